This is an optimization exercise on Yosys and OpenROAD, whose aim is a short achievable clock period and few clock cycles, not a production implementation.
Only simulation tests tie the RTL to the original design; equivalence was not proved.
Runs are listed by start time; runs that overlapped did not see each other's results, and the first one shown may already differ from the original design.
Some runs may be left out. An edit can pass the tests and still lose a function that they never use.
Power figures rest on the tool's default switching activity, not on a simulated workload.

`design.v`:
```
module pq_delta (
    input  wire        clk,
    input  wire        rst,
    input  wire        cmd_valid,
    output wire        cmd_ready,
    input  wire [63:0] cmd_word,
    input  wire [63:0] cmd_arg0,
    input  wire [31:0] cmd_inlen,
    input  wire [31:0] cmd_cap,
    input  wire        in_valid,
    output wire        in_ready,
    input  wire [7:0]  in_data,
    output wire        out_valid,
    input  wire        out_ready,
    output wire [63:0] out_data,
    output wire        done,
    output reg  [2:0]  done_status,
    output reg  [31:0] done_pos,
    output reg  [31:0] done_count
);
    localparam [7:0] OPC_DELTA32 = 8'h05;
    localparam [7:0] OPC_DELTA64 = 8'h06;
    localparam       MAX_MB      = 32;      
    localparam [2:0] ST_OK        = 3'd0;
    localparam [2:0] ST_TRUNCATED = 3'd1;
    localparam [2:0] ST_MALFORMED = 3'd2;
    localparam [2:0] ST_INVALID   = 3'd3;
    localparam [2:0] ST_BAD_ARG   = 3'd4;
    localparam [2:0] ST_CAPACITY  = 3'd5;
    localparam [3:0] S_IDLE  = 4'd0;
    localparam [3:0] S_SETUP = 4'd1;
    localparam [3:0] S_HVAR  = 4'd2;    
    localparam [3:0] S_HCHK  = 4'd3;    
    localparam [3:0] S_DIV   = 4'd4;    
    localparam [3:0] S_HCHK2 = 4'd5;    
    localparam [3:0] S_FIRST = 4'd6;    
    localparam [3:0] S_MVAR  = 4'd7;    
    localparam [3:0] S_WCHK  = 4'd8;    
    localparam [3:0] S_WID   = 4'd9;    
    localparam [3:0] S_MB    = 4'd10;   
    localparam [3:0] S_UNP   = 4'd11;   
    localparam [3:0] S_DONE  = 4'd12;
    reg [3:0]  state;
    reg [63:0] cmd;
    reg [31:0] lim;
    reg [31:0] cap;
    wire [7:0] opc   = cmd[7:0];
    wire       w64   = (opc == OPC_DELTA64);
    reg [31:0] p;
    reg [31:0] n;
    reg [63:0] acc;           
    reg [3:0]  k;             
    reg [1:0]  hidx;          
    reg [63:0] block_size;
    reg [63:0] nmb;
    reg [63:0] num_values;
    reg [63:0] fz;
    reg [63:0] quot;          
    reg [5:0]  rem;           
    reg [6:0]  div_i;
    reg [63:0] prev;
    reg [63:0] min_delta;
    reg [6:0]  wid [0:MAX_MB-1];
    reg [5:0]  widx;          
    reg        wid_bad;
    reg [6:0]  w;             
    reg [38:0] bytes_left;    
    reg [31:0] emit_left;     
    reg [70:0] bbuf;
    reg [6:0]  bcnt;
    reg        arg_fault;
    reg [2:0]  arg_code;
    always @(*) begin
        arg_fault = 1'b1;
        arg_code  = ST_OK;
        if (opc != OPC_DELTA32 && opc != OPC_DELTA64)
            arg_code = ST_INVALID;
        else if (cmd[63:17] != 47'd0)
            arg_code = ST_BAD_ARG;
        else if (cmd[16])
            arg_code = ST_BAD_ARG;
        else if (cmd[15:8] != 8'd0)
            arg_code = ST_BAD_ARG;
        else
            arg_fault = 1'b0;
    end
    wire [3:0]  k_next   = k + 4'd1;
    wire        var_bad  = (k_next == 4'd10) && (in_data >= 8'h02);
    wire [63:0] var_add  = {57'd0, in_data[6:0]} << (7 * k);
    wire [63:0] var_val  = acc | var_add;
    wire        var_last = !in_data[7];
    function [63:0] unzigzag_w(input [63:0] u, input is64);
        reg [63:0] v;
        begin
            v = {1'b0, u[63:1]} ^ {64{u[0]}};
            unzigzag_w = is64 ? v : {32'd0, v[31:0]};
        end
    endfunction
    wire [6:0]  div_trial = {rem, quot[63]};
    wire        div_ge    = (div_trial >= {1'b0, nmb[5:0]});
    wire [6:0]  div_sub   = div_trial - {1'b0, nmb[5:0]};
    wire [60:0] groups     = quot[63:3];           
    wire [6:0]  w_cur      = wid[widx[4:0]];
    wire [38:0] mb_bytes   = groups[31:0] * w_cur;
    wire        mb_short   = ((groups[60:32] != 29'd0) && (w_cur != 7'd0)) ||
                             (({7'd0, p} + mb_bytes) > {7'd0, lim});
    wire [63:0] to_emit    = num_values - {32'd0, n};
    wire [31:0] mb_emit    = (n >= num_values[31:0]) ? 32'd0 :
                             (quot < to_emit) ? quot[31:0] : to_emit[31:0];
    wire [63:0] d_mask  = (w == 7'd64) ? 64'hFFFF_FFFF_FFFF_FFFF
                                       : ((64'd1 << w) - 64'd1);
    wire [63:0] delta   = bbuf[63:0] & d_mask;
    wire [63:0] sum     = prev + delta + min_delta;
    wire [63:0] next_v  = w64 ? sum : {32'd0, sum[31:0]};
    assign cmd_ready = (state == S_IDLE);
    assign done      = (state == S_DONE);
    assign in_ready = ((state == S_HVAR || state == S_MVAR) && p != lim) ||
                      (state == S_WID) ||
                      (state == S_UNP && emit_left != 32'd0 && bcnt < w) ||
                      (state == S_UNP && emit_left == 32'd0 && bytes_left != 39'd0);
    assign out_valid = (state == S_FIRST) ||
                       (state == S_UNP && emit_left != 32'd0 && bcnt >= w);
    assign out_data = (state == S_FIRST) ? prev : next_v;
    task finish_ok;
        begin
            done_status <= ST_OK;
            done_pos    <= p;
            done_count  <= n;
            state       <= S_DONE;
        end
    endtask
    task finish_fault(input [2:0] code, input [31:0] pos);
        begin
            done_status <= code;
            done_pos    <= pos;
            done_count  <= 32'd0;
            state       <= S_DONE;
        end
    endtask
    always @(posedge clk) begin
        if (rst) begin
            state       <= S_IDLE;
            done_status <= ST_OK;
            done_pos    <= 32'd0;
            done_count  <= 32'd0;
        end else begin
            case (state)
            S_IDLE: begin
                if (cmd_valid) begin
                    cmd   <= cmd_word;
                    lim   <= cmd_inlen;
                    cap   <= cmd_cap;
                    p     <= 32'd0;
                    n     <= 32'd0;
                    state <= S_SETUP;
                end
            end
            S_SETUP: begin
                acc  <= 64'd0;
                k    <= 4'd0;
                hidx <= 2'd0;
                if (arg_fault)
                    finish_fault(arg_code, 32'd0);
                else
                    state <= S_HVAR;
            end
            S_HVAR, S_MVAR: begin
                if (p == lim) begin
                    finish_fault(ST_TRUNCATED, p);
                end else if (in_valid) begin
                    p <= p + 32'd1;
                    k <= k_next;
                    if (var_bad) begin
                        finish_fault(ST_MALFORMED, p + 32'd1);
                    end else if (var_last) begin
                        acc <= 64'd0;
                        k   <= 4'd0;
                        if (state == S_MVAR) begin
                            min_delta <= unzigzag_w(var_val, w64);
                            state     <= S_WCHK;
                        end else begin
                            hidx <= hidx + 2'd1;
                            case (hidx)
                            2'd0: block_size <= var_val;
                            2'd1: nmb        <= var_val;
                            2'd2: num_values <= var_val;
                            default: begin
                                fz    <= var_val;
                                state <= S_HCHK;
                            end
                            endcase
                        end
                    end else begin
                        acc <= var_val;
                    end
                end
            end
            S_HCHK: begin
                if (nmb == 64'd0 || block_size == 64'd0 || nmb > MAX_MB) begin
                    finish_fault(ST_MALFORMED, p);
                end else begin
                    quot  <= block_size;
                    rem   <= 6'd0;
                    div_i <= 7'd0;
                    state <= S_DIV;
                end
            end
            S_DIV: begin
                quot  <= {quot[62:0], div_ge};
                rem   <= div_ge ? div_sub[5:0] : div_trial[5:0];
                div_i <= div_i + 7'd1;
                if (div_i == 7'd63)
                    state <= S_HCHK2;
            end
            S_HCHK2: begin
                if (rem != 6'd0 || quot[2:0] != 3'd0)
                    finish_fault(ST_MALFORMED, p);
                else if (num_values > {32'd0, cap})
                    finish_fault(ST_CAPACITY, p);
                else begin
                    prev <= unzigzag_w(fz, w64);
                    if (num_values == 64'd0)
                        finish_ok;
                    else
                        state <= S_FIRST;
                end
            end
            S_FIRST: begin
                if (out_ready) begin
                    n <= n + 32'd1;
                    if (num_values == 64'd1) begin
                        done_status <= ST_OK;
                        done_pos    <= p;
                        done_count  <= n + 32'd1;
                        state       <= S_DONE;
                    end else begin
                        acc   <= 64'd0;
                        k     <= 4'd0;
                        state <= S_MVAR;
                    end
                end
            end
            S_WCHK: begin
                widx    <= 6'd0;
                wid_bad <= 1'b0;
                if (({1'b0, p} + {27'd0, nmb[5:0]}) > {1'b0, lim})
                    finish_fault(ST_TRUNCATED, p);
                else
                    state <= S_WID;
            end
            S_WID: begin
                if (in_valid) begin
                    p <= p + 32'd1;
                    wid[widx[4:0]] <= in_data[6:0];
                    if (in_data > (w64 ? 8'd64 : 8'd32))
                        wid_bad <= 1'b1;
                    widx <= widx + 6'd1;
                    if ({58'd0, widx} + 64'd1 == nmb) begin
                        if (wid_bad || in_data > (w64 ? 8'd64 : 8'd32))
                            finish_fault(ST_MALFORMED, p + 32'd1);
                        else begin
                            widx  <= 6'd0;
                            state <= S_MB;
                        end
                    end
                end
            end
            S_MB: begin
                if ({58'd0, widx} == nmb) begin
                    if ({32'd0, n} < num_values) begin
                        acc   <= 64'd0;
                        k     <= 4'd0;
                        state <= S_MVAR;
                    end else
                        finish_ok;
                end else if (mb_short) begin
                    finish_fault(ST_TRUNCATED, p);
                end else begin
                    w          <= w_cur;
                    bytes_left <= mb_bytes;
                    emit_left  <= mb_emit;
                    bbuf       <= 71'd0;
                    bcnt       <= 7'd0;
                    state      <= S_UNP;
                end
            end
            S_UNP: begin
                if (emit_left != 32'd0) begin
                    if (bcnt < w) begin
                        if (in_valid) begin
                            bbuf       <= bbuf | ({63'd0, in_data} << bcnt);
                            bcnt       <= bcnt + 7'd8;
                            bytes_left <= bytes_left - 39'd1;
                            p          <= p + 32'd1;
                        end
                    end else if (out_ready) begin
                        bbuf      <= bbuf >> w;
                        bcnt      <= bcnt - w;
                        prev      <= next_v;
                        n         <= n + 32'd1;
                        emit_left <= emit_left - 32'd1;
                    end
                end else if (bytes_left != 39'd0) begin
                    if (in_valid) begin
                        bytes_left <= bytes_left - 39'd1;
                        p          <= p + 32'd1;
                    end
                end else begin
                    widx  <= widx + 6'd1;
                    state <= S_MB;
                end
            end
            S_DONE: begin
                state <= S_IDLE;
            end
            default: state <= S_IDLE;
            endcase
        end
    end
endmodule
```
`run.sh`:
```
#!/bin/bash
# synth_recipe.tcl (not shown) runs the flow's synth.tcl, then flattens the netlist and writes it again
# the make line also repeats each setting of config.mk as NAME=value (left out here)
make -C /OpenROAD-flow-scripts/flow DESIGN_CONFIG=/design/flow/config.mk WORK_HOME=/design/flow/orfs CLKGATE_MAP_FILE= SYNTH_SCRIPT=/design/flow/synth_recipe.tcl finish
```
`config.mk`:
```
export PLATFORM = sky130hd
export DESIGN_NAME = pq_delta
export DESIGN_NICKNAME = pq_delta
export VERILOG_FILES = /design/flow/design.v
export SDC_FILE = /design/flow/constraint.sdc
export NUM_CORES = 4
export LEC_CHECK = 0
export CAP_MARGIN = 20
export CORE_MARGIN = 2
export CORE_UTILIZATION = 40
export PLACE_DENSITY = 0.6
export SLEW_MARGIN = 20
```
`constraint.sdc`:
```
create_clock -name core_clock -period 13.0 [get_ports {clk}]
set_input_delay 2.6000 -clock core_clock [delete_from_list [all_inputs] [get_ports {clk}]]
set_output_delay 2.6000 -clock core_clock [all_outputs]
set_load 0.01 [all_outputs]
```
==> flow_metrics.py, run 1 <==
metrics = {
    "yosys": {
        "synthSimpleGateAreaFrac_pct": 14.9,
        "synth-seq-cells": 1186,
        "ys_async_sr_fraction_pct": 0,
        "ys_warn_count": 1,
        "yosys.area_share.adder_pct": 12.0,
        "synth_nets": 8719,
        "synth-xor-area-share_pct": 5.79,
        "synth_compound_area_share_pct": 13.4,
        "synth_comb_area_leader": "simple AND/OR/NAND/NOR gates",
        "synth_area_um2": 79900,
        "synth.area.mux_share_pct": 6.02,
        "avgSynthCellArea_um2": 10.1,
        "synth-seq-area-share_pct": 43.6,
        "synth_cell_types": 97,
        "synth_ff_type": "edfxtp_1",
        "syn_inst": 7878,
        "synth_edf_count": 1110,
    },
    "placement": {
        "globalplace.congestion": 0.994,
        "hpwl_um": 203000,
        "port_buffers": 275,
    },
    "timing": {
        "relSlewSlack_pct": 18.2,
        "rsz0062_at_grt": "false",
        "tns_ns": 0,
        "post-route-period-util_pct": 96.0,
        "fmax_mhz": 80.2,
        "worst_pin_slew_ns": 1.22,
        "maxSlewViolCount": 0,
        "finClkSkew_ns": 0.0544,
        "period_needed_ns": 12.48,
        "setup_viol": 0,
        "hold_viol_final": 0,
    },
    "detailed_routing": {
        "wl_per_cell_um": 25.2,
        "drc": 0,
        "ant_nets": 0,
        "dr.pass1.iters": 8,
        "num_vias": 63600,
        "routed_via_density": 5.90,
        "wl_um": 272000,
        "dr.first_iter.drc_count": 7531,
    },
    "global_route": {
        "antenna_found_initial": 19,
        "gr-usage-all-layers_pct": 26.1,
        "grt_overflow_total": 0,
        "grt_pass1_vias": 61100,
        "grt_pass1_wl_um": 400000,
        "grt_max_degree": 100,
    },
    "floorplanning": {
        "rows": 164,
        "core_region_area_um2": 199000,
        "io_pins": 340,
        "dieArea_um2": 203000,
        "start_util_pct": 40.1,
        "die_w_um": 451,
        "fp.dieH_um": 451,
    },
    "layout": {
        "areaGrowthSynthToFinish_pct": 13.2,
        "final_common_cell": "edfxtp_1",
        "fillers": 18700,
        "fin_nets": 8851,
        "multiInputGateArea_um2": 41800,
        "layout_common_cells": "edfxtp_1 (1110), nand2_1 (880), nor2_1 (849)",
        "seq_area_um2": 34900,
        "drive_gt1_share_pct": 8.35,
    },
    "cts": {
        "clk_pin_slew_worst_paths_ns": 0.06,
        "clockBufferDepth": 3,
        "clock-sinks": 1186,
        "htree_levels": 4,
        "cts_buffers": 139,
        "cts_root_buffer": "clkbuf_16",
        "clkLatencyLatePin_ns": 0.83,
        "tritoncts": "built",
    },
    "critical_path": {
        "cp_top_family": "compound AO/OA/AOI/OAI gates",
        "crit_slowest_cell": "mux4_2",
        "cp_data_required_time_ns": 13.51,
        "critPathArrivalTime_ns": 12.98,
        "path_max_fanout": 36,
        "critPathMaxStageDelay_ns": 0.59,
        "path_buf_inv": 6,
        "crit_path_end_kind": "flop",
        "critPathLaunchType": "flop",
        "worstSetupPathType": "reg2reg",
    },
    "run": {
        "drv_cap": 0,
    },
    "hold_path": {
        "hp-class": "reg2reg",
    },
    "outcome": {
        "status": "complete, no violations",
    },
}
-- state kept, by name, summed over array words and instances (netlist names), 64 cells and up, named ones only --
| name | cells |
|---|---|
| nmb | 64 |
| acc | 64 |
| bbuf | 71 |
| fz | 64 |
| min_delta | 64 |
| num_values | 64 |
| block_size | 64 |
| cmd | 64 |
| prev | 64 |
| wid | 224 |
| quot | 64 |
-- cell type report --
type | count | area share, %
antenna | 4 | 0.0111
sequential | 1186 | 38.5
clock buffer | 168 | 4.09
tap | 2656 | 3.68
multi-input combinational | 5789 | 46.3
timing repair buffer | 417 | 4.33
inverter | 477 | 1.98
clock inverter | 87 | 1.09
-- worst paths after layout --
path	from	endpoint	slack, ns	cells after the start
hold / removal	done_pos[10]	done_pos[10]	0.47	2
hold reg to reg	done_pos[10]	done_pos[10]	0.47	2
setup / recovery	flop	bbuf[39]	0.52	45
setup reg to reg	flop	bbuf[39]	0.52	45
-- per-layer routing --
layer	share of wire [%]	vias to the layer above	global-route usage [%]	wire, um
li1	-	28700	-	-
met1	42	31200	36.6	115000
met2	44	3068	39.5	119000
met3	8.8	601	4.53	23900
met4	4.9	14	11.7	13200
met5	0.036	-	0	97
-- cell usage after synthesis, drive strengths merged (71+ instances only) --
library cell	instances	share of area, %
o21ai	425	2.7
o22ai	83	0.65
ha	418	6.5
mux4	125	3.5
mux2	88	1.4
a211oi	85	0.80
nor4	118	0.94
nor2b	110	0.86
nand3	134	0.85
a31oi	71	0.56
nand4	97	0.76
mux2i	84	1.1
edfxtp	1110	42
clkbuf	335	1.6
fa	218	5.5
a21o	168	1.6
buf	91	0.51
nand2	884	4.2
inv	473	2.2
nor2	855	4.0
nor3	150	0.95
dfxtp	76	1.9
xor2	229	2.5
xnor2	299	3.3
a21oi	505	3.2
-- kinds of logic (layout without fill, tap and decap cells) --
kind of cell / count (synthesis) / in the layout
fa+ha+maj: 637 / 637
simple gates: 2621 / 2621
xor+xnor: 528 / 528
other cells: 0 / 4
flops: 1186 / 1186
compound gates: 1706 / 1706
buf+inv: 903 / 1149
mux: 297 / 297
-- repair_timing --
action,in CTS,in global routing
setup buffers,0,0
hold buffers,0,0
setup endpoints to repair,0,37
resized for setup,0,2
-- stage by stage --
| stage | hold WS, ns | instances | area [um^2] | util, % | setup WS (ns) |
|---|---|---|---|---|---|
| final | 0.467 | 10800 | 90400 | 45.4 | 0.525 |
| after global routing | 0.496 | 10800 | 90400 | 45.4 | 0.0855 |
| after CTS | 0.469 | 10800 | 90300 | 45.4 | 0.629 |
| after detailed placement | 0.462 | 10500 | 85700 | 43.0 | 0.636 |
| after global placement | 0.460 | 10500 | 85600 | 43.0 | 0.658 |
| after floorplan | 0.488 | 7878 | 79900 | - | 0.550 |
-- worst min-delay path, cell delays in order, from the launching register on --
cell	delay [ns]
dfxtp_1	0.31
nand3_1	0.06
a21oi_1	0.05
Testbench counts, summed over its fixed seeds: cycles 402,304.
Power of run 1 is left out: the tool's default activity adds up to more than one toggle a clock period on the data nets, which glitch-free logic cannot reach.
==> run 2, diff against run 1 <==
==> design.v (replaced) <==
module pq_delta (
    input  wire        clk,
    input  wire        rst,
    input  wire        cmd_valid,
    output wire        cmd_ready,
    input  wire [63:0] cmd_word,
    input  wire [63:0] cmd_arg0,
    input  wire [31:0] cmd_inlen,
    input  wire [31:0] cmd_cap,
    input  wire        in_valid,
    output wire        in_ready,
    input  wire [7:0]  in_data,
    output wire        out_valid,
    input  wire        out_ready,
    output wire [63:0] out_data,
    output wire        done,
    output reg  [2:0]  done_status,
    output reg  [31:0] done_pos,
    output reg  [31:0] done_count
);
    localparam [7:0] OPC_DELTA32 = 8'h05;
    localparam [7:0] OPC_DELTA64 = 8'h06;
    localparam [2:0] ST_OK        = 3'd0;
    localparam [2:0] ST_TRUNCATED = 3'd1;
    localparam [2:0] ST_MALFORMED = 3'd2;
    localparam [2:0] ST_INVALID   = 3'd3;
    localparam [2:0] ST_BAD_ARG   = 3'd4;
    localparam [2:0] ST_CAPACITY  = 3'd5;
    localparam [3:0] P_IDLE  = 4'd0;
    localparam [3:0] P_HDR   = 4'd1;    
    localparam [3:0] P_MVAR  = 4'd2;    
    localparam [3:0] P_WWAIT = 4'd3;    
    localparam [3:0] P_WID   = 4'd4;    
    localparam [3:0] P_BODY  = 4'd5;    
    localparam [3:0] P_DIV   = 4'd6;    
    localparam [3:0] P_HCHK2 = 4'd7;    
    localparam [3:0] P_GDIV  = 4'd8;    
    localparam [3:0] P_GMUL  = 4'd9;    
    localparam [3:0] P_END   = 4'd10;   
    localparam       AW  = 7;           
    localparam       NB  = 1 << AW;     
    localparam       ND  = 32;          
    reg [3:0]  pstate;
    reg        cr;                      
    reg        ir;                      
    reg        done_q;
    reg        hfirst;
    reg [63:0] cmdw;
    reg [31:0] lim;
    reg [31:0] cap;
    wire [7:0] opc = cmdw[7:0];
    wire       w64 = (opc == OPC_DELTA64);
    reg [31:0] p;
    reg [3:0]  k;                       
    reg [1:0]  hidx;                    
    reg [63:0] bs, nmb, nv, fz;         
    reg [63:0] md_raw;                  
    reg [2:0]  pend_status;
    reg [31:0] pend_pos;
    reg [31:0] pend_count;
    reg [63:0] nper;
    reg [63:0] quot;
    reg [5:0]  drem;
    reg [6:0]  div_i;
    reg        hdr_post;                
    reg        gpow2;                   
    reg [5:0]  lg;                      
    reg [31:0] rem_blk;                 
    reg        final_blk;
    reg [32:0] p_wend;                  
    reg        md_post;
    reg [63:0] md_val;
    reg [12:0] L;                       
    reg [5:0]  widx;
    reg [12:0] S;                       
    reg        wv;                      
    reg [7:0]  w_q;
    reg        wlast_q;
    reg        bad_acc;
    reg        trunc_seen;
    reg [12:0] stopS;
    reg        tpend;
    reg        tvalid;
    reg [34:0] tstop;
    reg [31:0] rem_pp;                  
    reg [33:0] R;                       
    reg        bfirst;
    reg [61:0] gd_r;
    reg [32:0] gd_a;
    reg [32:0] gd_q;
    reg [5:0]  gd_i;
    reg [47:0] gm_b, gm_t;
    reg [4:0]  gm_i;
    reg [7:0]  bmem [0:NB-1];
    reg [AW:0] wcount, rcount;
    reg [6:0]  d_w     [0:ND-1];
    reg        d_first [0:ND-1];
    reg        d_last  [0:ND-1];
    reg        d_nblk  [0:ND-1];    
    reg [5:0]  dwp, dcp, drp;
    reg [31:0] e_last;              
    reg [63:0] fz_val;              
    reg [63:0] bmd     [0:15];
    reg [4:0]  bwp, brp;
    reg        blk_has;
    reg        cv;
    reg [6:0]  cw;
    reg [31:0] ce;
    reg        ce1;
    reg [63:0] cmd_v;
    reg        cfirst, clast;
    reg [63:0] cmask;
    reg [2:0]  o;
    reg        drain;
    reg        u2v;
    reg [71:0] u2win;
    reg [2:0]  u2o;
    reg [63:0] u2mask;
    reg [63:0] u2md;
    reg        u2first;
    reg        u3v;
    reg [63:0] u3x;
    reg        u3first;
    reg [63:0] prev;
    reg        hv;
    reg [63:0] hd;
    reg [63:0] ovf [0:3];
    reg [1:0]  ovr, ovw;
    reg [2:0]  ovn;
    reg [2:0]  cnt;
    reg        arg_fault;
    reg [2:0]  arg_code;
    always @(*) begin
        arg_fault = 1'b1;
        arg_code  = ST_OK;
        if (opc != OPC_DELTA32 && opc != OPC_DELTA64)
            arg_code = ST_INVALID;
        else if (cmdw[63:17] != 47'd0)
            arg_code = ST_BAD_ARG;
        else if (cmdw[16])
            arg_code = ST_BAD_ARG;
        else if (cmdw[15:8] != 8'd0)
            arg_code = ST_BAD_ARG;
        else
            arg_fault = 1'b0;
    end
    function [63:0] unzigzag_w(input [63:0] u, input is64);
        reg [63:0] v;
        begin
            v = {1'b0, u[63:1]} ^ {64{u[0]}};
            unzigzag_w = is64 ? v : {32'd0, v[31:0]};
        end
    endfunction
    function [63:0] put_group(input [63:0] t, input [3:0] kk, input [7:0] b);
        reg [63:0] r;
        integer j;
        begin
            r = t;
            for (j = 0; j < 9; j = j + 1)
                if (kk == j) r[7*j +: 7] = b[6:0];
            if (kk == 4'd9) r[63] = b[0];
            put_group = r;
        end
    endfunction
    function [63:0] wmask(input [6:0] w);
        integer j;
        begin
            for (j = 0; j < 64; j = j + 1)
                wmask[j] = (j < w);
        end
    endfunction
    wire        take    = in_valid & ir;
    wire        vend    = ~in_data[7];
    wire        v10bad  = (k == 4'd9) && (in_data[7:1] != 7'd0);
    wire [31:0] p1      = p + 32'd1;
    wire        p_eq_lim = (p == lim);
    wire [32:0] p1_nmb  = {1'b0, p1} + {27'd0, nmb[5:0]};
    wire        wchk_bad = (p1_nmb > {1'b0, lim});
    wire        h_bad   = (nmb == 64'd0) || (bs == 64'd0) || (nmb > 64'd32);
    reg         pow2;
    reg  [2:0]  sh;
    always @(*) begin
        pow2 = 1'b1;
        sh   = 3'd0;
        case (nmb[5:0])
        6'd1:  sh = 3'd0;
        6'd2:  sh = 3'd1;
        6'd4:  sh = 3'd2;
        6'd8:  sh = 3'd3;
        6'd16: sh = 3'd4;
        6'd32: sh = 3'd5;
        default: pow2 = 1'b0;
        endcase
    end
    wire [63:0] nper_f  = bs >> sh;
    wire [63:0] lowmask = ~(64'hFFFF_FFFF_FFFF_FFF8 << sh);    
    wire        rem_bad = ((bs & lowmask) != 64'd0);
    wire        cap_bad = (nv > {32'd0, cap});
    wire [60:0] g = nper[63:3];
    reg         g_p2;
    reg  [5:0]  g_lg;
    integer     gi;
    always @(*) begin
        g_lg = 6'd0;
        for (gi = 0; gi < 61; gi = gi + 1)
            if (g[gi]) g_lg = gi[5:0];
        g_p2 = ((g & (g - 61'd1)) == 61'd0);
    end
    wire [32:0] avail   = {1'b0, lim} - p_wend;
    wire [32:0] avail_s = avail >> lg;
    wire [12:0] L_f     = (avail_s > 33'd8191) ? 13'd8191 : avail_s[12:0];
    wire [73:0] b_sh    = {61'd0, S} << lg;
    wire [33:0] b_sat   = (b_sh[73:34] != 40'd0) ? {34{1'b1}} : b_sh[33:0];
    wire [73:0] t_sh    = {61'd0, stopS} << lg;
    wire [33:0] t_sat   = (t_sh[73:34] != 40'd0) ? {34{1'b1}} : t_sh[33:0];
    wire        pp_wbad = w64 ? (w_q > 8'd64) : (w_q > 8'd32);
    wire        pp_full = (nper[63:32] != 32'd0) || (nper[31:0] >= rem_pp);
    wire [31:0] pp_e    = pp_full ? rem_pp : nper[31:0];
    wire        pp_trn  = !trunc_seen && (S > L);
    wire        pp_wr   = wv && !trunc_seen && !pp_trn && (rem_pp != 32'd0);
    wire        pp_mal  = wv && wlast_q && (bad_acc || pp_wbad);
    wire        tfire   = tvalid && ({3'd0, p} >= tstop);
    wire [5:0]  d_used  = dwp - drp;
    wire [4:0]  bk_used = bwp - brp;
    wire        d_room  = (({1'b0, d_used} + {6'd0, wv} + {1'b0, nmb[5:0]}) <= 7'd32) &&
                          (bk_used <= 5'd13);
    wire [AW:0] b_avail = wcount - rcount;
    wire        b_room  = (b_avail <= NB - 2);
    wire [7:0]  ow      = {5'd0, o} + {1'b0, cw};
    wire [3:0]  need    = (ow + 8'd7) >> 3;
    wire        dq_av   = (drp != dcp);
    wire        issue   = cv && !drain && (cnt < 3'd4) && (b_avail >= need);
    wire        pop     = hv && out_ready;
    wire [31:0] ld_e    = d_first[drp[4:0]] ? 32'd1 :
                          d_last[drp[4:0]]  ? e_last : nper[31:0];
    reg  [71:0] win;
    integer     wi;
    always @(*) begin
        for (wi = 0; wi < 9; wi = wi + 1)
            win[8*wi +: 8] = bmem[(rcount[AW-1:0] + wi) % NB];
    end
    wire [71:0] u2sh    = u2win >> u2o;
    wire [63:0] u2val   = u2sh[63:0] & u2mask;
    wire [63:0] u2x     = u2val + u2md;
    wire [63:0] u3sum   = u3first ? u3x : (prev + u3x);
    wire [63:0] u3w     = w64 ? u3sum : {32'd0, u3sum[31:0]};
    wire [2:0]  cnt_nx  = cnt + {2'd0, issue} - {2'd0, pop};
    wire        drained = !cv && (drp == dcp) && (cnt_nx == 3'd0) && !hdr_post;
    wire        done_nx = (pstate == P_END) && !wv && !tpend && !tfire && drained;
    assign cmd_ready = cr;
    assign in_ready  = ir;
    assign done      = done_q;
    assign out_valid = hv;
    assign out_data  = hd;
    reg [3:0]  ns;
    reg [33:0] r_eff;
    always @(posedge clk) begin
        if (rst) begin
            pstate      <= P_IDLE;
            cr          <= 1'b1;
            ir          <= 1'b0;
            done_q      <= 1'b0;
            done_status <= ST_OK;
            done_pos    <= 32'd0;
            done_count  <= 32'd0;
            hdr_post    <= 1'b0;
            md_post     <= 1'b0;
            wv          <= 1'b0;
            tpend       <= 1'b0;
            tvalid      <= 1'b0;
            wcount      <= 6'd0;
            dwp         <= 6'd0;
            dcp         <= 6'd0;
            bwp         <= 5'd0;
        end else begin
            ns       = pstate;
            done_q   <= 1'b0;
            hdr_post <= 1'b0;
            md_post  <= 1'b0;
            wv       <= 1'b0;
            hfirst   <= 1'b0;
            r_eff    = bfirst ? b_sat : R;
            if (pstate == P_IDLE) begin
                bs  <= 64'd0;
                nmb <= 64'd0;
                nv  <= 64'd0;
                fz  <= 64'd0;
            end else if (pstate == P_HDR && take) begin
                case (hidx)
                2'd0: bs  <= put_group(bs,  k, in_data);
                2'd1: nmb <= put_group(nmb, k, in_data);
                2'd2: nv  <= put_group(nv,  k, in_data);
                default: fz <= put_group(fz, k, in_data);
                endcase
            end
            if (pstate != P_MVAR)
                md_raw <= 64'd0;
            else if (take)
                md_raw <= put_group(md_raw, k, in_data);
            if (pstate == P_BODY && ir)
                bmem[wcount[AW-1:0]] <= in_data;
            case (pstate)
            P_IDLE: begin
                cmdw   <= cmd_word;
                lim    <= cmd_inlen;
                cap    <= cmd_cap;
                p      <= 32'd0;
                k      <= 4'd0;
                hidx   <= 2'd0;
                wcount <= 0;
                dwp    <= 6'd0;
                dcp    <= 6'd0;
                bwp    <= 5'd0;
                trunc_seen <= 1'b0;
                tvalid <= 1'b0;
                tpend  <= 1'b0;
                bad_acc <= 1'b0;
                if (cmd_valid && cr) begin
                    ns     = P_HDR;
                    hfirst <= 1'b1;
                end
            end
            P_HDR: begin
                if (hfirst && arg_fault) begin
                    pend_status <= arg_code; pend_pos <= 32'd0; ns = P_END;
                end else if (p_eq_lim) begin
                    pend_status <= ST_TRUNCATED; pend_pos <= p; ns = P_END;
                end else if (take) begin
                    p <= p1;
                    k <= k + 4'd1;
                    if (v10bad) begin
                        pend_status <= ST_MALFORMED; pend_pos <= p1; ns = P_END;
                    end else if (vend) begin
                        k    <= 4'd0;
                        hidx <= hidx + 2'd1;
                        if (hidx == 2'd3) begin
                            if (h_bad) begin
                                pend_status <= ST_MALFORMED; pend_pos <= p1; ns = P_END;
                            end else if (!pow2) begin
                                quot  <= bs;
                                drem  <= 6'd0;
                                div_i <= 7'd0;
                                ns = P_DIV;
                            end else if (rem_bad) begin
                                pend_status <= ST_MALFORMED; pend_pos <= p1; ns = P_END;
                            end else if (cap_bad) begin
                                pend_status <= ST_CAPACITY; pend_pos <= p1; ns = P_END;
                            end else begin
                                nper    <= nper_f;
                                rem_blk <= nv[31:0] - 32'd1;
                                rem_pp  <= nv[31:0] - 32'd1;
                                pend_status <= ST_OK;
                                pend_pos    <= p1;
                                pend_count  <= nv[31:0];
                                if (nv != 64'd0) hdr_post <= 1'b1;
                                if (nv[31:1] == 31'd0) ns = P_END;
                                else ns = P_MVAR;
                            end
                        end
                    end
                end
            end
            P_DIV: begin
                quot  <= {quot[62:0], ({drem, quot[63]} >= {1'b0, nmb[5:0]})};
                drem  <= ({drem, quot[63]} >= {1'b0, nmb[5:0]}) ?
                         ({drem, quot[63]} - {1'b0, nmb[5:0]}) : {drem[4:0], quot[63]};
                div_i <= div_i + 7'd1;
                if (div_i == 7'd63) ns = P_HCHK2;
            end
            P_HCHK2: begin
                if (drem != 6'd0 || quot[2:0] != 3'd0) begin
                    pend_status <= ST_MALFORMED; pend_pos <= p; ns = P_END;
                end else if (cap_bad) begin
                    pend_status <= ST_CAPACITY; pend_pos <= p; ns = P_END;
                end else begin
                    nper    <= quot;
                    rem_blk <= nv[31:0] - 32'd1;
                    rem_pp  <= nv[31:0] - 32'd1;
                    pend_status <= ST_OK;
                    pend_pos    <= p;
                    pend_count  <= nv[31:0];
                    if (nv != 64'd0) hdr_post <= 1'b1;
                    if (nv[31:1] == 31'd0) ns = P_END;
                    else ns = P_MVAR;
                end
            end
            P_MVAR: begin
                if (p_eq_lim) begin
                    pend_status <= ST_TRUNCATED; pend_pos <= p; ns = P_END;
                end else if (take) begin
                    p <= p1;
                    k <= k + 4'd1;
                    if (v10bad) begin
                        pend_status <= ST_MALFORMED; pend_pos <= p1; ns = P_END;
                    end else if (vend) begin
                        k <= 4'd0;
                        if (wchk_bad) begin
                            pend_status <= ST_TRUNCATED; pend_pos <= p1; ns = P_END;
                        end else begin
                            md_post <= 1'b1;
                            p_wend  <= p1_nmb;
                            widx    <= 6'd0;
                            S       <= 13'd0;
                            if (bs[63:32] == 32'd0 && rem_blk > bs[31:0]) begin
                                final_blk <= 1'b0;
                                rem_blk   <= rem_blk - bs[31:0];
                            end else
                                final_blk <= 1'b1;
                            if (!g_p2) begin
                                gd_i <= 6'd0;
                                ns = P_GDIV;
                            end else if (d_room)
                                ns = P_WID;
                            else
                                ns = P_WWAIT;
                        end
                    end
                end
            end
            P_GDIV: begin
                gd_i <= gd_i + 6'd1;
                if (gd_i == 6'd0) begin
                    gd_a <= avail;
                    gd_r <= 62'd0;
                    gd_q <= 33'd0;
                end else if (gd_i <= 6'd33) begin
                    if ({gd_r[60:0], gd_a[32]} >= {1'b0, g}) begin
                        gd_r <= {gd_r[60:0], gd_a[32]} - {1'b0, g};
                        gd_q <= {gd_q[31:0], 1'b1};
                    end else begin
                        gd_r <= {gd_r[60:0], gd_a[32]};
                        gd_q <= {gd_q[31:0], 1'b0};
                    end
                    gd_a <= {gd_a[31:0], 1'b0};
                end else begin
                    L  <= (gd_q > 33'd8191) ? 13'd8191 : gd_q[12:0];
                    ns = P_WWAIT;
                end
            end
            P_WWAIT: begin
                if (d_room) ns = P_WID;
            end
            P_WID: begin
                if (take) begin
                    p       <= p1;
                    w_q     <= in_data;
                    wv      <= 1'b1;
                    wlast_q <= ({58'd0, widx} + 64'd1 == nmb);
                    S       <= S + {5'd0, in_data};
                    widx    <= widx + 6'd1;
                    if ({58'd0, widx} + 64'd1 == nmb) begin
                        if (S == 13'd0 && in_data == 8'd0) begin
                            if (final_blk) begin
                                pend_status <= ST_OK;
                                pend_pos    <= p1;
                                ns = P_END;
                            end else
                                ns = P_MVAR;
                        end else if (gpow2) begin
                            bfirst <= 1'b1;
                            ns = P_BODY;
                        end else begin
                            gm_i <= 5'd0;
                            ns = P_GMUL;
                        end
                    end
                end
            end
            P_GMUL: begin
                gm_i <= gm_i + 5'd1;
                if (gm_i == 5'd0) begin
                    gm_b <= 48'd0;
                    gm_t <= 48'd0;
                end else if (gm_i <= 5'd13) begin
                    if (S[gm_i - 5'd1])
                        gm_b <= gm_b + ({13'd0, (g[60:34] != 27'd0) ? 35'h4_0000_0000 : {1'b0, g[33:0]}} << (gm_i - 5'd1));
                    if (stopS[gm_i - 5'd1])
                        gm_t <= gm_t + ({13'd0, (g[60:34] != 27'd0) ? 35'h4_0000_0000 : {1'b0, g[33:0]}} << (gm_i - 5'd1));
                end else begin
                    R      <= (gm_b[47:34] != 14'd0) ? {34{1'b1}} : gm_b[33:0];
                    tstop  <= {2'd0, p_wend} + {1'b0, (gm_t[47:34] != 14'd0) ? {34{1'b1}} : gm_t[33:0]};
                    tvalid <= trunc_seen;
                    bfirst <= 1'b0;
                    ns = P_BODY;
                end
            end
            P_BODY: begin
                bfirst <= 1'b0;
                if (take) begin
                    p      <= p1;
                    wcount <= wcount + 1'b1;
                    R      <= r_eff - 34'd1;
                    if (r_eff == 34'd1) begin
                        if (final_blk) begin
                            pend_status <= ST_OK;
                            pend_pos    <= p1;
                            ns = P_END;
                        end else
                            ns = P_MVAR;
                    end
                end else
                    R <= r_eff;
            end
            P_END: begin
                if (done_nx) begin
                    done_q      <= 1'b1;
                    done_status <= pend_status;
                    done_pos    <= pend_pos;
                    done_count  <= (pend_status == ST_OK) ? pend_count : 32'd0;
                    ns = P_IDLE;
                end
            end
            default: ns = P_IDLE;
            endcase
            if (hdr_post) begin
                d_w[dwp[4:0]]     <= 7'd0;
                d_first[dwp[4:0]] <= 1'b1;
                d_last[dwp[4:0]]  <= (nv[31:0] == 32'd1);
                d_nblk[dwp[4:0]]  <= 1'b0;
                fz_val <= unzigzag_w(fz, w64);
                dwp <= dwp + 6'd1;
                dcp <= dcp + 6'd1;
                gpow2 <= g_p2;
                lg    <= g_lg;
            end
            if (md_post) begin
                md_val  <= unzigzag_w(md_raw, w64);
                bmd[bwp[3:0]] <= unzigzag_w(md_raw, w64);
                blk_has <= 1'b0;
                if (gpow2) L <= L_f;
            end
            if (wv) begin
                bad_acc <= bad_acc | pp_wbad;
                if (pp_trn) begin
                    trunc_seen <= 1'b1;
                    stopS      <= S - {5'd0, w_q};
                    tpend      <= gpow2;
                end
                if (pp_wr) begin
                    d_w[dwp[4:0]]     <= w_q[6:0];
                    d_first[dwp[4:0]] <= 1'b0;
                    d_last[dwp[4:0]]  <= pp_full;
                    d_nblk[dwp[4:0]]  <= !blk_has;
                    blk_has <= 1'b1;
                    if (pp_full) e_last <= pp_e;
                    rem_pp <= rem_pp - pp_e;
                end
                if (wlast_q) begin
                    bad_acc <= 1'b0;
                    if (bad_acc || pp_wbad) begin
                        dwp <= dcp;
                    end else begin
                        dwp <= dwp + {5'd0, pp_wr};
                        dcp <= dwp + {5'd0, pp_wr};
                        bwp <= bwp + {4'd0, (blk_has | pp_wr)};
                    end
                end else
                    dwp <= dwp + {5'd0, pp_wr};
            end
            if (tpend) begin
                tpend  <= 1'b0;
                tstop  <= {2'd0, p_wend} + {1'b0, t_sat};
                tvalid <= 1'b1;
            end
            if (tfire && pstate != P_IDLE) begin
                pend_status <= ST_TRUNCATED;
                pend_pos    <= tstop[31:0];
                tvalid      <= 1'b0;
                ns = P_END;
            end
            if (pp_mal) begin
                pend_status <= ST_MALFORMED;
                pend_pos    <= p_wend[31:0];
                tvalid      <= 1'b0;
                tpend       <= 1'b0;
                ns = P_END;
            end
            pstate <= ns;
            cr     <= (ns == P_IDLE) && !(pstate == P_END);
            ir     <= ((ns == P_HDR) || (ns == P_MVAR) || (ns == P_WID) || (ns == P_BODY)) && b_room;
        end
    end
    always @(posedge clk) begin
        if (rst) begin
            cv     <= 1'b0;
            drain  <= 1'b0;
            rcount <= 0;
            drp    <= 6'd0;
            brp    <= 5'd0;
            o      <= 3'd0;
            u2v    <= 1'b0;
            u3v    <= 1'b0;
            hv     <= 1'b0;
            ovr    <= 2'd0;
            ovw    <= 2'd0;
            ovn    <= 3'd0;
            cnt    <= 3'd0;
        end else begin
            u2win   <= win;
            u2o     <= o;
            u2mask  <= cmask;
            u2md    <= cmd_v;
            u2first <= cfirst;
            u2v     <= issue;
            u3x     <= u2x;
            u3first <= u2first;
            u3v     <= u2v;
            if (u3v) prev <= u3w;
            cnt <= cnt_nx;
            if (pstate == P_IDLE) begin
                cv     <= 1'b0;
                drain  <= 1'b0;
                rcount <= 0;
                drp    <= 6'd0;
                brp    <= 5'd0;
                o      <= 3'd0;
            end else begin
                if (drain)
                    rcount <= wcount;
                if (issue) begin
                    o      <= ow[2:0];
                    rcount <= rcount + ow[6:3];
                    ce     <= ce - 32'd1;
                    ce1    <= (ce == 32'd2);
                end
                if ((issue && ce1) || !cv) begin
                    if (issue && clast) drain <= 1'b1;
                    if (dq_av) begin
                        cv     <= 1'b1;
                        cw     <= d_w[drp[4:0]];
                        ce     <= ld_e;
                        ce1    <= (ld_e == 32'd1);
                        if (d_first[drp[4:0]])
                            cmd_v <= fz_val;
                        else if (d_nblk[drp[4:0]]) begin
                            cmd_v <= bmd[brp[3:0]];
                            brp   <= brp + 5'd1;
                        end
                        cfirst <= d_first[drp[4:0]];
                        clast  <= d_last[drp[4:0]];
                        cmask  <= wmask(d_w[drp[4:0]]);
                        drp    <= drp + 6'd1;
                    end else
                        cv <= 1'b0;
                end
            end
            if (!hv || pop) begin
                if (ovn != 3'd0) begin
                    hd  <= ovf[ovr];
                    hv  <= 1'b1;
                    ovr <= ovr + 2'd1;
                    if (u3v) begin
                        ovf[ovw] <= u3w;
                        ovw <= ovw + 2'd1;
                    end else
                        ovn <= ovn - 3'd1;
                end else if (u3v) begin
                    hd <= u3w;
                    hv <= 1'b1;
                end else
                    hv <= 1'b0;
            end else if (u3v) begin
                ovf[ovw] <= u3w;
                ovw <= ovw + 2'd1;
                ovn <= ovn + 3'd1;
            end
        end
    end
endmodule
--- a/config.mk
+++ b/config.mk
@@ -7,2 +7,3 @@
 export LEC_CHECK = 0
+export ABC_CLOCK_PERIOD_IN_PS = 3000
 export CAP_MARGIN = 20
@@ -11,2 +12,4 @@
 export PLACE_DENSITY = 0.6
+export SETUP_SLACK_MARGIN = 5
 export SLEW_MARGIN = 20
+export TNS_END_PERCENT = 100
==> flow_metrics.py, run 2 <==
metrics = {
    "placement": {
        "hpwl_um": 578000,
        "port_buffers": 275,
        "dp_cells": 26000,
        "globalplace.congestion": 1.03,
        "place_ws_ns": 4.47,
    },
    "yosys": {
        "synth_top_area_cell": "edfxtp_1",
        "avgSynthCellArea_um2": 14.0,
        "synth_top_area_share_pct": 53.0,
        "synthTopCellsByArea": "edfxtp_1 (53%), mux4_2 (20%), ha_1 (3.3%)",
        "synth_cell_types": 111,
        "synth_area_um2": 252000,
        "synth-seq-area-share_pct": 54.2,
        "ys_async_sr_fraction_pct": 0,
        "synthTopCellsByCount": "edfxtp_1 (4446), mux4_2 (2190), nand2_1 (1815), nor2_1 (1375), a21oi_1 (898)",
        "syn_inst": 18000,
        "synth_most_common_cell": "edfxtp_1",
        "synth-seq-cells": 4598,
        "synth_nets": 18800,
        "ys_warn_count": 1,
        "synth_edf_count": 4446,
        "synth_ff_type": "edfxtp_1",
    },
    "timing": {
        "rsz0062_at_grt": "true",
        "hold_viol_final": 0,
        "post-route-period-util_pct": 59.5,
        "setup_viol": 0,
        "hold-worst-slack_ns": 0.410,
        "fmax_mhz": 129,
        "period_needed_ns": 7.73,
        "tns_ns": 0,
        "finClkSkew_ns": 0.107,
        "relSlewSlack_pct": 15.8,
        "setup_ws_ns": 5.27,
        "worst_pin_slew_ns": 1.26,
        "maxSlewViolCount": 0,
    },
    "floorplanning": {
        "io_pins": 340,
        "dieArea_um2": 636000,
        "core_region_area_um2": 628000,
        "rows": 291,
        "start_util_pct": 40.1,
        "fp.dieH_um": 798,
        "die_w_um": 798,
    },
    "global_route": {
        "grt_pass1_wl_um": 1170000,
        "grt_max_degree": 164,
        "antenna_found_initial": 72,
        "grt_overflow_total": 0,
        "gr-usage-all-layers_pct": 25.3,
        "grt_pass1_vias": 158000,
    },
    "detailed_routing": {
        "ant_nets": 0,
        "wl_per_cell_um": 30.9,
        "drc": 0,
        "num_vias": 169000,
        "dr.first_iter.drc_count": 23800,
        "routed_via_density": 6.29,
        "wl_um": 832000,
        "dr.pass1.iters": 9,
    },
    "power": {
        "p_leak_nw": 93.3,
        "netSwitchingFraction_pct": 29.7,
        "p_per_area_nw_per_um2": 143,
        "power_frac_clock_pct": 35.4,
        "ir_drop_v": 0.000138,
        "seq_power_share_pct": 47.1,
        "power.total_mw": 40.4,
        "switching_power_mw": 12.0,
        "combPwrFrac_pct": 17.6,
        "internal_power_mw": 28.4,
    },
    "layout": {
        "fin_cells": 26900,
        "layout_common_cells": "edfxtp_1 (4446), mux4_2 (2190), nand2_1 (1811)",
        "drive_gt1_share_pct": 20.6,
        "areaGrowthSynthToFinish_pct": 12.1,
        "fin_nets": 19000,
        "final_common_cell": "edfxtp_1",
    },
    "cts": {
        "clk_pin_slew_worst_paths_ns": 0.06,
        "cts_buffers": 479,
        "clock-sinks": 4598,
        "cts_root_buffer": "clkbuf_16",
        "htree_levels": 5,
        "tritoncts": "built",
        "clockBufferDepth": 4,
        "clkLatencyLatePin_ns": 1.14,
        "ctsHoldBuffers": 0,
    },
    "critical_path": {
        "cp_data_required_time_ns": 13.86,
        "path_max_fanout": 55,
        "crit_slowest_cell": "buf_4",
        "path_buf_inv": 2,
        "critPathArrivalTime_ns": 8.59,
        "cp_top_family": "compound AO/OA/AOI/OAI gates",
        "crit_path_end_kind": "flop",
        "crit_cells": 28,
        "rr_worst_depth": 28,
        "critPathMaxStageDelay_ns": 0.51,
        "worstSetupPathType": "reg2reg",
        "critPathLaunchType": "flop",
    },
    "hold_path": {
        "hp-class": "reg2reg",
        "min_path_cells": 0,
    },
    "outcome": {
        "status": "complete, no violations",
    },
    "run": {
        "drv_cap": 0,
    },
}
run 2: cell count changes in the layout (fill, tap and decap cells not counted), moves of 279 or more:
cell,change
nor2_1,+468
a21oi_1,+387
edfxtp_1,+3336
mux2i_1,+279
buf_4,+338
clkbuf_16,+341
nand2_1,+931
mux4_2,+2065
run 2: kinds of logic after synthesis:
logic type | count (synthesis) | share of synthesized area (%)
xor+xnor | 816 | 2.84
compound gates | 2924 | 7.25
fa+ha+maj | 689 | 3.48
mux | 2679 | 21.6
buf+inv | 1638 | 2.47
flops | 4598 | 54.2
simple gates | 4612 | 8.18
run 2: final cells by class:
cell class,count,area [um^2]
inverters,565,2140
diodes,42,105
clock inverters,316,3650
well taps,8350,10400
fillers,55500,345000
multi-input cells,11700,110000
clock buffers,577,12600
repair buffers,757,6560
flip-flops and latches,4598,137000
repair inverters,1,5.00
run 2: worst paths after layout:
check	start	end	slack (ns)
setup / recovery	lg[4]	tstop[32]	5.27
hold / removal	cmd_v[30]	u2md[30]	0.41
setup reg to reg	lg[4]	tstop[32]	5.27
hold reg to reg	cmd_v[30]	u2md[30]	0.41
run 2: power groups by stage:
stage | Combinational [mW] | Sequential, mW | Clock, mW
after detailed placement | 6.96 | 19.3 | 0
final | 7.08 | 19.0 | 14.3
after global placement | 6.88 | 19.3 | 0
after global routing | 7.69 | 19.1 | 15.0
after CTS | 7.02 | 19.0 | 14.5
after floorplan | 4.41 | 18.8 | 0
run 2: repair_timing:
action | CTS | global route
setup buffers | 3 | 5
resized for setup | 3 | 25
endpoints found under the setup margin | 51 | 100
endpoints found under the hold margin | 0 | 0
pin swaps | 2 | 1
cloned | 1 | 1
run 2: stage by stage:
stage / cell area, um^2 / util (%)
6_report: 282000 / 45.0
5_1_grt: 282000 / 45.0
4_1_cts: 282000 / 44.9
3_5_place_dp: 266000 / 42.3
3_3_place_gp: 266000 / 42.3
2_1_floorplan: 252000 / -
run 2: routing by layer:
metal	GRT usage (%)	part of all wire [%]
met5	0.718	0.054
met4	9.88	4.8
met3	7.83	12
met2	37.1	43
met1	35.3	40
Testbench counts for the RTL of run 2, summed over its fixed seeds: cycles 237,043.
==> run 3, diff against run 2 <==
--- a/design.v
+++ b/design.v
@@ -61,2 +61,3 @@
     reg [63:0] nper;
+    reg        nper_hi;                 
     reg [63:0] quot;
@@ -85,4 +86,11 @@
     reg [31:0] rem_pp;                  
-    reg [33:0] R;                       
-    reg        bfirst;
+    reg        desc_done;               
+    reg [12:0] bhi;                     
+    reg [33:0] blo;                     
+    reg [33:0] blo_end;                 
+    reg [33:0] gmask;                   
+    reg [33:0] lim_m1;                  
+    reg [32:0] avail_q;                 
+    reg [33:0] tsat_q;
+    reg        tpend2;
     reg [61:0] gd_r;
@@ -92,2 +100,4 @@
     reg [47:0] gm_b, gm_t;
+    reg [47:0] gm_g;                    
+    reg [12:0] gm_sb, gm_st;            
     reg [4:0]  gm_i;
@@ -102,4 +112,4 @@
     reg [63:0] fz_val;              
-    reg [63:0] bmd     [0:15];
-    reg [4:0]  bwp, brp;
+    reg [63:0] bmd     [0:7];
+    reg [3:0]  bwp, brp;
     reg        blk_has;
@@ -111,4 +121,4 @@
     reg        cfirst, clast;
-    reg [63:0] cmask;
     reg [2:0]  o;
+    reg [3:0]  need_q;                  
     reg        drain;
@@ -117,5 +127,9 @@
     reg [2:0]  u2o;
-    reg [63:0] u2mask;
+    reg [6:0]  u2w;
     reg [63:0] u2md;
     reg        u2first;
+    reg        u25v;
+    reg [63:0] u25val;
+    reg [63:0] u25md;
+    reg        u25first;
     reg        u3v;
@@ -177,3 +191,3 @@
     wire [32:0] p1_nmb  = {1'b0, p1} + {27'd0, nmb[5:0]};
-    wire        wchk_bad = (p1_nmb > {1'b0, lim});
+    wire        wchk_bad = lim_m1[33] || ({2'b00, p} > lim_m1);
     wire        h_bad   = (nmb == 64'd0) || (bs == 64'd0) || (nmb > 64'd32);
@@ -208,7 +222,6 @@
     end
-    wire [32:0] avail   = {1'b0, lim} - p_wend;
-    wire [32:0] avail_s = avail >> lg;
+    wire [32:0] avail_s = avail_q >> lg;
     wire [12:0] L_f     = (avail_s > 33'd8191) ? 13'd8191 : avail_s[12:0];
-    wire [73:0] b_sh    = {61'd0, S} << lg;
-    wire [33:0] b_sat   = (b_sh[73:34] != 40'd0) ? {34{1'b1}} : b_sh[33:0];
+    wire        blo_hit = gpow2 ? (blo == gmask) : (blo == blo_end);
+    wire        b_last  = blo_hit && (bhi == 13'd1);
     wire [73:0] t_sh    = {61'd0, stopS} << lg;
@@ -216,12 +229,15 @@
     wire        pp_wbad = w64 ? (w_q > 8'd64) : (w_q > 8'd32);
-    wire        pp_full = (nper[63:32] != 32'd0) || (nper[31:0] >= rem_pp);
+    wire [32:0] pp_d    = {1'b0, rem_pp} - {1'b0, nper[31:0]};
+    wire        pp_full = nper_hi || pp_d[32] || (pp_d == 33'd0);
     wire [31:0] pp_e    = pp_full ? rem_pp : nper[31:0];
     wire        pp_trn  = !trunc_seen && (S > L);
-    wire        pp_wr   = wv && !trunc_seen && !pp_trn && (rem_pp != 32'd0);
+    wire        pp_wr   = wv && !trunc_seen && !pp_trn && !desc_done;
     wire        pp_mal  = wv && wlast_q && (bad_acc || pp_wbad);
+    wire        fin_w     = !(bs[63:32] == 32'd0 && rem_blk > bs[31:0]);
+    wire        final_now = md_post ? fin_w : final_blk;
     wire        tfire   = tvalid && ({3'd0, p} >= tstop);
     wire [5:0]  d_used  = dwp - drp;
-    wire [4:0]  bk_used = bwp - brp;
+    wire [3:0]  bk_used = bwp - brp;
     wire        d_room  = (({1'b0, d_used} + {6'd0, wv} + {1'b0, nmb[5:0]}) <= 7'd32) &&
-                          (bk_used <= 5'd13);
+                          (bk_used <= 4'd5);
     wire [AW:0] b_avail = wcount - rcount;
@@ -229,5 +245,7 @@
     wire [7:0]  ow      = {5'd0, o} + {1'b0, cw};
-    wire [3:0]  need    = (ow + 8'd7) >> 3;
+    wire [7:0]  ow2     = {5'd0, ow[2:0]} + {1'b0, cw} + 8'd7;
+    wire [3:0]  need_nx = ow2[6:3];
+    wire [7:0]  ldw7    = {1'b0, d_w[drp[4:0]]} + 8'd7;
     wire        dq_av   = (drp != dcp);
-    wire        issue   = cv && !drain && (cnt < 3'd4) && (b_avail >= need);
+    wire        issue   = cv && !drain && (cnt < 3'd5) && (b_avail >= need_q);
     wire        pop     = hv && out_ready;
@@ -242,4 +260,4 @@
     wire [71:0] u2sh    = u2win >> u2o;
-    wire [63:0] u2val   = u2sh[63:0] & u2mask;
-    wire [63:0] u2x     = u2val + u2md;
+    wire [63:0] u2val   = u2sh[63:0] & wmask(u2w);
+    wire [63:0] u25x    = u25val + u25md;
     wire [63:0] u3sum   = u3first ? u3x : (prev + u3x);
@@ -247,4 +265,5 @@
     wire [2:0]  cnt_nx  = cnt + {2'd0, issue} - {2'd0, pop};
-    wire        drained = !cv && (drp == dcp) && (cnt_nx == 3'd0) && !hdr_post;
-    wire        done_nx = (pstate == P_END) && !wv && !tpend && !tfire && drained;
+    wire        drained = !cv && (drp == dcp) && !hdr_post &&
+                          ((cnt == 3'd0) || (cnt == 3'd1 && pop));
+    wire        done_nx = (pstate == P_END) && !wv && !tpend && !tpend2 && !tfire && drained;
     assign cmd_ready = cr;
@@ -255,3 +274,2 @@
     reg [3:0]  ns;
-    reg [33:0] r_eff;
     always @(posedge clk) begin
@@ -269,2 +287,3 @@
             tpend       <= 1'b0;
+            tpend2      <= 1'b0;
             tvalid      <= 1'b0;
@@ -273,3 +292,3 @@
             dcp         <= 6'd0;
-            bwp         <= 5'd0;
+            bwp         <= 4'd0;
         end else begin
@@ -281,3 +300,5 @@
             hfirst   <= 1'b0;
-            r_eff    = bfirst ? b_sat : R;
+            lim_m1   <= {2'b00, lim} - {28'd0, nmb[5:0]} - 34'd1;
+            nper_hi  <= (nper[63:32] != 32'd0);
+            gmask    <= (lg >= 6'd34) ? {34{1'b1}} : ((34'd1 << lg) - 34'd1);
             if (pstate == P_IDLE) begin
@@ -299,4 +320,2 @@
                 md_raw <= put_group(md_raw, k, in_data);
-            if (pstate == P_BODY && ir)
-                bmem[wcount[AW-1:0]] <= in_data;
             case (pstate)
@@ -312,3 +331,3 @@
                 dcp    <= 6'd0;
-                bwp    <= 5'd0;
+                bwp    <= 4'd0;
                 trunc_seen <= 1'b0;
@@ -316,2 +335,3 @@
                 tpend  <= 1'b0;
+                tpend2 <= 1'b0;
                 bad_acc <= 1'b0;
@@ -351,2 +371,4 @@
                                 rem_pp  <= nv[31:0] - 32'd1;
+                    desc_done <= 1'b0;
+                                desc_done <= 1'b0;
                                 pend_status <= ST_OK;
@@ -378,2 +400,3 @@
                     rem_pp  <= nv[31:0] - 32'd1;
+                    desc_done <= 1'b0;
                     pend_status <= ST_OK;
@@ -401,9 +424,5 @@
                             p_wend  <= p1_nmb;
+                            avail_q <= lim_m1[32:0] - {1'b0, p};
                             widx    <= 6'd0;
                             S       <= 13'd0;
-                            if (bs[63:32] == 32'd0 && rem_blk > bs[31:0]) begin
-                                final_blk <= 1'b0;
-                                rem_blk   <= rem_blk - bs[31:0];
-                            end else
-                                final_blk <= 1'b1;
                             if (!g_p2) begin
@@ -422,3 +441,3 @@
                 if (gd_i == 6'd0) begin
-                    gd_a <= avail;
+                    gd_a <= avail_q;
                     gd_r <= 62'd0;
@@ -452,3 +471,3 @@
                         if (S == 13'd0 && in_data == 8'd0) begin
-                            if (final_blk) begin
+                            if (final_now) begin
                                 pend_status <= ST_OK;
@@ -459,3 +478,4 @@
                         end else if (gpow2) begin
-                            bfirst <= 1'b1;
+                            bhi     <= S + {5'd0, in_data};
+                            blo     <= 34'd0;
                             ns = P_BODY;
@@ -471,14 +491,23 @@
                 if (gm_i == 5'd0) begin
-                    gm_b <= 48'd0;
-                    gm_t <= 48'd0;
-                end else if (gm_i <= 5'd13) begin
-                    if (S[gm_i - 5'd1])
-                        gm_b <= gm_b + ({13'd0, (g[60:34] != 27'd0) ? 35'h4_0000_0000 : {1'b0, g[33:0]}} << (gm_i - 5'd1));
-                    if (stopS[gm_i - 5'd1])
-                        gm_t <= gm_t + ({13'd0, (g[60:34] != 27'd0) ? 35'h4_0000_0000 : {1'b0, g[33:0]}} << (gm_i - 5'd1));
+                    gm_b  <= 48'd0;
+                    gm_t  <= 48'd0;
+                end else if (gm_i == 5'd1) begin
+                    gm_g  <= {13'd0, (g[60:34] != 27'd0) ? 35'h4_0000_0000 : {1'b0, g[33:0]}};
+                    gm_sb <= S;
+                    gm_st <= stopS;
+                end else if (gm_i <= 5'd14) begin
+                    if (gm_sb[0]) gm_b <= gm_b + gm_g;
+                    if (gm_st[0]) gm_t <= gm_t + gm_g;
+                    gm_g  <= {gm_g[46:0], 1'b0};
+                    gm_sb <= {1'b0, gm_sb[12:1]};
+                    gm_st <= {1'b0, gm_st[12:1]};
+                end else if (gm_i == 5'd15) begin
+                    gm_b <= {14'd0, (gm_b[47:34] != 14'd0) ? {34{1'b1}} : gm_b[33:0]};
+                    gm_t <= {14'd0, (gm_t[47:34] != 14'd0) ? {34{1'b1}} : gm_t[33:0]};
                 end else begin
-                    R      <= (gm_b[47:34] != 14'd0) ? {34{1'b1}} : gm_b[33:0];
-                    tstop  <= {2'd0, p_wend} + {1'b0, (gm_t[47:34] != 14'd0) ? {34{1'b1}} : gm_t[33:0]};
+                    bhi     <= 13'd1;
+                    blo     <= 34'd0;
+                    blo_end <= gm_b[33:0] - 34'd1;
+                    tstop  <= {2'd0, p_wend} + {1'b0, gm_t[33:0]};
                     tvalid <= trunc_seen;
-                    bfirst <= 1'b0;
                     ns = P_BODY;
@@ -487,3 +516,2 @@
             P_BODY: begin
-                bfirst <= 1'b0;
                 if (take) begin
@@ -491,5 +519,9 @@
                     wcount <= wcount + 1'b1;
-                    R      <= r_eff - 34'd1;
-                    if (r_eff == 34'd1) begin
-                        if (final_blk) begin
+                    if (blo_hit) begin
+                        blo <= 34'd0;
+                        bhi <= bhi - 13'd1;
+                    end else
+                        blo <= blo + 34'd1;
+                    if (b_last) begin
+                        if (final_now) begin
                             pend_status <= ST_OK;
@@ -500,11 +532,10 @@
                     end
-                end else
-                    R <= r_eff;
+                end
             end
             P_END: begin
+                done_status <= pend_status;
+                done_pos    <= pend_pos;
+                done_count  <= (pend_status == ST_OK) ? pend_count : 32'd0;
                 if (done_nx) begin
-                    done_q      <= 1'b1;
-                    done_status <= pend_status;
-                    done_pos    <= pend_pos;
-                    done_count  <= (pend_status == ST_OK) ? pend_count : 32'd0;
+                    done_q <= 1'b1;
                     ns = P_IDLE;
@@ -526,4 +557,6 @@
             if (md_post) begin
+                final_blk <= fin_w;
+                if (!fin_w) rem_blk <= rem_blk - bs[31:0];
                 md_val  <= unzigzag_w(md_raw, w64);
-                bmd[bwp[3:0]] <= unzigzag_w(md_raw, w64);
+                bmd[bwp[2:0]] <= unzigzag_w(md_raw, w64);
                 blk_has <= 1'b0;
@@ -544,4 +577,5 @@
                     blk_has <= 1'b1;
-                    if (pp_full) e_last <= pp_e;
-                    rem_pp <= rem_pp - pp_e;
+                    e_last <= rem_pp;
+                    rem_pp <= pp_d[31:0];
+                    if (pp_full) desc_done <= 1'b1;
                 end
@@ -554,3 +588,3 @@
                         dcp <= dwp + {5'd0, pp_wr};
-                        bwp <= bwp + {4'd0, (blk_has | pp_wr)};
+                        bwp <= bwp + {3'd0, (blk_has | pp_wr)};
                     end
@@ -559,5 +593,10 @@
             end
+            tpend2 <= 1'b0;
             if (tpend) begin
                 tpend  <= 1'b0;
-                tstop  <= {2'd0, p_wend} + {1'b0, t_sat};
+                tpend2 <= 1'b1;
+                tsat_q <= t_sat;
+            end
+            if (tpend2) begin
+                tstop  <= {2'd0, p_wend} + {1'b0, tsat_q};
                 tvalid <= 1'b1;
@@ -575,2 +614,3 @@
                 tpend       <= 1'b0;
+                tpend2      <= 1'b0;
                 ns = P_END;
@@ -582,2 +622,5 @@
     end
+    always @(posedge clk)
+        if (pstate == P_BODY && ir)
+            bmem[wcount[AW-1:0]] <= in_data;
     always @(posedge clk) begin
@@ -588,5 +631,6 @@
             drp    <= 6'd0;
-            brp    <= 5'd0;
+            brp    <= 4'd0;
             o      <= 3'd0;
             u2v    <= 1'b0;
+            u25v   <= 1'b0;
             u3v    <= 1'b0;
@@ -600,3 +644,3 @@
             u2o     <= o;
-            u2mask  <= cmask;
+            u2w     <= cw;
             u2md    <= cmd_v;
@@ -604,5 +648,9 @@
             u2v     <= issue;
-            u3x     <= u2x;
-            u3first <= u2first;
-            u3v     <= u2v;
+            u25val   <= u2val;
+            u25md    <= u2md;
+            u25first <= u2first;
+            u25v     <= u2v;
+            u3x     <= u25x;
+            u3first <= u25first;
+            u3v     <= u25v;
             if (u3v) prev <= u3w;
@@ -614,3 +662,3 @@
                 drp    <= 6'd0;
-                brp    <= 5'd0;
+                brp    <= 4'd0;
                 o      <= 3'd0;
@@ -621,2 +669,3 @@
                     o      <= ow[2:0];
+                    need_q <= need_nx;
                     rcount <= rcount + ow[6:3];
@@ -630,2 +679,4 @@
                         cw     <= d_w[drp[4:0]];
+                        o      <= 3'd0;
+                        need_q <= ldw7[6:3];
                         ce     <= ld_e;
@@ -635,4 +686,4 @@
                         else if (d_nblk[drp[4:0]]) begin
-                            cmd_v <= bmd[brp[3:0]];
-                            brp   <= brp + 5'd1;
+                            cmd_v <= bmd[brp[2:0]];
+                            brp   <= brp + 4'd1;
                         end
@@ -640,3 +691,2 @@
                         clast  <= d_last[drp[4:0]];
-                        cmask  <= wmask(d_w[drp[4:0]]);
                         drp    <= drp + 6'd1;
==> flow/run.sh (new file) <==
#!/bin/bash
# The standard ORFS layout, unchanged synthesis; only repair_timing is asked
# for a larger setup margin so that it sizes and buffers the paths harder.
set -uo pipefail
bash standard.sh synth > synth.log 2>&1 || exit 1
bash standard.sh SETUP_SLACK_MARGIN=9 TNS_END_PERCENT=100 finish > layout.log 2>&1 || exit 1
==> standard.sh (new file) <==
#!/bin/bash
# synth_recipe.tcl (not shown) runs the flow's synth.tcl, then flattens the netlist and writes it again
# the make line also repeats each setting of config.mk as NAME=value (left out here)
make -C /OpenROAD-flow-scripts/flow DESIGN_CONFIG=/design/flow/config.mk WORK_HOME=/design/flow/orfs CLKGATE_MAP_FILE= SYNTH_SCRIPT=/design/flow/synth_recipe.tcl "${@:-finish}"
--- a/config.mk
+++ b/config.mk
@@ -10,5 +10,4 @@
 export CORE_MARGIN = 2
-export CORE_UTILIZATION = 40
-export PLACE_DENSITY = 0.6
-export SETUP_SLACK_MARGIN = 5
+export CORE_UTILIZATION = 65
+export PLACE_DENSITY = 0.75
 export SLEW_MARGIN = 20
removed: run.sh
==> flow_metrics.py, run 3 <==
metrics = {
    "cts": {
        "cts_buffers": 443,
        "clock-sinks": 4355,
        "ctsHoldBuffers": 0,
        "clk_pin_slew_worst_paths_ns": 0.07,
        "clockBufferDepth": 4,
        "htree_levels": 5,
        "tritoncts": "built",
        "clkLatencyLatePin_ns": 1.06,
        "cts_root_buffer": "clkbuf_16",
    },
    "yosys": {
        "ys_warn_count": 1,
        "synthTopCellsByArea": "edfxtp_1 (53%), mux4_2 (18%), ha_1 (3.4%)",
        "syn_inst": 17300,
        "synth_ff_type": "edfxtp_1",
        "synth_top_area_share_pct": 52.7,
        "synth_most_common_cell": "edfxtp_1",
        "synth-seq-area-share_pct": 54.0,
        "synth_edf_count": 4204,
        "synthTopCellsByCount": "edfxtp_1 (4204), mux4_2 (1938), nand2_1 (1634), nor2_1 (1380), a21oi_1 (837)",
        "avgSynthCellArea_um2": 13.9,
        "synth-seq-cells": 4355,
        "ys_async_sr_fraction_pct": 0,
        "synth_top_area_cell": "edfxtp_1",
        "synth_area_um2": 239000,
        "synth_nets": 18100,
        "synth_cell_types": 110,
    },
    "global_route": {
        "grt_overflow_total": 0,
        "grt_pass1_vias": 161000,
        "grt_max_degree": 175,
        "grt_pass1_wl_um": 1150000,
        "antenna_found_initial": 91,
        "gr-usage-all-layers_pct": 43.2,
    },
    "floorplanning": {
        "core_region_area_um2": 366000,
        "rows": 222,
        "start_util_pct": 65.4,
        "fp.dieH_um": 611,
        "io_pins": 340,
        "die_w_um": 611,
        "dieArea_um2": 373000,
    },
    "layout": {
        "fillers": 21200,
        "areaGrowthSynthToFinish_pct": 17.0,
        "largest_register_ffs": 1024,
        "fin_nets": 19100,
        "layout_common_cells": "edfxtp_1 (4204), mux4_2 (1938), nand2_1 (1588)",
        "drive_gt1_share_pct": 28.4,
        "final_common_cell": "edfxtp_1",
    },
    "detailed_routing": {
        "ant_nets": 0,
        "wl_um": 843000,
        "dr.first_iter.drc_count": 26300,
        "routed.top_layer": "met5",
        "wl_met2_um": 365000,
        "routed-wl-met3_um": 129000,
        "drc": 0,
        "wl_per_cell_um": 35.9,
        "routed_via_density": 7.40,
        "wl_met1_um": 273000,
        "dr.pass1.iters": 13,
        "num_vias": 174000,
    },
    "placement": {
        "globalplace.congestion": 1.04,
        "place_ws_ns": 6.18,
        "hpwl_um": 518000,
        "port_buffers": 275,
    },
    "power": {
        "switching_power_mw": 11.7,
        "p_leak_nw": 96.6,
        "internal_power_mw": 27.1,
        "seq_power_share_pct": 45.6,
        "p_per_area_nw_per_um2": 139,
        "power_frac_clock_pct": 33.6,
        "combPwrFrac_pct": 20.8,
        "ir_drop_v": 0.000169,
        "netSwitchingFraction_pct": 30.2,
    },
    "timing": {
        "relSlewSlack_pct": 14.2,
        "worst_pin_slew_ns": 1.29,
        "finClkSkew_ns": 0.118,
        "period_needed_ns": 4.45,
        "rsz0062_at_grt": "true",
        "post-route-period-util_pct": 34.3,
        "hold_viol_final": 0,
        "tns_ns": 0,
        "setup_viol": 0,
        "fmax_mhz": 225,
        "setup_ws_ns": 8.55,
        "maxSlewViolCount": 0,
    },
    "critical_path": {
        "crit_path_end_kind": "flop",
        "critPathLaunchType": "flop",
        "worstSetupPathType": "reg2reg",
        "cp_data_required_time_ns": 13.77,
        "path_max_fanout": 7,
        "worstReg2RegEnd": "gd_r[59]",
        "rr_worst_depth": 18,
        "critPathArrivalTime_ns": 5.23,
        "r2r_slack_ns": 8.55,
        "r2r_start": "nper[17]",
        "crit_end": "gd_r[59]",
        "crit_start": "nper[17]",
    },
    "hold_path": {
        "hp-class": "reg2reg",
    },
    "run": {
        "drv_cap": 0,
    },
    "outcome": {
        "status": "complete, no violations",
    },
}
## run 3: cell count changes after synthesis, moves of 76 or more
cell,delta
mux4_2,-252
edfxtp_1,-242
nand2_1,-181
mux2_2,+76
mux2i_1,+113
xor2_1,+128
## run 3: logic make-up after synthesis
logic type               after synthesis  synth area share (%)
AND/OR/NAND/NOR                     4360                  8.15
flip-flops                          4355                  54.0
AO/OA/AOI/OAI                       2818                  7.25
multiplexers                        2616                  21.2
buffers and inverters               1499                  2.39
XOR/XNOR                             946                  3.46
adder cells (fa/ha/maj)              675                  3.60
## run 3: power by group through the flow
stage | registers, mW | clock network (mW) | logic, mW
finish | 17.7 | 13.1 | 8.07
global route | 17.8 | 13.5 | 8.50
CTS | 17.7 | 12.9 | 7.35
detailed placement | 18.1 | 0 | 6.57
global placement | 18.0 | 0 | 6.45
floorplan | 17.7 | 0 | 4.30
## run 3: critical path, stage by stage (launching register included)
cell and delay (ns):
edfxtp_1 0.39, buf_12 0.17, clkinvlp_4 0.16, ha_1 0.39, inv_1 0.14, o211ai_1 0.13, a21oi_2 0.17, o21ai_1 0.12
or4_1 0.44, o21ai_0 0.18, buf_4 0.20, o2111ai_1 0.21, a211oi_2 0.45, o21a_1 0.23, o21ai_0 0.11, a21oi_1 0.27
xnor2_1 0.14, mux2i_2 0.21, nor2_1 0.06
## run 3: how the worst min path moves through the flow
stage,startpoint,to,depth (start not counted)
CTS,u2md[13],u25md[13],0
finish,u2md[51],u25md[51],0
global route,u2md[13],u25md[13],0
global placement,cmd_v[52],u2md[52],0
floorplan,u2first,u25first,0
detailed placement,u2md[13],u25md[13],0
## run 3: cell type report
| class | instances | area [um^2] | share of cell area, % |
|---|---|---|---|
| repair buffers | 1458 | 17200 | 6.14 |
| clock inverters | 272 | 2850 | 1.02 |
| well taps | 4816 | 6030 | 2.15 |
| flip-flops and latches | 4355 | 129000 | 46.2 |
| repair inverters | 4 | 40.0 | 0.0143 |
| clock buffers | 540 | 11700 | 4.16 |
| diodes | 63 | 158 | 0.0563 |
| inverters | 510 | 2050 | 0.733 |
| multi-input cells | 11400 | 111000 | 39.5 |
## run 3: metrics by stage
step	hold slack, ns	instance area [um^2]	power (mW)	std cells	util [%]
finish	0.417	280000	38.8	23500	76.5
global route	0.416	280000	39.8	23400	76.5
CTS	0.405	274000	38.0	23100	74.9
detailed placement	0.405	249000	24.6	21800	67.9
global placement	0.401	248000	24.5	21800	67.9
floorplan	0.400	240000	22.0	17300	-
## run 3: timing repair
item,CTS,global route
resized for setup,1961,615
pin swaps,295,291
gates cloned,97,58
setup endpoints to repair,3201,2925
setup buffers,446,212
## run 3: layer usage
layer | global-route usage (%) | vias to the layer above
li1 | - | 69700
met1 | 54.3 | 85200
met2 | 63.3 | 14900
met3 | 16.0 | 3601
met4 | 27.9 | 70
met5 | 0.271 | -
Testbench counts for the RTL of run 3, summed over its fixed seeds: cycles 237,316.

[re-timing with driven ports]
The results above use ideal ports. As a check the final layouts listed here were re-extracted and re-timed, cells and wires unchanged.
Step 1 (the two cells are an assumption about what drives the block):
set clk [get_ports {clk}]
set_driving_cell -lib_cell sky130_fd_sc_hd__clkbuf_16 $clk
set_driving_cell -lib_cell sky130_fd_sc_hd__buf_2 [delete_from_list [all_inputs] $clk]
Step 2 adds t to the input delays and takes it off the output delays; t is the mean of the earliest and latest rising clock arrival at the registers after step 1. Input paths then give back, and output paths get back, about the clock's delay inside the block.
Three values: ideal, step 1, step 2; two values: the first two.
| run | shift t [ns] | slack for setup (ns) | worst register clock-pin slew, ns |
|---|---|---|---|
| run 1 | 0.899 | 0.525 / 0.525 / 0.525 | 0.07 / 0.07 |
| run 2 | 1.220 | 5.266 / 5.266 / 5.266 | 0.07 / 0.07 |
| run 3 | 1.139 | 8.546 / 8.475 / 7.337 | 0.08 / 0.08 |
After both steps every run listed still meets setup and hold. For run 3, which loses most, drivers alone change the setup slack by -0.071 ns; drivers and shift together by -1.209 ns.
